Context: an optimization exercise on an open-source flow, tuned for small area, a short achievable clock period and few clock cycles. The choices shown serve that exercise and are no tape-out recipe. In this exercise RTL edits were held to simulation tests only and were not proved equivalent to the original. The runs stand in the order in which they began. Some may have run side by side, so a run need not build on the results above it, and the first need not be the original design. Not every run is shown, and edits may drop behaviour that the tests do not exercise. Power is estimated from default activity; no workload was simulated.

[constraint.sdc]
create_clock -name core_clock -period 8.0 [get_ports {clk}]
set_input_delay 1.6000 -clock core_clock [delete_from_list [all_inputs] [get_ports {clk}]]
set_output_delay 1.6000 -clock core_clock [all_outputs]
set_load 0.01 [all_outputs]
[config.mk]
export PLATFORM = sky130hd
export DESIGN_NAME = anpp_deframer
export DESIGN_NICKNAME = anpp_deframer
export VERILOG_FILES = /design/flow/design.v
export SDC_FILE = /design/flow/constraint.sdc
export NUM_CORES = 4
export LEC_CHECK = 0
export ABC_CLOCK_PERIOD_IN_PS = 4000
export CAP_MARGIN = 20
export CORE_MARGIN = 2
export CORE_UTILIZATION = 35
export SETUP_SLACK_MARGIN = 3.5
export SLEW_MARGIN = 20
[design.v]
module anpp_deframer (
    input  wire       clk,
    input  wire       rst,
    input  wire       cmd_valid,
    output wire       cmd_ready,
    input  wire [1:0] cmd_op,
    input  wire [7:0] cmd_data,
    output reg        rsp_valid,
    output reg  [7:0] rsp_data,
    output reg        rsp_frame,
    output reg        rsp_last
);
    localparam BUF_CAP = 320;
    localparam RB = 3;               
    localparam TB = 4;               
    localparam RN = 1 << RB;
    localparam TN = 1 << TB;
    localparam OP_ADD    = 2'd0;
    localparam OP_DECODE = 2'd1;
    localparam OP_RDCRC  = 2'd2;
    localparam OP_RDSTAT = 2'd3;
    localparam K_NONE  = 2'd0;
    localparam K_FRAME = 2'd1;
    localparam K_RDCRC = 2'd2;
    localparam K_RDST  = 2'd3;
    function [15:0] crc16_byte;
        input [15:0] c;
        input [7:0]  b;
        reg   [15:0] x;
        integer      k;
        begin
            x = c ^ {b, 8'h00};
            for (k = 0; k < 8; k = k + 1)
                x = x[15] ? ((x << 1) ^ 16'h1021) : (x << 1);
            crc16_byte = x;
        end
    endfunction
    function [8:0] inc9;
        input [8:0] a;
        begin
            inc9 = (a == BUF_CAP - 1) ? 9'd0 : a + 9'd1;
        end
    endfunction
    function [8:0] subk;
        input [8:0] a;
        input [2:0] k;
        begin
            subk = (a >= {6'd0, k}) ? a - {6'd0, k} : a + BUF_CAP - {6'd0, k};
        end
    endfunction
    function [8:0] pdist;
        input [8:0] a;
        input [8:0] b;
        begin
            pdist = (a >= b) ? a - b : a + BUF_CAP - b;
        end
    endfunction
    reg [7:0]  mem [0:BUF_CAP-1];
    reg [8:0]  head;         
    reg [8:0]  tail;         
    reg [8:0]  count;        
    reg [31:0] crc_errors;
    reg        fault_f;      
    reg [8:0]  rec_s [0:RN-1];
    reg [8:0]  rec_e [0:RN-1];
    reg [RB-1:0] r_emit, r_cmt, r_fnd;
    reg [RB:0] n_tot, n_fnd;
    reg [8:0]  crcd0;        
    reg [1:0]  tq_k  [0:TN-1];
    reg [TB-1:0] tq_wr, tq_rd;
    reg [TB:0] tq_n;
    reg        cur_v;
    reg [1:0]  cur_k;
    reg [8:0]  cur_p;        
    reg [8:0]  cur_e;        
    reg [1:0]  cur_ph;       
    reg [7:0]  w0, w1, w2, w3, w4;    
    reg [2:0]  wn;           
    reg        mode;         
    reg [8:0]  sp;           
    reg [8:0]  cp;           
    reg [8:0]  fp;           
    reg [8:0]  unf;          
    reg [7:0]  mb0, mb1;     
    reg [1:0]  nmb;
    reg        lrc_r;        
    reg [7:0]  s4;           
    reg [7:0]  cL;           
    reg [7:0]  rem;          
    reg [15:0] crc;
    reg [15:0] cexp;
    reg        alt_f;
    reg [8:0]  alt_p;
    reg [8:0]  serr;         
    wire cur_frame = cur_v && (cur_k == K_FRAME);
    wire n_cmt_any = (n_tot != n_fnd);
    wire       onv  = cur_frame || n_cmt_any;
    wire [8:0] onp  = cur_frame ? cur_p : rec_s[r_emit];
    wire [8:0] room = pdist(onp, tail);
    reg        room_ok;
    reg        full;         
    wire settled = (unf == 9'd0) && (nmb == 2'd0) && (mode ? (rem != 8'd0) : (wn != 3'd5));
    reg [TB:0] n_rdcrc;      
    reg [TB:0] n_rdst;       
    wire [8:0] dec_inc = (n_fnd != 0) ? crcd0 : serr;
    wire rdcrc_block = ((n_rdcrc != 0) || (cur_v && cur_k == K_RDCRC)) && (dec_inc != 9'd0);
    wire rdst_pend = (n_rdst != 0) || (cur_v && cur_k == K_RDST);
    wire add_ok = full ? !rdst_pend : room_ok;
    wire dec_ok = (tq_n != TN) && ((n_fnd != 0) || settled) && !rdcrc_block;
    wire rd_ok  = (tq_n != TN);
    reg        ib_v;
    reg [1:0]  ib_op;
    reg [7:0]  ib_data;
    wire exec_ok = (ib_op == OP_ADD)    ? add_ok :
                   (ib_op == OP_DECODE) ? dec_ok : rd_ok;
    wire fire     = ib_v && exec_ok;
    assign cmd_ready = !ib_v || exec_ok;
    always @(posedge clk) begin
        if (rst) begin
            ib_v    <= 1'b0;
            ib_op   <= 2'd0;
            ib_data <= 8'd0;
        end else if (cmd_valid && cmd_ready) begin
            ib_v    <= 1'b1;
            ib_op   <= cmd_op;
            ib_data <= cmd_data;
        end else if (fire) begin
            ib_v    <= 1'b0;
        end
    end
    wire fire_add = fire && (ib_op == OP_ADD);
    wire append   = fire_add && !full;
    wire fire_dec = fire && (ib_op == OP_DECODE);
    wire fire_rd  = fire && ib_op[1];
    wire dec_frm  = fire_dec && (n_fnd != 0);
    always @(posedge clk) begin
        if (append)
            mem[tail] <= ib_data;
    end
    reg        sc_port;      
    wire       out_go  = !(cur_frame && sc_port);
    wire [8:0] port_a = sc_port ? fp : cur_p;
    wire [7:0] port_d = mem[port_a];
    wire       lrc_ok = lrc_r;
    wire       crc0_ok = ({w4, w3} == 16'hFFFF);
    wire       crc_ok  = (crc == cexp);
    wire       hunt_eval = !mode && (wn == 3'd5);
    wire       cmp       = mode && (rem == 8'd0);
    wire       la_valid  = (rem != cL);
    wire       refetch_c = cmp && !crc_ok && alt_f;
    wire       ev        = hunt_eval || (cmp && !crc_ok && !alt_f);
    wire       ev_drop   = ev && !lrc_ok;
    wire       ev_l0     = ev && lrc_ok && (w2 == 8'd0);
    wire       ev_l0_ok  = ev_l0 && crc0_ok;
    wire       ev_start  = ev && lrc_ok && (w2 != 8'd0);
    wire       push_now  = (cmp && crc_ok) || ev_l0_ok;
    wire [1:0] err_now   = {1'b0, cmp && !crc_ok} + {1'b0, ev_l0 && !crc0_ok};
    wire [8:0] errs_bef  = serr + {7'd0, err_now};
    wire       sc_stall  = push_now && ((n_tot == RN) ||
                                        ((n_fnd != 0) && ((serr != 9'd0) || (err_now != 2'd0))));
    wire       mv        = (nmb != 2'd0);
    wire       sync      = (unf == 9'd0) && !mv;
    wire       can_take  = !sc_stall && !refetch_c;
    wire       take_mb   = mv && can_take;
    wire       take_cmd  = sync && append && can_take;
    wire       bv        = take_mb || take_cmd;
    wire [7:0] b         = mv ? mb0 : ib_data;
    wire [7:0] s4m       = s4 - w1;           
    wire [7:0] s4_neg    = 8'd0 - s4;
    wire [8:0] unf_n = refetch_c ? unf + pdist(fp, alt_p) + (append ? 9'd1 : 9'd0)
                                 : unf + ((append && !take_cmd) ? 9'd1 : 9'd0)
                                       - (do_fetch ? 9'd1 : 9'd0);
    wire       unf_nz = refetch_c ||
                        !(((unf == 9'd0) && ((append && !take_cmd) == do_fetch)) ||
                          ((unf == 9'd1) && do_fetch && !(append && !take_cmd)));
    wire [1:0] nmb_n = refetch_c ? 2'd0
                                 : nmb + (do_fetch ? 2'd1 : 2'd0) - (take_mb ? 2'd1 : 2'd0);
    wire       do_fetch  = sc_port && !refetch_c;
    wire [8:0] cp_m5 = subk(cp, 3'd5);
    wire [8:0] cp_m4 = subk(cp, 3'd4);
    wire [15:0] crc_c   = ev ? crc16_byte(16'hFFFF, 8'h00) : crc16_byte(crc, 8'h00);
    wire [15:0] crc_nx  = crc_c ^ crc16_byte(16'h0000, b);
    always @(posedge clk) begin
        if (rst) begin
            head <= 9'd0; tail <= 9'd0; count <= 9'd0;
            crc_errors <= 32'd0; fault_f <= 1'b0;
            r_emit <= 0; r_cmt <= 0; r_fnd <= 0;
            n_tot <= 0; n_fnd <= 0; crcd0 <= 9'd0;
            tq_wr <= 0; tq_rd <= 0; tq_n <= 0; n_rdcrc <= 0; n_rdst <= 0;
            cur_v <= 1'b0; cur_k <= 2'd0; cur_p <= 9'd0; cur_e <= 9'd0;
            cur_ph <= 2'd0;
            wn <= 3'd0; mode <= 1'b0; sp <= 9'd0; cp <= 9'd0; fp <= 9'd0;
            unf <= 9'd0; nmb <= 2'd0; sc_port <= 1'b0; room_ok <= 1'b1; full <= 1'b0; mb0 <= 8'd0; mb1 <= 8'd0; lrc_r <= 1'b0; s4 <= 8'd0; cL <= 8'd0; rem <= 8'd0;
            crc <= 16'hFFFF; cexp <= 16'd0; alt_f <= 1'b0; alt_p <= 9'd0;
            serr <= 9'd0;
            w0 <= 8'd0; w1 <= 8'd0; w2 <= 8'd0; w3 <= 8'd0; w4 <= 8'd0;
            rsp_valid <= 1'b0; rsp_data <= 8'd0; rsp_frame <= 1'b0; rsp_last <= 1'b0;
        end else begin
            if (fire_add) begin
                if (full) begin
                    fault_f <= 1'b1;
                end else begin
                    tail  <= inc9(tail);
                    count <= count + 9'd1;
                end
            end
            if (fire_dec) begin
                tq_k[tq_wr]  <= dec_frm ? K_FRAME : K_NONE;
                tq_wr        <= tq_wr + 1'b1;
                if (dec_frm) begin
                    head       <= rec_e[r_cmt];
                    count      <= (rec_e[r_cmt] == head) ? 9'd0
                                  : count - pdist(rec_e[r_cmt], head);
                    crc_errors <= crc_errors + {23'd0, crcd0};
                    crcd0      <= 9'd0;
                    r_cmt      <= r_cmt + 1'b1;
                end else begin
                    head       <= sp;
                    count      <= count - pdist(sp, head);
                    crc_errors <= crc_errors + {23'd0, serr};
                end
            end
            if (fire_rd) begin
                tq_k[tq_wr]  <= ib_op[0] ? K_RDST : K_RDCRC;
                tq_wr        <= tq_wr + 1'b1;
            end
            begin : outeng
                reg done;
                reg pop;
                done = 1'b0;
                rsp_valid <= 1'b0;
                rsp_data  <= 8'd0;
                rsp_frame <= 1'b0;
                rsp_last  <= 1'b0;
                if (cur_v && out_go) begin
                    rsp_valid <= 1'b1;
                    case (cur_k)
                        K_NONE: begin
                            rsp_last <= 1'b1;
                            done = 1'b1;
                        end
                        K_FRAME: begin
                            rsp_frame <= 1'b1;
                            rsp_data  <= port_d;
                            cur_p     <= inc9(cur_p);
                            if (inc9(cur_p) == cur_e) begin
                                rsp_last <= 1'b1;
                                done = 1'b1;
                            end
                        end
                        K_RDCRC: begin
                            case (cur_p[1:0])
                                2'd0: rsp_data <= crc_errors[7:0];
                                2'd1: rsp_data <= crc_errors[15:8];
                                2'd2: rsp_data <= crc_errors[23:16];
                                default: rsp_data <= crc_errors[31:24];
                            endcase
                            cur_p <= cur_p + 9'd1;
                            if (cur_p[1:0] == 2'd3) begin
                                rsp_last <= 1'b1;
                                done = 1'b1;
                            end
                        end
                        default: begin
                            rsp_data <= cur_p[0] ? (fault_f ? 8'h84 : 8'h00) : {6'd0, cur_ph};
                            cur_p <= cur_p + 9'd1;
                            if (cur_p[0]) begin
                                rsp_last <= 1'b1;
                                done = 1'b1;
                            end
                        end
                    endcase
                end
                pop = (!cur_v || done) && (tq_n != 0);
                if (!cur_v || done)
                    cur_v <= 1'b0;
                if (pop) begin
                    cur_v  <= 1'b1;
                    cur_k  <= tq_k[tq_rd];
                    if (tq_k[tq_rd] == K_FRAME)
                        cur_ph <= 2'd1;
                    else if (tq_k[tq_rd] == K_NONE)
                        cur_ph <= 2'd2;
                    tq_rd  <= tq_rd + 1'b1;
                    if (tq_k[tq_rd] == K_FRAME) begin
                        cur_p  <= rec_s[r_emit];
                        cur_e  <= rec_e[r_emit];
                        r_emit <= r_emit + 1'b1;
                    end else begin
                        cur_p  <= 9'd0;
                    end
                end
                tq_n <= tq_n + ((fire_dec || fire_rd) ? 1'b1 : 1'b0) - (pop ? 1'b1 : 1'b0);
                n_rdst <= n_rdst + ((fire_rd && ib_op[0]) ? 1'b1 : 1'b0)
                                 - ((pop && tq_k[tq_rd] == K_RDST) ? 1'b1 : 1'b0);
                n_rdcrc <= n_rdcrc + ((fire_rd && !ib_op[0]) ? 1'b1 : 1'b0)
                                   - ((pop && tq_k[tq_rd] == K_RDCRC) ? 1'b1 : 1'b0);
                n_tot <= n_tot + ((!sc_stall && push_now) ? 1'b1 : 1'b0)
                               - ((pop && tq_k[tq_rd] == K_FRAME) ? 1'b1 : 1'b0);
                n_fnd <= n_fnd + ((!sc_stall && push_now) ? 1'b1 : 1'b0)
                               - (dec_frm ? 1'b1 : 1'b0);
            end
            if (do_fetch)
                fp <= inc9(fp);
            if (take_mb) begin
                if (do_fetch && nmb == 2'd1)
                    mb0 <= port_d;
                else
                    mb0 <= mb1;
            end else if (do_fetch) begin
                if (nmb == 2'd0)
                    mb0 <= port_d;
                else
                    mb1 <= port_d;
            end
            unf     <= unf_n;
            nmb     <= nmb_n;
            sc_port <= unf_nz && (nmb_n != 2'd2);
            room_ok <= onv ? (room > (append ? 9'd1 : 9'd0))
                           : (!dec_frm || (rec_s[r_cmt] != tail));
            if (append)
                full <= (count == BUF_CAP - 1);
            else if (fire_dec && (dec_frm || sp != head))
                full <= 1'b0;
            if (refetch_c) begin
                fp  <= alt_p;
            end else begin
                if (take_cmd)
                    fp <= inc9(fp);
            end
            if (fire_dec && !dec_frm)
                serr <= 9'd0;
            else if (!sc_stall)
                serr <= push_now ? 9'd0 : errs_bef;
            if (!sc_stall) begin
                if (bv) begin
                    w0 <= w1; w1 <= w2; w2 <= w3; w3 <= w4; w4 <= b;
                    lrc_r <= (b == s4_neg);
                    s4    <= s4m + b;
                    cp <= inc9(cp);
                end
                if (push_now) begin
                    rec_s[r_fnd] <= (cmp && crc_ok) ? sp : cp_m5;
                    rec_e[r_fnd] <= cp;
                    r_fnd        <= r_fnd + 1'b1;
                    if (n_fnd == 0)
                        crcd0 <= errs_bef;
                end
                if (refetch_c) begin
                    sp    <= alt_p;
                    cp    <= alt_p;
                    mode  <= 1'b0;
                    wn    <= 3'd0;
                end else if (cmp && crc_ok) begin
                    sp   <= cp;
                    mode <= 1'b0;
                    wn   <= bv ? 3'd1 : 3'd0;
                end else if (ev) begin
                    if (ev_drop || (ev_l0 && !crc0_ok)) begin
                        sp   <= cp_m4;
                        mode <= 1'b0;
                        wn   <= bv ? 3'd5 : 3'd4;
                    end else if (ev_l0_ok) begin
                        sp   <= cp;
                        mode <= 1'b0;
                        wn   <= bv ? 3'd1 : 3'd0;
                    end else begin
                        sp    <= cp_m5;
                        mode  <= 1'b1;
                        cL    <= w2;
                        cexp  <= {w4, w3};
                        alt_f <= 1'b0;
                        rem   <= bv ? w2 - 8'd1 : w2;
                        crc   <= bv ? crc_nx : 16'hFFFF;
                    end
                end else if (mode) begin
                    if (bv) begin
                        rem <= rem - 8'd1;
                        crc <= crc_nx;
                    end
                    if (la_valid && lrc_ok && !alt_f) begin
                        alt_f <= 1'b1;
                        alt_p <= cp_m5;
                    end
                end else begin
                    if (bv) wn <= wn + 3'd1;
                end
            end
        end
    end
endmodule
[run.sh]
#!/bin/bash
# synth_recipe.tcl (not shown) runs the flow's synth.tcl, then flattens the netlist and writes it again
# the make line also repeats each setting of config.mk as NAME=value (left out here)
make -C /OpenROAD-flow-scripts/flow DESIGN_CONFIG=/design/flow/config.mk WORK_HOME=/design/flow/orfs CLKGATE_MAP_FILE= SYNTH_SCRIPT=/design/flow/synth_recipe.tcl finish
==> results of run 1 <==
[sequential cells by signal, summed over array words and instances (netlist names), 16 cells and up, named ones only]
| signal | cells |
|---|---|
| rec_s | 72 |
| crc_errors | 32 |
| rec_e | 72 |
| cexp | 16 |
| tq_k | 32 |
| mem | 2560 |
| crc | 16 |
[final timing paths]
kind | start | to | slack [ps]
worst max-delay path | rem[0]$_SDFFE_PP0P_ | cmd_ready | 3290
worst min-delay path | mb0[3]$_SDFFE_PP0P_ | mb0[3]$_SDFFE_PP0P_ | 460
worst max register to register | nmb[1]$_SDFF_PP0_ | crc_errors[12]$_SDFFE_PP0N_ | 3330
worst min register to register | mb0[3]$_SDFFE_PP0P_ | mb0[3]$_SDFFE_PP0P_ | 460
[per-stage QoR]
step	cell area, sq um	util (%)	power, mW	worst slack, ps	cells
global route	149000	40.3	47.2	3070	13500
detailed placement	136000	36.8	30.1	1630	12700
floorplan	130000	-	26.6	3340	8069
finish	149000	40.3	45.6	3290	13500
CTS	148000	40.0	45.6	3210	13400
global placement	135000	36.8	30.0	1670	12700
[Yosys cell counts, types with 33 or more instances]
cell type,instances,area share (%)
edfxtp_1,2736,63
nor2_1,727,2.1
nand2_1,677,2.0
mux4_2,647,11
dfxtp_1,333,5.2
a21oi_1,325,1.3
clkbuf_1,229,0.66
inv_1,219,0.64
ha_1,188,1.8
mux2i_1,172,1.3
nand3_1,158,0.61
o21ai_0,157,0.61
xnor2_1,145,0.98
xor2_1,138,0.93
buf_2,112,0.43
a22oi_1,109,0.63
nor3_1,89,0.34
a211oi_1,67,0.39
a31oi_1,54,0.26
o22ai_1,54,0.26
fa_1,51,0.79
a221oi_1,42,0.28
and3_1,41,0.20
nand4_1,38,0.18
nor4_1,36,0.17
buf_1,35,0.10
buf_4,35,0.20
buf_6,33,0.29
[repair_timing]
action,4_1_cts,5_1_grt
setup buffers,74,48
endpoints found under the setup margin,1522,363
gates resized for setup,169,124
pin swaps,43,39
cloned,13,4
[worst max-delay path: stages, from the launching register on]
cell	delay [ps]
dfxtp_2	350
inv_2	90
ha_4	140
or3b_4	410
o31ai_4	290
o21ai_4	110
a31oi_4	180
buf_4	140
nor2_2	40
a21oi_2	200
nand2_2	140
buf_6	160
[power groups by stage]
stage          combinational, mW  clock (mW)  sequential [mW]
3_3_place_gp                11.5           0             18.5
5_1_grt                     13.3        15.7             18.2
4_1_cts                     12.3        15.1             18.2
2_1_floorplan               8.17           0             18.4
3_5_place_dp                11.6           0             18.5
6_report                    12.5        15.0             18.2
[cell families after synthesis]
kind of cell	synth area share [%]
flip-flops	68.6
AND/OR/NAND/NOR	6.34
AO/OA/AOI/OAI	5.33
multiplexers	12.8
buffers and inverters	2.38
XOR/XNOR	1.92
adder cells (fa/ha/maj)	2.61
[layout make-up]
| type | instances | area share [%] |
|---|---|---|
| flip-flops and latches | 3069 | 59.8 |
| multi-input cells | 4337 | 26.3 |
| clock buffers | 397 | 5.70 |
| well taps | 4950 | 4.17 |
| repair buffers | 304 | 2.12 |
| clock inverters | 177 | 1.28 |
| inverters | 225 | 0.575 |
| diodes | 8 | 0.0135 |
[routing by layer]
metal  vias up  GRT usage, %  part of all wire, %
met5         -             0                0.012
met3       645          3.66                  8.6
met1     39000          25.7                   40
met4         6          6.12                  3.6
li1      31700             -                    -
met2      3354          30.9                   48
==> impl_metrics.py, run 1 <==
metrics = {
    "run_status": {
        "status": "finished clean",
    },
    "sta": {
        "setup_violations": 0,
        "hold_violations": 0,
        "fin_skew_ps": 102,
        "slew_headroom_pct": 15.5,
        "fmax_ghz": 0.212,
        "drv_slew": 0,
        "whs_ps": 458,
        "fin_tns_setup_ps": 0,
        "worst_slew_pin_slew_ps": 1270,
        "timing.final.crit_share_pct": 58.8,
        "rsz0062_at_grt": "yes",
        "min_period_ps": 4710,
    },
    "power": {
        "p_int_mw": 31.7,
        "power.switching_mw": 13.9,
        "swShare_pct": 30.5,
        "power_frac_seq_pct": 39.8,
        "leakagePower_nw": 48.4,
        "power.density_nw_per_um2": 307,
        "power_frac_comb_pct": 27.4,
        "clock_power_share_pct": 32.8,
        "vdd_drop_max_mv": 0.215,
    },
    "route": {
        "vias": 74800,
        "drt_pre_antenna_iters": 14,
        "ant_nets": 0,
        "drtIter0Drc": 8387,
        "drc": 0,
        "via_per_inst": 5.55,
        "routedWlPerCell_um": 27.1,
        "wl_mm": 365,
    },
    "global_route": {
        "grt_usage_pct": 19.0,
        "grt_pass1_vias": 74400,
        "grt_pass1_wl_mm": 525,
        "grt_max_degree": 209,
        "grt.overflow.total": 0,
        "antenna_found_initial": 13,
    },
    "place": {
        "io_buffers": 24,
        "dp_hpwl_mm": 219,
        "globalplace.congestion": 0.844,
    },
    "synth": {
        "synthDistinctLibCells": 89,
        "syn_area_per_cell_sq_um": 16.0,
        "synth.net_count": 8321,
        "synth_edf_count": 2736,
        "synth_seq_cells": 3069,
        "synth_seq_area_share_pct": 68.6,
        "async_flop_share_pct": 0,
        "syn_inst": 8069,
        "synth_warnings": 1,
        "ys.flop_type": "edfxtp_1",
        "syn-cell-area_sq_um": 129000,
    },
    "final_layout": {
        "seq_area_sq_um": 88900,
        "multi_input_area_sq_um": 39100,
        "fillers": 33000,
        "layout.cells.most_common": "edfxtp_1",
        "final_cell_mix": "edfxtp_1, nor2_1, mux4_2, nand2_1, clkbuf_16",
        "drive_above_1_share_pct": 19.8,
        "syn_to_final_growth_pct": 14.8,
        "fin_nets": 8509,
    },
    "floorplanning": {
        "die_w_um": 612,
        "design.die.area_sq_um": 375000,
        "initial_core_util_pct": 35.1,
        "num_io_pins": 25,
        "core_sq_um": 369000,
        "fp.dieH_um": 612,
        "num_rows": 223,
    },
    "critical_path": {
        "worst_ep_arrival_time_ps": 3110,
        "worstSetupPathType": "register to primary output",
        "cp_max_fo": 5,
        "reg2reg_depth": 25,
        "cp.required_ps": 6400,
        "startpoint_type": "register",
        "endpoint_kind": "primary output",
    },
    "clocking": {
        "clk_path_buf_depth": 4,
        "cts_num_sinks": 3069,
        "h-tree-depth": 5,
        "cts_root_buffer": "clkbuf_16",
        "clk_latency_ps": 910,
        "cts_tree": "done",
        "numCtsBuffers": 320,
        "holdBufCountCts": 0,
        "clk_pin_slew_worst_paths_ps": 60,
    },
    "hold_path": {
        "holdPathStages": 2,
        "hp-class": "register to register",
    },
    "run": {
        "maxCapViolations": 0,
    },
}
Testbench counts, summed over its fixed seeds: cycles 61,886.
==> run 2, diff against run 1 <==
--- a/design.v
+++ b/design.v
@@ -59,6 +59,7 @@
     reg [8:0]  head;         
     reg [8:0]  tail;         
-    reg [8:0]  count;        
     reg [31:0] crc_errors;
+    reg [8:0]  cpend;        
+    reg        chi;          
     reg        fault_f;      
     reg [8:0]  rec_s [0:RN-1];
@@ -88,4 +89,5 @@
     reg [7:0]  cL;           
     reg [7:0]  rem;          
+    reg        rem_z;        
     reg [15:0] crc;
     reg [15:0] cexp;
@@ -100,5 +102,5 @@
     reg        room_ok;
     reg        full;         
-    wire settled = (unf == 9'd0) && (nmb == 2'd0) && (mode ? (rem != 8'd0) : (wn != 3'd5));
+    wire settled = (unf == 9'd0) && (nmb == 2'd0) && (mode ? !rem_z : (wn != 3'd5));
     reg [TB:0] n_rdcrc;      
     reg [TB:0] n_rdst;       
@@ -134,17 +136,20 @@
     wire fire_rd  = fire && ib_op[1];
     wire dec_frm  = fire_dec && (n_fnd != 0);
+    reg        wr_v;
+    reg [8:0]  wr_a;
+    reg [7:0]  wr_d;
     always @(posedge clk) begin
-        if (append)
-            mem[tail] <= ib_data;
+        if (wr_v)
+            mem[wr_a] <= wr_d;
     end
     reg        sc_port;      
     wire       out_go  = !(cur_frame && sc_port);
     wire [8:0] port_a = sc_port ? fp : cur_p;
-    wire [7:0] port_d = mem[port_a];
+    wire [7:0] port_d = (wr_v && wr_a == port_a) ? wr_d : mem[port_a];
     wire       lrc_ok = lrc_r;
     wire       crc0_ok = ({w4, w3} == 16'hFFFF);
     wire       crc_ok  = (crc == cexp);
     wire       hunt_eval = !mode && (wn == 3'd5);
-    wire       cmp       = mode && (rem == 8'd0);
+    wire       cmp       = mode && rem_z;
     wire       la_valid  = (rem != cL);
     wire       refetch_c = cmp && !crc_ok && alt_f;
@@ -181,8 +186,15 @@
     wire [15:0] crc_c   = ev ? crc16_byte(16'hFFFF, 8'h00) : crc16_byte(crc, 8'h00);
     wire [15:0] crc_nx  = crc_c ^ crc16_byte(16'h0000, b);
+    reg [21:0] hi_inc;
+    integer hk;
+    always @(*) begin
+        for (hk = 0; hk < 22; hk = hk + 1)
+            hi_inc[hk] = crc_errors[10 + hk] ^ (chi & ((crc_errors[31:10] & ((22'd1 << hk) - 22'd1)) == ((22'd1 << hk) - 22'd1)));
+    end
     always @(posedge clk) begin
         if (rst) begin
-            head <= 9'd0; tail <= 9'd0; count <= 9'd0;
-            crc_errors <= 32'd0; fault_f <= 1'b0;
+            head <= 9'd0; tail <= 9'd0;
+            crc_errors <= 32'd0; cpend <= 9'd0; chi <= 1'b0;
+            wr_v <= 1'b0; wr_a <= 9'd0; wr_d <= 8'd0; fault_f <= 1'b0;
             r_emit <= 0; r_cmt <= 0; r_fnd <= 0;
             n_tot <= 0; n_fnd <= 0; crcd0 <= 9'd0;
@@ -191,5 +203,5 @@
             cur_ph <= 2'd0;
             wn <= 3'd0; mode <= 1'b0; sp <= 9'd0; cp <= 9'd0; fp <= 9'd0;
-            unf <= 9'd0; nmb <= 2'd0; sc_port <= 1'b0; room_ok <= 1'b1; full <= 1'b0; mb0 <= 8'd0; mb1 <= 8'd0; lrc_r <= 1'b0; s4 <= 8'd0; cL <= 8'd0; rem <= 8'd0;
+            unf <= 9'd0; nmb <= 2'd0; sc_port <= 1'b0; room_ok <= 1'b1; full <= 1'b0; mb0 <= 8'd0; mb1 <= 8'd0; lrc_r <= 1'b0; s4 <= 8'd0; cL <= 8'd0; rem <= 8'd0; rem_z <= 1'b1;
             crc <= 16'hFFFF; cexp <= 16'd0; alt_f <= 1'b0; alt_p <= 9'd0;
             serr <= 9'd0;
@@ -202,5 +214,4 @@
                 end else begin
                     tail  <= inc9(tail);
-                    count <= count + 9'd1;
                 end
             end
@@ -210,13 +221,8 @@
                 if (dec_frm) begin
                     head       <= rec_e[r_cmt];
-                    count      <= (rec_e[r_cmt] == head) ? 9'd0
-                                  : count - pdist(rec_e[r_cmt], head);
-                    crc_errors <= crc_errors + {23'd0, crcd0};
                     crcd0      <= 9'd0;
                     r_cmt      <= r_cmt + 1'b1;
                 end else begin
                     head       <= sp;
-                    count      <= count - pdist(sp, head);
-                    crc_errors <= crc_errors + {23'd0, serr};
                 end
             end
@@ -225,4 +231,10 @@
                 tq_wr        <= tq_wr + 1'b1;
             end
+            wr_v <= append;
+            wr_a <= tail;
+            wr_d <= ib_data;
+            cpend <= fire_dec ? dec_inc : 9'd0;
+            {chi, crc_errors[9:0]} <= {1'b0, crc_errors[9:0]} + {2'b0, cpend};
+            crc_errors[31:10] <= hi_inc;
             begin : outeng
                 reg done;
@@ -320,5 +332,5 @@
                            : (!dec_frm || (rec_s[r_cmt] != tail));
             if (append)
-                full <= (count == BUF_CAP - 1);
+                full <= (inc9(tail) == head);
             else if (fire_dec && (dec_frm || sp != head))
                 full <= 1'b0;
@@ -372,4 +384,5 @@
                         alt_f <= 1'b0;
                         rem   <= bv ? w2 - 8'd1 : w2;
+                        rem_z <= bv && (w2 == 8'd1);
                         crc   <= bv ? crc_nx : 16'hFFFF;
                     end
@@ -377,4 +390,5 @@
                     if (bv) begin
                         rem <= rem - 8'd1;
+                        rem_z <= (rem == 8'd1);
                         crc <= crc_nx;
                     end
--- a/config.mk
+++ b/config.mk
@@ -10,4 +10,5 @@
 export CORE_MARGIN = 2
 export CORE_UTILIZATION = 35
-export SETUP_SLACK_MARGIN = 3.5
+export SETUP_SLACK_MARGIN = 4.0
 export SLEW_MARGIN = 20
+export TNS_END_PERCENT = 100
==> run 2 against run 1 <==
Synthesized cell count rose by 3.6%. Synthesized area rose by 0.13%. Critical endpoint unchanged. First-iteration DRC count up 13%. Register-to-register slack improved by 340 ps. Global-route usage increased by 1.1 points.
==> impl_metrics.py, run 2 <==
metrics = {
    "run_status": {
        "status": "finished clean",
    },
    "synth": {
        "synth_warnings": 1,
        "syn_area_per_cell_sq_um": 15.5,
        "ys.flop_type": "edfxtp_1",
        "synth_area_leaders": "edfxtp_1, mux4_2, dfxtp_1",
        "synthTopCellsByCount": "edfxtp_1, nor2_1, nand2_1, mux2i_1, mux4_2",
        "synth_area_leader_cell": "edfxtp_1",
        "syn_inst": 8363,
        "synth_edf_count": 2736,
        "syn-cell-area_sq_um": 130000,
        "synthDistinctLibCells": 94,
        "post-synth-top-area-fraction_pct": 63.4,
        "async_flop_share_pct": 0,
        "synth.net_count": 8546,
        "synth_seq_cells": 3089,
        "yosysMostFrequentCell": "edfxtp_1",
        "synth_seq_area_share_pct": 68.9,
    },
    "global_route": {
        "grt_use_met2_pct": 32.3,
        "top_usage_layer": "met2",
        "antenna_found_initial": 15,
        "grt_max_degree": 228,
        "grt.overflow.total": 0,
        "use_met1_pct": 27.1,
        "grt_pass1_wl_mm": 554,
        "grt_pass1_vias": 76600,
        "grt_usage_pct": 20.1,
        "met3_usage_pct": 3.92,
    },
    "place": {
        "placedCellCount": 13000,
        "post-place-ws_ps": 1960,
        "dpl_cell_area_sq_um": 135000,
        "dp_hpwl_mm": 219,
        "globalplace.congestion": 0.869,
        "io_buffers": 24,
    },
    "final_layout": {
        "stdcell_count": 13900,
        "syn_to_final_growth_pct": 17.5,
        "fin_nets": 8855,
        "final_cell_mix": "edfxtp_1, nor2_1, nand2_1, mux4_2, mux2i_1",
        "drive_above_1_share_pct": 20.5,
        "final_cell_area_sq_um": 152000,
        "layout.cells.most_common": "edfxtp_1",
        "top_register": "mem",
        "largest_reg_flops": 2560,
        "fin_util_pct": 41.3,
        "top_regs": "mem x2560, rec_e x72, rec_s x72",
    },
    "power": {
        "power_mw": 48.1,
        "p_int_mw": 32.6,
        "clock_power_share_pct": 30.7,
        "power.density_nw_per_um2": 316,
        "swShare_pct": 32.4,
        "power_frac_comb_pct": 31.6,
        "power_frac_seq_pct": 37.8,
        "power.switching_mw": 15.6,
        "vdd_drop_max_mv": 0.265,
        "leakagePower_nw": 48.6,
    },
    "critical_path": {
        "max_stage_delay_ps": 320,
        "slowest_stage": "dfxtp_2",
        "cp_max_fo": 7,
        "worstSetupPathType": "register to primary output",
        "cp.required_ps": 6400,
        "reg2reg_depth": 23,
        "reg2reg_to": "n_tot[3]$_SDFF_PP0_",
        "startpoint_type": "register",
        "reg2reg_slack_ps": 3670,
        "worst_ep_arrival_time_ps": 2870,
        "endpoint_kind": "primary output",
        "worstReg2RegStart": "crc[0]$_SDFFE_PP1P_",
        "crit_path_cell_trace": "inv_2 > ha_4 > nor3b_4 > buf_12 > mux2i_4 > nand4_1 > o21ai_1 > nand3_1 > and2_4 > nand2_4 > buf_6",
    },
    "route": {
        "wl_mm": 391,
        "via_per_inst": 5.67,
        "ant_nets": 0,
        "drtIter0Drc": 9490,
        "drt_pre_antenna_iters": 8,
        "routedWlPerCell_um": 28.2,
        "drc": 0,
        "vias": 78800,
    },
    "clocking": {
        "clk_latency_ps": 950,
        "cts_num_sinks": 3089,
        "cts_tree": "done",
        "h-tree-depth": 5,
        "cts_root_buffer": "clkbuf_16",
        "clk_path_buf_depth": 4,
        "holdBufCountCts": 0,
        "clk_pin_slew_worst_paths_ps": 60,
        "numCtsBuffers": 328,
    },
    "sta": {
        "drv_slew": 0,
        "fin_tns_setup_ps": 0,
        "slew_headroom_pct": 15.9,
        "whs_ps": 459,
        "timing.final.crit_share_pct": 55.9,
        "min_period_ps": 4470,
        "fmax_ghz": 0.223,
        "rsz0062_at_grt": "yes",
        "worst_slack_ps": 3530,
        "setup_violations": 0,
        "hold_violations": 0,
        "fin_skew_ps": 78.8,
        "worst_slew_pin_slew_ps": 1260,
    },
    "hold_path": {
        "holdPathStages": 2,
        "hp-class": "register to register",
        "worstHoldEndpoint": "s4[3]$_SDFFE_PP0P_",
        "hold_path.startpoint": "s4[3]$_SDFFE_PP0P_",
    },
    "floorplanning": {
        "num_rows": 223,
        "initial_core_util_pct": 35.1,
        "die_w_um": 612,
        "core_sq_um": 369000,
        "fp.dieH_um": 612,
        "design.die.area_sq_um": 375000,
        "num_io_pins": 25,
    },
    "run": {
        "maxCapViolations": 0,
    },
}
## run 2: changes by cell type after synthesis, moves of 44 or more
cell / delta
a21oi_1: +89
a22oi_1: -93
clkbuf_1: +52
ha_1: -51
inv_1: -44
mux2i_1: +330
mux4_2: -169
nor3_1: +45
o221ai_1: +123
o22ai_1: +49
xor2_1: -44
## run 2: logic make-up after synthesis
| logic type | synth area share (%) |
|---|---|
| flops | 68.9 |
| simple gates | 6.52 |
| compound gates | 6.18 |
| mux | 12.4 |
| buf+inv | 2.57 |
| xor+xnor | 1.66 |
| fa+ha+maj | 1.83 |
## run 2: critical path, delay by kind of cell (launching register included)
kind	cells	cell delay (ps)
and+or+nand+nor	5	770
buffers and inverters	3	350
DFF	1	320
muxes	1	240
AOI/OAI and AO/OA	1	160
adders and majority gates	1	120
## run 2: power groups by stage
| stage | Sequential (mW) | Combinational, mW | Clock [mW] |
|---|---|---|---|
| 5_1_grt | 18.2 | 16.0 | 15.5 |
| 4_1_cts | 18.2 | 14.0 | 14.9 |
| 2_1_floorplan | 18.4 | 8.40 | 0 |
| 3_3_place_gp | 18.5 | 11.7 | 0 |
| 3_5_place_dp | 18.6 | 11.8 | 0 |
| 6_report | 18.2 | 15.2 | 14.8 |
## run 2: routing by layer
metal	vias to the layer above	wire [um]	part of all wire (%)
li1	33100	-	-
met1	40800	155000	40
met2	4027	183000	47
met3	792	36700	9.4
met4	10	15800	4.0
met5	-	69	0.018
## run 2: layout make-up
class | count | area, sq um
diodes | 4 | 10.0
clock buffers | 420 | 8710
clock inverters | 168 | 1520
fillers | 33000 | 217000
inverters | 177 | 676
multi-input cells | 4598 | 39800
flip-flops and latches | 3089 | 89300
well taps | 4950 | 6190
repair buffers | 477 | 5990
repair inverters | 1 | 3.75
## run 2: repair_timing
item,4_1_cts,5_1_grt
setup buffers,141,106
setup endpoints to repair,375,247
pin swaps,71,103
hold endpoints to repair,0,0
resized for setup,391,286
cloned,42,25
## run 2: worst max path at each step
stage / from / to / slack [ps] / cells after the start
4_1_cts: n_fnd[2]$_SDFF_PP0_ / cmd_ready / 3500 / 11
5_1_grt: n_fnd[2]$_SDFF_PP0_ / unf[8]$_SDFF_PP0_ / 3400 / 26
6_report: n_fnd[2]$_SDFF_PP0_ / cmd_ready / 3530 / 11
3_5_place_dp: sc_port$_SDFF_PP0_ / mb1[1]$_SDFFE_PP0P_ / 1960 / 10
2_1_floorplan: crc[5]$_SDFFE_PP1P_ / rec_e[2][0]$_DFFE_PP_ / 3720 / 17
3_3_place_gp: sc_port$_SDFF_PP0_ / mb0[1]$_SDFFE_PP0P_ / 1630 / 12
Testbench counts for the RTL of run 2, summed over its fixed seeds: cycles 61,886.
==> run 3, diff against run 2 <==
--- a/design.v
+++ b/design.v
@@ -56,5 +56,9 @@
         end
     endfunction
-    reg [7:0]  mem [0:BUF_CAP-1];
+    reg [7:0]  mem0 [0:63];
+    reg [7:0]  mem1 [0:63];
+    reg [7:0]  mem2 [0:63];
+    reg [7:0]  mem3 [0:63];
+    reg [7:0]  mem4 [0:63];
     reg [8:0]  head;         
     reg [8:0]  tail;         
@@ -71,8 +75,10 @@
     reg [TB-1:0] tq_wr, tq_rd;
     reg [TB:0] tq_n;
+    reg [1:0]  tq_hk;        
     reg        cur_v;
     reg [1:0]  cur_k;
     reg [8:0]  cur_p;        
     reg [8:0]  cur_e;        
+    reg        cur_fin;      
     reg [1:0]  cur_ph;       
     reg [7:0]  w0, w1, w2, w3, w4;    
@@ -83,8 +89,13 @@
     reg [8:0]  fp;           
     reg [8:0]  unf;          
-    reg [7:0]  mb0, mb1;     
+    reg        unf_z, unf_1;  
+    reg [7:0]  mb0, mb1, mb2;  
     reg [1:0]  nmb;
+    reg        rd_own;       
     reg        lrc_r;        
     reg [7:0]  s4;           
+    reg        z2, z3, z4;   
+    reg        o3, o4;       
+    reg [8:0]  adist;        
     reg [7:0]  cL;           
     reg [7:0]  rem;          
@@ -96,5 +107,5 @@
     reg [8:0]  serr;         
     wire cur_frame = cur_v && (cur_k == K_FRAME);
-    wire n_cmt_any = (n_tot != n_fnd);
+    wire n_cmt_any = cmt_any;
     wire       onv  = cur_frame || n_cmt_any;
     wire [8:0] onp  = cur_frame ? cur_p : rec_s[r_emit];
@@ -102,13 +113,14 @@
     reg        room_ok;
     reg        full;         
-    wire settled = (unf == 9'd0) && (nmb == 2'd0) && (mode ? !rem_z : (wn != 3'd5));
+    wire settled = unf_z && (nmb == 2'd0) && !rd_own && (mode ? !rem_z : (wn != 3'd5));
     reg [TB:0] n_rdcrc;      
     reg [TB:0] n_rdst;       
-    wire [8:0] dec_inc = (n_fnd != 0) ? crcd0 : serr;
-    wire rdcrc_block = ((n_rdcrc != 0) || (cur_v && cur_k == K_RDCRC)) && (dec_inc != 9'd0);
-    wire rdst_pend = (n_rdst != 0) || (cur_v && cur_k == K_RDST);
+    reg        tq_nz, tq_full, rdst_nz, rdcrc_nz, tot_full, fnd_nz, cmt_any, serr_nz, crcd0_nz;
+    wire [8:0] dec_inc = fnd_nz ? crcd0 : serr;
+    wire rdcrc_block = (rdcrc_nz || (cur_v && cur_k == K_RDCRC)) && (fnd_nz ? crcd0_nz : serr_nz);
+    wire rdst_pend = rdst_nz || (cur_v && cur_k == K_RDST);
     wire add_ok = full ? !rdst_pend : room_ok;
-    wire dec_ok = (tq_n != TN) && ((n_fnd != 0) || settled) && !rdcrc_block;
-    wire rd_ok  = (tq_n != TN);
+    wire dec_ok = !tq_full && (fnd_nz || settled) && !rdcrc_block;
+    wire rd_ok  = !tq_full;
     reg        ib_v;
     reg [1:0]  ib_op;
@@ -135,18 +147,47 @@
     wire fire_dec = fire && (ib_op == OP_DECODE);
     wire fire_rd  = fire && ib_op[1];
-    wire dec_frm  = fire_dec && (n_fnd != 0);
+    wire dec_frm  = fire_dec && fnd_nz;
+    wire [1:0] tq_push_k = fire_dec ? (fnd_nz ? K_FRAME : K_NONE)
+                                    : (ib_op[0] ? K_RDST : K_RDCRC);
     reg        wr_v;
     reg [8:0]  wr_a;
     reg [7:0]  wr_d;
     always @(posedge clk) begin
-        if (wr_v)
-            mem[wr_a] <= wr_d;
+        if (wr_v) begin
+            case (wr_a[8:6])
+                3'd0: mem0[wr_a[5:0]] <= wr_d;
+                3'd1: mem1[wr_a[5:0]] <= wr_d;
+                3'd2: mem2[wr_a[5:0]] <= wr_d;
+                3'd3: mem3[wr_a[5:0]] <= wr_d;
+                default: mem4[wr_a[5:0]] <= wr_d;
+            endcase
+        end
     end
     reg        sc_port;      
     wire       out_go  = !(cur_frame && sc_port);
     wire [8:0] port_a = sc_port ? fp : cur_p;
-    wire [7:0] port_d = (wr_v && wr_a == port_a) ? wr_d : mem[port_a];
+    reg [7:0]  rd_b0, rd_b1, rd_b2, rd_b3, rd_b4;
+    reg [2:0]  rd_bank;
+    reg        rd_byp;
+    reg [7:0]  rd_bd;
+    always @(posedge clk) begin
+        rd_b0   <= mem0[port_a[5:0]];
+        rd_b1   <= mem1[port_a[5:0]];
+        rd_b2   <= mem2[port_a[5:0]];
+        rd_b3   <= mem3[port_a[5:0]];
+        rd_b4   <= mem4[port_a[5:0]];
+        rd_bank <= port_a[8:6];
+        rd_byp  <= wr_v && (wr_a == port_a);
+        rd_bd   <= wr_d;
+    end
+    wire [7:0] port_d = rd_byp ? rd_bd :
+                        (rd_bank == 3'd0) ? rd_b0 :
+                        (rd_bank == 3'd1) ? rd_b1 :
+                        (rd_bank == 3'd2) ? rd_b2 :
+                        (rd_bank == 3'd3) ? rd_b3 : rd_b4;
+    reg        bt_v, bt_frame, bt_last, bt_mem;
+    reg [7:0]  bt_imm;
     wire       lrc_ok = lrc_r;
-    wire       crc0_ok = ({w4, w3} == 16'hFFFF);
+    wire       crc0_ok = o3 && o4;
     wire       crc_ok  = (crc == cexp);
     wire       hunt_eval = !mode && (wn == 3'd5);
@@ -156,14 +197,14 @@
     wire       ev        = hunt_eval || (cmp && !crc_ok && !alt_f);
     wire       ev_drop   = ev && !lrc_ok;
-    wire       ev_l0     = ev && lrc_ok && (w2 == 8'd0);
+    wire       ev_l0     = ev && lrc_ok && z2;
     wire       ev_l0_ok  = ev_l0 && crc0_ok;
-    wire       ev_start  = ev && lrc_ok && (w2 != 8'd0);
+    wire       ev_start  = ev && lrc_ok && !z2;
     wire       push_now  = (cmp && crc_ok) || ev_l0_ok;
     wire [1:0] err_now   = {1'b0, cmp && !crc_ok} + {1'b0, ev_l0 && !crc0_ok};
     wire [8:0] errs_bef  = serr + {7'd0, err_now};
-    wire       sc_stall  = push_now && ((n_tot == RN) ||
-                                        ((n_fnd != 0) && ((serr != 9'd0) || (err_now != 2'd0))));
+    wire       sc_stall  = push_now && (tot_full ||
+                                        (fnd_nz && (serr_nz || (err_now != 2'd0))));
     wire       mv        = (nmb != 2'd0);
-    wire       sync      = (unf == 9'd0) && !mv;
+    wire       sync      = unf_z && !mv && !rd_own;
     wire       can_take  = !sc_stall && !refetch_c;
     wire       take_mb   = mv && can_take;
@@ -173,12 +214,13 @@
     wire [7:0] s4m       = s4 - w1;           
     wire [7:0] s4_neg    = 8'd0 - s4;
-    wire [8:0] unf_n = refetch_c ? unf + pdist(fp, alt_p) + (append ? 9'd1 : 9'd0)
+    wire [8:0] unf_n = refetch_c ? unf + adist + {7'd0, nmb} + {8'd0, rd_own} + (append ? 9'd1 : 9'd0)
                                  : unf + ((append && !take_cmd) ? 9'd1 : 9'd0)
                                        - (do_fetch ? 9'd1 : 9'd0);
     wire       unf_nz = refetch_c ||
-                        !(((unf == 9'd0) && ((append && !take_cmd) == do_fetch)) ||
-                          ((unf == 9'd1) && do_fetch && !(append && !take_cmd)));
+                        !((unf_z && ((append && !take_cmd) == do_fetch)) ||
+                          (unf_1 && do_fetch && !(append && !take_cmd)));
+    wire       land  = rd_own && !refetch_c;   
     wire [1:0] nmb_n = refetch_c ? 2'd0
-                                 : nmb + (do_fetch ? 2'd1 : 2'd0) - (take_mb ? 2'd1 : 2'd0);
+                                 : nmb + (land ? 2'd1 : 2'd0) - (take_mb ? 2'd1 : 2'd0);
     wire       do_fetch  = sc_port && !refetch_c;
     wire [8:0] cp_m5 = subk(cp, 3'd5);
@@ -192,4 +234,37 @@
             hi_inc[hk] = crc_errors[10 + hk] ^ (chi & ((crc_errors[31:10] & ((22'd1 << hk) - 22'd1)) == ((22'd1 << hk) - 22'd1)));
     end
+    wire fin_c  = (cur_k == K_NONE) || (cur_k == K_FRAME && cur_fin) ||
+                  (cur_k == K_RDCRC && cur_p[1:0] == 2'd3) || (cur_k == K_RDST && cur_p[0]);
+    wire done_w = cur_v && out_go && fin_c;
+    wire pop_w  = (!cur_v || done_w) && tq_nz;
+    wire push_t = fire_dec || fire_rd;
+    wire push_sc = !sc_stall && push_now;
+    wire [TB:0] tq_n_n    = tq_n + (push_t ? 1'b1 : 1'b0) - (pop_w ? 1'b1 : 1'b0);
+    wire [TB:0] n_rdst_n  = n_rdst + ((fire_rd && ib_op[0]) ? 1'b1 : 1'b0)
+                                   - ((pop_w && tq_hk == K_RDST) ? 1'b1 : 1'b0);
+    wire [TB:0] n_rdcrc_n = n_rdcrc + ((fire_rd && !ib_op[0]) ? 1'b1 : 1'b0)
+                                    - ((pop_w && tq_hk == K_RDCRC) ? 1'b1 : 1'b0);
+    wire [RB:0] n_tot_n   = n_tot + (push_sc ? 1'b1 : 1'b0)
+                                  - ((pop_w && tq_hk == K_FRAME) ? 1'b1 : 1'b0);
+    wire [RB:0] n_fnd_n   = n_fnd + (push_sc ? 1'b1 : 1'b0) - (dec_frm ? 1'b1 : 1'b0);
+    wire [8:0]  serr_n    = (fire_dec && !dec_frm) ? 9'd0 :
+                            !sc_stall ? (push_now ? 9'd0 : errs_bef) : serr;
+    wire [8:0]  crcd0_n   = (push_sc && !fnd_nz) ? errs_bef : dec_frm ? 9'd0 : crcd0;
+    always @(posedge clk) begin
+        if (rst) begin
+            tq_nz <= 1'b0; tq_full <= 1'b0; rdst_nz <= 1'b0; rdcrc_nz <= 1'b0;
+            tot_full <= 1'b0; fnd_nz <= 1'b0; cmt_any <= 1'b0; serr_nz <= 1'b0; crcd0_nz <= 1'b0;
+        end else begin
+            tq_nz    <= (tq_n_n != 0);
+            tq_full  <= (tq_n_n == TN);
+            rdst_nz  <= (n_rdst_n != 0);
+            rdcrc_nz <= (n_rdcrc_n != 0);
+            tot_full <= (n_tot_n == RN);
+            fnd_nz   <= (n_fnd_n != 0);
+            cmt_any  <= (n_tot_n != n_fnd_n);
+            serr_nz  <= (serr_n != 9'd0);
+            crcd0_nz <= (crcd0_n != 9'd0);
+        end
+    end
     always @(posedge clk) begin
         if (rst) begin
@@ -203,5 +278,7 @@
             cur_ph <= 2'd0;
             wn <= 3'd0; mode <= 1'b0; sp <= 9'd0; cp <= 9'd0; fp <= 9'd0;
-            unf <= 9'd0; nmb <= 2'd0; sc_port <= 1'b0; room_ok <= 1'b1; full <= 1'b0; mb0 <= 8'd0; mb1 <= 8'd0; lrc_r <= 1'b0; s4 <= 8'd0; cL <= 8'd0; rem <= 8'd0; rem_z <= 1'b1;
+            unf <= 9'd0; nmb <= 2'd0; rd_own <= 1'b0; unf_z <= 1'b1; unf_1 <= 1'b0; cur_fin <= 1'b0; tq_hk <= 2'd0; sc_port <= 1'b0; mb2 <= 8'd0;
+            bt_v <= 1'b0; bt_frame <= 1'b0; bt_last <= 1'b0; bt_mem <= 1'b0; bt_imm <= 8'd0; room_ok <= 1'b1; full <= 1'b0; mb0 <= 8'd0; mb1 <= 8'd0; lrc_r <= 1'b0; s4 <= 8'd0; adist <= 9'd0;
+            z2 <= 1'b1; z3 <= 1'b1; z4 <= 1'b1; o3 <= 1'b0; o4 <= 1'b0; cL <= 8'd0; rem <= 8'd0; rem_z <= 1'b1;
             crc <= 16'hFFFF; cexp <= 16'd0; alt_f <= 1'b0; alt_p <= 9'd0;
             serr <= 9'd0;
@@ -241,21 +318,27 @@
                 reg pop;
                 done = 1'b0;
-                rsp_valid <= 1'b0;
-                rsp_data  <= 8'd0;
-                rsp_frame <= 1'b0;
-                rsp_last  <= 1'b0;
+                rsp_valid <= bt_v;
+                rsp_frame <= bt_frame;
+                rsp_last  <= bt_last;
+                rsp_data  <= bt_mem ? port_d : bt_imm;
+                bt_v      <= 1'b0;
+                bt_imm    <= 8'd0;
+                bt_frame  <= 1'b0;
+                bt_last   <= 1'b0;
+                bt_mem    <= 1'b0;
                 if (cur_v && out_go) begin
-                    rsp_valid <= 1'b1;
+                    bt_v <= 1'b1;
                     case (cur_k)
                         K_NONE: begin
-                            rsp_last <= 1'b1;
+                            bt_last <= 1'b1;
                             done = 1'b1;
                         end
                         K_FRAME: begin
-                            rsp_frame <= 1'b1;
-                            rsp_data  <= port_d;
+                            bt_frame <= 1'b1;
+                            bt_mem    <= 1'b1;
                             cur_p     <= inc9(cur_p);
-                            if (inc9(cur_p) == cur_e) begin
-                                rsp_last <= 1'b1;
+                            cur_fin   <= (inc9(inc9(cur_p)) == cur_e);
+                            if (cur_fin) begin
+                                bt_last <= 1'b1;
                                 done = 1'b1;
                             end
@@ -263,20 +346,20 @@
                         K_RDCRC: begin
                             case (cur_p[1:0])
-                                2'd0: rsp_data <= crc_errors[7:0];
-                                2'd1: rsp_data <= crc_errors[15:8];
-                                2'd2: rsp_data <= crc_errors[23:16];
-                                default: rsp_data <= crc_errors[31:24];
+                                2'd0: bt_imm <= crc_errors[7:0];
+                                2'd1: bt_imm <= crc_errors[15:8];
+                                2'd2: bt_imm <= crc_errors[23:16];
+                                default: bt_imm <= crc_errors[31:24];
                             endcase
                             cur_p <= cur_p + 9'd1;
                             if (cur_p[1:0] == 2'd3) begin
-                                rsp_last <= 1'b1;
+                                bt_last <= 1'b1;
                                 done = 1'b1;
                             end
                         end
                         default: begin
-                            rsp_data <= cur_p[0] ? (fault_f ? 8'h84 : 8'h00) : {6'd0, cur_ph};
+                            bt_imm <= cur_p[0] ? (fault_f ? 8'h84 : 8'h00) : {6'd0, cur_ph};
                             cur_p <= cur_p + 9'd1;
                             if (cur_p[0]) begin
-                                rsp_last <= 1'b1;
+                                bt_last <= 1'b1;
                                 done = 1'b1;
                             end
@@ -284,17 +367,18 @@
                     endcase
                 end
-                pop = (!cur_v || done) && (tq_n != 0);
+                pop = pop_w;
                 if (!cur_v || done)
                     cur_v <= 1'b0;
                 if (pop) begin
                     cur_v  <= 1'b1;
-                    cur_k  <= tq_k[tq_rd];
-                    if (tq_k[tq_rd] == K_FRAME)
+                    cur_k  <= tq_hk;
+                    if (tq_hk == K_FRAME)
                         cur_ph <= 2'd1;
-                    else if (tq_k[tq_rd] == K_NONE)
+                    else if (tq_hk == K_NONE)
                         cur_ph <= 2'd2;
                     tq_rd  <= tq_rd + 1'b1;
-                    if (tq_k[tq_rd] == K_FRAME) begin
+                    if (tq_hk == K_FRAME) begin
                         cur_p  <= rec_s[r_emit];
+                        cur_fin <= 1'b0;
                         cur_e  <= rec_e[r_emit];
                         r_emit <= r_emit + 1'b1;
@@ -303,11 +387,19 @@
                     end
                 end
+                if (pop) begin
+                    if (tq_n > 1)
+                        tq_hk <= tq_k[tq_rd + 1'b1];
+                    else if (fire_dec || fire_rd)
+                        tq_hk <= tq_push_k;
+                end else if ((fire_dec || fire_rd) && !tq_nz) begin
+                    tq_hk <= tq_push_k;
+                end
                 tq_n <= tq_n + ((fire_dec || fire_rd) ? 1'b1 : 1'b0) - (pop ? 1'b1 : 1'b0);
                 n_rdst <= n_rdst + ((fire_rd && ib_op[0]) ? 1'b1 : 1'b0)
-                                 - ((pop && tq_k[tq_rd] == K_RDST) ? 1'b1 : 1'b0);
+                                 - ((pop && tq_hk == K_RDST) ? 1'b1 : 1'b0);
                 n_rdcrc <= n_rdcrc + ((fire_rd && !ib_op[0]) ? 1'b1 : 1'b0)
-                                   - ((pop && tq_k[tq_rd] == K_RDCRC) ? 1'b1 : 1'b0);
+                                   - ((pop && tq_hk == K_RDCRC) ? 1'b1 : 1'b0);
                 n_tot <= n_tot + ((!sc_stall && push_now) ? 1'b1 : 1'b0)
-                               - ((pop && tq_k[tq_rd] == K_FRAME) ? 1'b1 : 1'b0);
+                               - ((pop && tq_hk == K_FRAME) ? 1'b1 : 1'b0);
                 n_fnd <= n_fnd + ((!sc_stall && push_now) ? 1'b1 : 1'b0)
                                - (dec_frm ? 1'b1 : 1'b0);
@@ -315,18 +407,30 @@
             if (do_fetch)
                 fp <= inc9(fp);
-            if (take_mb) begin
-                if (do_fetch && nmb == 2'd1)
-                    mb0 <= port_d;
-                else
-                    mb0 <= mb1;
-            end else if (do_fetch) begin
-                if (nmb == 2'd0)
-                    mb0 <= port_d;
-                else
-                    mb1 <= port_d;
+            rd_own <= do_fetch;
+            begin : fq
+                reg [7:0] t0, t1, t2;
+                reg [1:0] wp;
+                t0 = take_mb ? mb1 : mb0;
+                t1 = take_mb ? mb2 : mb1;
+                t2 = mb2;
+                wp = nmb - (take_mb ? 2'd1 : 2'd0);
+                if (land) begin
+                    if (wp == 2'd0) t0 = port_d;
+                    else if (wp == 2'd1) t1 = port_d;
+                    else t2 = port_d;
+                end
+                mb0 <= t0;
+                mb1 <= t1;
+                mb2 <= t2;
             end
             unf     <= unf_n;
             nmb     <= nmb_n;
-            sc_port <= unf_nz && (nmb_n != 2'd2);
+            unf_z   <= !unf_nz;
+            unf_1   <= (unf_n == 9'd1);
+            sc_port <= unf_nz && (refetch_c ||
+                       (nmb == 2'd0) ||
+                       (nmb == 2'd1 && !(land && do_fetch && !take_mb)) ||
+                       (nmb == 2'd2 && ((!land && !do_fetch) || (take_mb && !(land && do_fetch)))) ||
+                       (nmb == 2'd3 && take_mb && !land && !do_fetch));
             room_ok <= onv ? (room > (append ? 9'd1 : 9'd0))
                            : (!dec_frm || (rec_s[r_cmt] != tail));
@@ -349,4 +453,6 @@
                     w0 <= w1; w1 <= w2; w2 <= w3; w3 <= w4; w4 <= b;
                     lrc_r <= (b == s4_neg);
+                    z2 <= z3; z3 <= z4; z4 <= (b == 8'h00);
+                    o3 <= o4; o4 <= (b == 8'hFF);
                     s4    <= s4m + b;
                     cp <= inc9(cp);
@@ -356,5 +462,5 @@
                     rec_e[r_fnd] <= cp;
                     r_fnd        <= r_fnd + 1'b1;
-                    if (n_fnd == 0)
+                    if (!fnd_nz)
                         crcd0 <= errs_bef;
                 end
@@ -396,4 +502,7 @@
                         alt_f <= 1'b1;
                         alt_p <= cp_m5;
+                        adist <= bv ? 9'd6 : 9'd5;
+                    end else if (bv) begin
+                        adist <= adist + 9'd1;
                     end
                 end else begin
--- a/config.mk
+++ b/config.mk
@@ -10,4 +10,6 @@
 export CORE_MARGIN = 2
 export CORE_UTILIZATION = 35
+export CTS_CLUSTER_DIAMETER = 100
+export CTS_CLUSTER_SIZE = 20
 export SETUP_SLACK_MARGIN = 4.0
 export SLEW_MARGIN = 20
==> run 3 against run 2 <==
Cell area fell by 5.7%. Still clean. Register-to-register slack improved by 360 ps. Critical endpoint unchanged. Clock-buffer cell count fell by 159. Total power fell by 21%. Largest power group unchanged.
==> impl_metrics.py, run 3 <==
metrics = {
    "sta": {
        "fin_skew_ps": 114,
        "min_period_ps": 4190,
        "slew_headroom_pct": 22.8,
        "rsz0062_at_grt": "yes",
        "hold_violations": 0,
        "worst_slew_pin_slew_ps": 1150,
        "timing.final.crit_share_pct": 52.4,
        "fin_tns_setup_ps": 0,
        "fmax_ghz": 0.239,
        "drv_slew": 0,
        "setup_violations": 0,
    },
    "power": {
        "power.density_nw_per_um2": 263,
        "vdd_drop_max_mv": 0.275,
        "power_mw": 37.8,
        "leakagePower_nw": 46.0,
    },
    "run_status": {
        "status": "finished clean",
    },
    "floorplanning": {
        "die_w_um": 616,
        "num_rows": 224,
        "fp.dieH_um": 616,
        "core_sq_um": 373000,
        "design.die.area_sq_um": 380000,
        "initial_core_util_pct": 35.2,
        "num_io_pins": 25,
    },
    "synth": {
        "synth_warnings": 1,
        "synthTopCellsByCount": "edfxtp_1, nand2_1, mux4_2, nor2_1, dfxtp_1",
        "synth_comb_area_leader": "multiplexers",
        "syn-cell-area_sq_um": 131000,
        "ys.flop_type": "edfxtp_1",
        "synth_compound_area_share_pct": 4.10,
        "synth_area_leader_cell": "edfxtp_1",
        "synth_area_leaders": "edfxtp_1, mux4_2, dfxtp_1",
        "yosysMostFrequentCell": "edfxtp_1",
        "synthDistinctLibCells": 96,
        "synth.net_count": 8382,
        "synth_edf_count": 2736,
        "synthAdderAreaFrac_pct": 1.61,
        "synth_mux_area_share_pct": 13.4,
        "post-synth-top-area-fraction_pct": 62.6,
        "async_flop_share_pct": 0,
        "synth-simple-area-share_pct": 7.78,
        "syn_inst": 8217,
        "synth_seq_area_share_pct": 69.5,
        "synth_seq_cells": 3185,
        "syn_area_per_cell_sq_um": 16.0,
        "synthXorXnorAreaFrac_pct": 1.63,
    },
    "route": {
        "vias": 73400,
        "wl_mm": 349,
        "drc": 0,
        "via_per_inst": 5.57,
        "routedWlPerCell_um": 26.5,
        "ant_nets": 0,
        "drt_pre_antenna_iters": 6,
        "drtIter0Drc": 8875,
    },
    "clocking": {
        "cts_num_sinks": 3185,
        "h-tree-depth": 4,
        "clk_path_buf_depth": 4,
        "clk_latency_ps": 910,
        "holdBufCountCts": 0,
        "cts_tree": "done",
        "clk_pin_slew_worst_paths_ps": 90,
        "numCtsBuffers": 186,
        "cts_root_buffer": "clkbuf_16",
    },
    "global_route": {
        "antenna_found_initial": 11,
        "grt_max_degree": 186,
        "grt_pass1_wl_mm": 505,
        "grt_pass1_vias": 72200,
        "grt_usage_pct": 17.8,
        "grt.overflow.total": 0,
    },
    "hold_path": {
        "hp-class": "register to register",
    },
    "place": {
        "dp_hpwl_mm": 212,
        "io_buffers": 24,
        "dpl_cell_area_sq_um": 137000,
        "globalplace.congestion": 0.836,
    },
    "final_layout": {
        "syn_to_final_growth_pct": 9.43,
        "fin_util_pct": 38.5,
        "final_cell_mix": "edfxtp_1, nand2_1, mux4_2, nor2_1, dfxtp_1",
        "final_cell_area_sq_um": 144000,
        "drive_above_1_share_pct": 15.9,
        "layout.cells.most_common": "edfxtp_1",
        "fin_nets": 8273,
        "fillers": 34100,
    },
    "critical_path": {
        "startpoint_type": "register",
        "reg2reg_slack_ps": 4030,
        "reg2reg_to": "s4[7]$_SDFFE_PP0P_",
        "cp-endpoint": "cmd_ready",
        "endpoint_kind": "primary output",
        "cp.required_ps": 6400,
        "worst_ep_arrival_time_ps": 2590,
        "worstReg2RegStart": "nmb[0]$_SDFF_PP0_",
        "worstSetupPathType": "register to primary output",
        "cp_max_fo": 3,
        "crit_start": "wn[1]$_SDFFE_PP0P_",
        "reg2reg_depth": 13,
    },
    "run": {
        "maxCapViolations": 0,
    },
}
## run 3: cell count changes in the layout (fill, tap and decap cells not counted), moves of 94 or more
cell       before  now
a21oi_1       382  221
buf_4         276  129
clkbuf_16     346  193
dfxtp_1       314  408
mux2i_1       476  103
mux4_2        478  724
nand2_1       631  992
nand3_1       124  250
o221ai_1      124    6
## run 3: area by class of cell
type	instances	area, sq um	area share, %
Multi-Input combinational cell	4389	38300	26.7
Antenna cell	10	25.0	0.0174
Sequential cell	3185	91200	63.5
Timing Repair Buffer	194	2090	1.45
Tap cell	4972	6220	4.33
Inverter	152	574	0.400
Clock buffer	261	5020	3.50
Clock inverter	11	125	0.0871
## run 3: metal layers
metal	up-vias	global-route usage, %	routed length (um)
li1	31300	-	-
met1	38700	25.4	147000
met2	2930	28.4	165000
met3	437	2.71	27200
met4	0	4.39	9220
met5	-	0	0
## run 3: through the flow
| stage | setup slack, ps | hold WS, ps | cells |
|---|---|---|---|
| after floorplan | 3990 | 414 | 8217 |
| after global placement | 3120 | 451 | 12800 |
| after detailed placement | 3110 | 451 | 12800 |
| after CTS | 3760 | 469 | 13100 |
| after global routing | 3710 | 492 | 13200 |
| final | 3810 | 462 | 13200 |
## run 3: critical path, stage by stage (launching register included)
cell and delay, ps:
dfxtp_2 340, inv_2 60, ha_4 120, nand3b_1 180, a31o_4 320, a31oi_4 180, o32a_1 230, nand2_4 110
buf_6 160
## run 3: logic make-up (layout without fill, tap and decap cells)
family,after synthesis,count (layout)
flops,3185,3185
simple gates,2338,2339
mux,852,853
compound gates,799,800
buf+inv,646,618
xor+xnor,244,244
fa+ha+maj,153,153
other cells,0,10
## run 3: timing repair
| action | CTS | global route |
|---|---|---|
| pin swaps | 15 | 15 |
| resized for setup | 92 | 72 |
| endpoints found under the setup margin | 198 | 87 |
| setup buffers | 32 | 11 |
| cloned | 5 | 5 |
## run 3: worst min path at each step
| stage | start | endpoint | slack (ps) | cells after the start |
|---|---|---|---|---|
| after floorplan | bt_last$_SDFF_PP0_ | rsp_last$_SDFF_PP0_ | 410 | 1 |
| after global placement | fault_f$_SDFFE_PP0P_ | fault_f$_SDFFE_PP0P_ | 450 | 2 |
| after detailed placement | fault_f$_SDFFE_PP0P_ | fault_f$_SDFFE_PP0P_ | 450 | 2 |
| after CTS | fault_f$_SDFFE_PP0P_ | fault_f$_SDFFE_PP0P_ | 470 | 2 |
| after global routing | cexp[7]$_SDFFE_PP0P_ | cexp[7]$_SDFFE_PP0P_ | 490 | 2 |
| final | fault_f$_SDFFE_PP0P_ | fault_f$_SDFFE_PP0P_ | 460 | 2 |
## run 3: power breakdown
group          switching, mW  internal, mW
Combinational           5.26          4.08
Sequential             0.423          18.3
Clock                   5.32          4.40
Testbench counts for the RTL of run 3, summed over its fixed seeds: cycles 61,906.
==> run 4, diff against run 3 <==
--- a/config.mk
+++ b/config.mk
@@ -6,5 +6,5 @@
 export NUM_CORES = 4
 export LEC_CHECK = 0
-export ABC_CLOCK_PERIOD_IN_PS = 4000
+export ABC_CLOCK_PERIOD_IN_PS = 3500
 export CAP_MARGIN = 20
 export CORE_MARGIN = 2
@@ -12,5 +12,5 @@
 export CTS_CLUSTER_DIAMETER = 100
 export CTS_CLUSTER_SIZE = 20
-export SETUP_SLACK_MARGIN = 4.0
+export SETUP_SLACK_MARGIN = 4.6
 export SLEW_MARGIN = 20
 export TNS_END_PERCENT = 100
==> run 4 against run 3 <==
Still clean on timing, DRC and antenna. Total power grew 4.1%. Sequential cell count is the same. Sequential share of layout area is 1.8 points lower. Worst hold slack got worse by 6.2 ps. Clock power rose by 0.6%. Critical path depth fell by 1. Clock skew is 45 ps lower. Combinational power grew 16%. Global-route usage up 0.49 points. Setup slack gained 77 ps. Final cell count is 1.3% higher. Critical endpoint unchanged. Highest routed layer unchanged.
==> impl_metrics.py, run 4 <==
metrics = {
    "run_status": {
        "status": "finished clean",
    },
    "place": {
        "io_buffers": 24,
        "post-place-ws_ps": 3150,
        "dp_hpwl_mm": 211,
        "dpl_cell_area_sq_um": 138000,
        "globalplace.congestion": 0.840,
    },
    "synth": {
        "synth_edf_count": 2736,
        "synth_warnings": 1,
        "syn_area_per_cell_sq_um": 16.0,
        "synth_area_leader_cell": "edfxtp_1",
        "synth_seq_cells": 3185,
        "synth_seq_area_share_pct": 69.5,
        "synthTopCellsByCount": "edfxtp_1, nand2_1, mux4_2, nor2_1, dfxtp_1",
        "synth_area_leaders": "edfxtp_1, mux4_2, dfxtp_1",
        "synthDistinctLibCells": 96,
        "syn-cell-area_sq_um": 131000,
        "syn_inst": 8217,
        "post-synth-top-area-fraction_pct": 62.6,
        "synth.net_count": 8382,
        "yosysMostFrequentCell": "edfxtp_1",
        "async_flop_share_pct": 0,
        "ys.flop_type": "edfxtp_1",
    },
    "final_layout": {
        "drive_above_1_share_pct": 22.1,
        "fillers": 33700,
        "layout.cells.most_common": "edfxtp_1",
        "final_cell_area_sq_um": 148000,
        "fin_nets": 8441,
        "syn_to_final_growth_pct": 12.7,
        "final_cell_mix": "edfxtp_1, nand2_1, mux4_2, nor2_1, dfxtp_1",
    },
    "floorplanning": {
        "initial_core_util_pct": 35.2,
        "num_io_pins": 25,
        "num_rows": 224,
        "design.die.area_sq_um": 380000,
        "fp.dieH_um": 616,
        "die_w_um": 616,
        "core_sq_um": 373000,
    },
    "power": {
        "power_frac_seq_pct": 47.6,
        "power.switching_mw": 11.6,
        "vdd_drop_max_mv": 0.184,
        "power.density_nw_per_um2": 266,
        "swShare_pct": 29.6,
        "clock_power_share_pct": 24.9,
        "leakagePower_nw": 47.5,
        "p_int_mw": 27.7,
        "power_frac_comb_pct": 27.5,
    },
    "global_route": {
        "grt_use_met2_pct": 29.0,
        "grt_max_degree": 206,
        "top_usage_layer": "met2",
        "met3_usage_pct": 3.27,
        "grt_pass1_wl_mm": 517,
        "grt.overflow.total": 0,
        "grt_usage_pct": 18.3,
        "antenna_found_initial": 8,
        "use_met1_pct": 25.8,
        "grt_pass1_vias": 72900,
    },
    "route": {
        "via_per_inst": 5.57,
        "drt_pre_antenna_iters": 6,
        "routedWlPerCell_um": 26.9,
        "drtIter0Drc": 8915,
        "wl_mm": 358,
        "drc": 0,
        "vias": 74300,
        "ant_nets": 0,
    },
    "critical_path": {
        "crit_path_cell_trace": "buf_12 > nor4b_4 > a31o_4 > a31oi_4 > o32a_1 > nand2_2 > buf_6",
        "worst_ep_arrival_time_ps": 2510,
        "endpoint_kind": "primary output",
        "slowest_stage": "dfxtp_2",
        "cp.required_ps": 6400,
        "cp_max_fo": 3,
        "startpoint_type": "register",
        "worstSetupPathType": "register to primary output",
        "max_stage_delay_ps": 340,
    },
    "clocking": {
        "numCtsBuffers": 183,
        "cts_num_sinks": 3185,
        "h-tree-depth": 4,
        "clk_latency_ps": 920,
        "holdBufCountCts": 0,
        "clk_path_buf_depth": 4,
        "clk_pin_slew_worst_paths_ps": 90,
        "cts_tree": "done",
        "cts_root_buffer": "clkbuf_16",
    },
    "sta": {
        "fmax_ghz": 0.243,
        "setup_violations": 0,
        "worst_slew_pin_slew_ps": 1280,
        "fin_tns_setup_ps": 0,
        "hold_violations": 0,
        "min_period_ps": 4110,
        "timing.final.crit_share_pct": 51.4,
        "slew_headroom_pct": 14.6,
        "rsz0062_at_grt": "yes",
        "worst_slack_ps": 3890,
        "drv_slew": 0,
        "fin_skew_ps": 68.6,
    },
    "run": {
        "maxCapViolations": 0,
    },
    "hold_path": {
        "hp-class": "register to register",
    },
}
==> run 4: cell counts after synthesis <==
No cell type changed its count.
==> run 4: power by group through the flow <==
| stage | registers, mW | logic [mW] | clock network (mW) |
|---|---|---|---|
| CTS | 18.7 | 10.2 | 9.95 |
| global placement | 19.1 | 9.11 | 0 |
| finish | 18.7 | 10.8 | 9.79 |
| floorplan | 18.9 | 6.57 | 0 |
| detailed placement | 19.1 | 9.23 | 0 |
| global route | 18.8 | 11.5 | 10.5 |
==> run 4: layout make-up <==
type                    instances  area [sq um]  area share (%)
diodes                          3          7.51         0.00508
clock buffers                 269          5030            3.40
clock inverters                14           169           0.114
inverters                     152           599           0.405
multi-input cells            4395         40100            27.1
flip-flops and latches       3185         91300            61.7
well taps                    4972          6220            4.21
repair buffers                359          4450            3.01
==> run 4: per-layer routing <==
layer  up-vias  share of wire, %
met5         -                 0
met4         0               3.0
met3       495               8.1
met2      3020                47
met1     39100                42
li1      31700                 -
==> run 4: timing repair <==
item / CTS / global route
endpoints found under the setup margin: 911 / 1600
cloned: 23 / 15
setup buffers: 94 / 85
pin swaps: 62 / 106
resized for setup: 349 / 332
hold endpoints to repair: 0 / 0
==> run 4: final timing paths <==
kind | slack (ps) | to | start | cells past startpoint
worst max-delay path | 3890 | cmd_ready | nmb[1]$_SDFF_PP0_ | 7
worst min-delay path | 460 | fault_f$_SDFFE_PP0P_ | fault_f$_SDFFE_PP0P_ | 2
worst max register to register | 4010 | fnd_nz$_SDFF_PP0_ | cexp[10]$_SDFFE_PP0P_ | 20
worst min register to register | 460 | fault_f$_SDFFE_PP0P_ | fault_f$_SDFFE_PP0P_ | 2
==> run 4: critical path: cells and delay by family (launching register included) <==
kind / cells / cell delay (ps)
flip-flops: 1 / 340
AO/OA/AOI/OAI: 3 / 530
buffers and inverters: 2 / 260
AND/OR/NAND/NOR: 2 / 500
==> run 4: logic make-up (layout without fill, tap and decap cells) <==
group | Yosys count | after routing | synth area share [%]
AO/OA/AOI/OAI | 799 | 802 | 4.10
XOR/XNOR | 244 | 244 | 1.63
adder cells (fa/ha/maj) | 153 | 153 | 1.61
buffers and inverters | 646 | 794 | 1.99
flip-flops | 3185 | 3185 | 69.5
multiplexers | 852 | 853 | 13.4
other | 0 | 3 | 0
AND/OR/NAND/NOR | 2338 | 2343 | 7.78
==> run 4: stage by stage <==
step,hold WS [ps],cells,utilization [%],power (mW)
after floorplan,414,8217,-,25.5
after global placement,454,12800,36.9,28.2
after detailed placement,447,12800,36.9,28.3
after CTS,460,13200,39.1,38.9
after global routing,487,13300,39.7,40.8
final,456,13300,39.7,39.3
==> run 5, diff against run 4 <==
--- a/design.v
+++ b/design.v
@@ -98,9 +98,10 @@
     reg        o3, o4;       
     reg [8:0]  adist;        
-    reg [7:0]  cL;           
+    reg        la_on;        
     reg [7:0]  rem;          
     reg        rem_z;        
     reg [15:0] crc;
     reg [15:0] cexp;
+    reg        crc_eq;       
     reg        alt_f;
     reg [8:0]  alt_p;
@@ -126,19 +127,34 @@
     reg [1:0]  ib_op;
     reg [7:0]  ib_data;
+    reg        ib2_v;
+    reg [1:0]  ib2_op;
+    reg [7:0]  ib2_data;
     wire exec_ok = (ib_op == OP_ADD)    ? add_ok :
                    (ib_op == OP_DECODE) ? dec_ok : rd_ok;
     wire fire     = ib_v && exec_ok;
-    assign cmd_ready = !ib_v || exec_ok;
+    assign cmd_ready = !(ib_v && ib2_v);
+    wire take = cmd_valid && cmd_ready;
     always @(posedge clk) begin
         if (rst) begin
-            ib_v    <= 1'b0;
-            ib_op   <= 2'd0;
-            ib_data <= 8'd0;
-        end else if (cmd_valid && cmd_ready) begin
-            ib_v    <= 1'b1;
-            ib_op   <= cmd_op;
-            ib_data <= cmd_data;
-        end else if (fire) begin
-            ib_v    <= 1'b0;
+            ib_v     <= 1'b0;
+            ib_op    <= 2'd0;
+            ib_data  <= 8'd0;
+            ib2_v    <= 1'b0;
+            ib2_op   <= 2'd0;
+            ib2_data <= 8'd0;
+        end else if (fire && ib2_v) begin
+            ib_op    <= ib2_op;
+            ib_data  <= ib2_data;
+            ib2_v    <= take;
+            ib2_op   <= cmd_op;
+            ib2_data <= cmd_data;
+        end else if (fire || !ib_v) begin
+            ib_v     <= take;
+            ib_op    <= cmd_op;
+            ib_data  <= cmd_data;
+        end else if (!ib2_v) begin
+            ib2_v    <= take;
+            ib2_op   <= cmd_op;
+            ib2_data <= cmd_data;
         end
     end
@@ -190,8 +206,8 @@
     wire       lrc_ok = lrc_r;
     wire       crc0_ok = o3 && o4;
-    wire       crc_ok  = (crc == cexp);
+    wire       crc_ok  = crc_eq;
     wire       hunt_eval = !mode && (wn == 3'd5);
     wire       cmp       = mode && rem_z;
-    wire       la_valid  = (rem != cL);
+    wire       la_valid  = la_on;
     wire       refetch_c = cmp && !crc_ok && alt_f;
     wire       ev        = hunt_eval || (cmp && !crc_ok && !alt_f);
@@ -227,5 +243,6 @@
     wire [8:0] cp_m4 = subk(cp, 3'd4);
     wire [15:0] crc_c   = ev ? crc16_byte(16'hFFFF, 8'h00) : crc16_byte(crc, 8'h00);
-    wire [15:0] crc_nx  = crc_c ^ crc16_byte(16'h0000, b);
+    wire [15:0] crc_ub  = crc16_byte(16'h0000, b);
+    wire [15:0] crc_nx  = crc_c ^ crc_ub;
     reg [21:0] hi_inc;
     integer hk;
@@ -240,4 +257,6 @@
     wire push_t = fire_dec || fire_rd;
     wire push_sc = !sc_stall && push_now;
+    wire popf    = pop_w && (tq_hk == K_FRAME);
+    reg [RB:0] n_cmt;        
     wire [TB:0] tq_n_n    = tq_n + (push_t ? 1'b1 : 1'b0) - (pop_w ? 1'b1 : 1'b0);
     wire [TB:0] n_rdst_n  = n_rdst + ((fire_rd && ib_op[0]) ? 1'b1 : 1'b0)
@@ -254,13 +273,14 @@
         if (rst) begin
             tq_nz <= 1'b0; tq_full <= 1'b0; rdst_nz <= 1'b0; rdcrc_nz <= 1'b0;
-            tot_full <= 1'b0; fnd_nz <= 1'b0; cmt_any <= 1'b0; serr_nz <= 1'b0; crcd0_nz <= 1'b0;
+            tot_full <= 1'b0; fnd_nz <= 1'b0; cmt_any <= 1'b0; n_cmt <= 0; serr_nz <= 1'b0; crcd0_nz <= 1'b0;
         end else begin
-            tq_nz    <= (tq_n_n != 0);
-            tq_full  <= (tq_n_n == TN);
-            rdst_nz  <= (n_rdst_n != 0);
-            rdcrc_nz <= (n_rdcrc_n != 0);
-            tot_full <= (n_tot_n == RN);
-            fnd_nz   <= (n_fnd_n != 0);
-            cmt_any  <= (n_tot_n != n_fnd_n);
+            tq_nz    <= push_t || (tq_n > 1) || (tq_n == 1 && !pop_w);
+            tq_full  <= (tq_n == TN && !(pop_w && !push_t)) || (tq_n == TN - 1 && push_t && !pop_w);
+            rdst_nz  <= (fire_rd && ib_op[0]) || (n_rdst > 1) || (n_rdst == 1 && !(pop_w && tq_hk == K_RDST));
+            rdcrc_nz <= (fire_rd && !ib_op[0]) || (n_rdcrc > 1) || (n_rdcrc == 1 && !(pop_w && tq_hk == K_RDCRC));
+            tot_full <= (n_tot == RN && !(popf && !push_sc)) || (n_tot == RN - 1 && push_sc && !popf);
+            fnd_nz   <= push_sc || (n_fnd > 1) || (n_fnd == 1 && !dec_frm);
+            cmt_any  <= dec_frm || (n_cmt > 1) || (n_cmt == 1 && !popf);
+            n_cmt    <= n_cmt + (dec_frm ? 1'b1 : 1'b0) - (popf ? 1'b1 : 1'b0);
             serr_nz  <= (serr_n != 9'd0);
             crcd0_nz <= (crcd0_n != 9'd0);
@@ -280,6 +300,6 @@
             unf <= 9'd0; nmb <= 2'd0; rd_own <= 1'b0; unf_z <= 1'b1; unf_1 <= 1'b0; cur_fin <= 1'b0; tq_hk <= 2'd0; sc_port <= 1'b0; mb2 <= 8'd0;
             bt_v <= 1'b0; bt_frame <= 1'b0; bt_last <= 1'b0; bt_mem <= 1'b0; bt_imm <= 8'd0; room_ok <= 1'b1; full <= 1'b0; mb0 <= 8'd0; mb1 <= 8'd0; lrc_r <= 1'b0; s4 <= 8'd0; adist <= 9'd0;
-            z2 <= 1'b1; z3 <= 1'b1; z4 <= 1'b1; o3 <= 1'b0; o4 <= 1'b0; cL <= 8'd0; rem <= 8'd0; rem_z <= 1'b1;
-            crc <= 16'hFFFF; cexp <= 16'd0; alt_f <= 1'b0; alt_p <= 9'd0;
+            z2 <= 1'b1; z3 <= 1'b1; z4 <= 1'b1; o3 <= 1'b0; o4 <= 1'b0; la_on <= 1'b0; rem <= 8'd0; rem_z <= 1'b1;
+            crc <= 16'hFFFF; cexp <= 16'd0; crc_eq <= 1'b0; alt_f <= 1'b0; alt_p <= 9'd0;
             serr <= 9'd0;
             w0 <= 8'd0; w1 <= 8'd0; w2 <= 8'd0; w3 <= 8'd0; w4 <= 8'd0;
@@ -427,5 +447,8 @@
             nmb     <= nmb_n;
             unf_z   <= !unf_nz;
-            unf_1   <= (unf_n == 9'd1);
+            unf_1   <= !refetch_c &&
+                       ((unf_z && (append && !take_cmd) && !do_fetch) ||
+                        (unf_1 && ((append && !take_cmd) == do_fetch)) ||
+                        (unf == 9'd2 && do_fetch && !(append && !take_cmd)));
             sc_port <= unf_nz && (refetch_c ||
                        (nmb == 2'd0) ||
@@ -486,5 +509,5 @@
                         sp    <= cp_m5;
                         mode  <= 1'b1;
-                        cL    <= w2;
+                        la_on <= bv;
                         cexp  <= {w4, w3};
                         alt_f <= 1'b0;
@@ -492,10 +515,13 @@
                         rem_z <= bv && (w2 == 8'd1);
                         crc   <= bv ? crc_nx : 16'hFFFF;
+                        crc_eq <= bv ? (crc_ub == (crc16_byte(16'hFFFF, 8'h00) ^ {w4, w3})) : crc0_ok;
                     end
                 end else if (mode) begin
                     if (bv) begin
+                        la_on <= 1'b1;
                         rem <= rem - 8'd1;
                         rem_z <= (rem == 8'd1);
                         crc <= crc_nx;
+                        crc_eq <= (crc_ub == (crc16_byte(crc, 8'h00) ^ cexp));
                     end
                     if (la_valid && lrc_ok && !alt_f) begin
--- a/config.mk
+++ b/config.mk
@@ -6,5 +6,5 @@
 export NUM_CORES = 4
 export LEC_CHECK = 0
-export ABC_CLOCK_PERIOD_IN_PS = 3500
+export ABC_CLOCK_PERIOD_IN_PS = 4000
 export CAP_MARGIN = 20
 export CORE_MARGIN = 2
@@ -12,5 +12,5 @@
 export CTS_CLUSTER_DIAMETER = 100
 export CTS_CLUSTER_SIZE = 20
-export SETUP_SLACK_MARGIN = 4.6
+export SETUP_SLACK_MARGIN = 4.0
 export SLEW_MARGIN = 20
 export TNS_END_PERCENT = 100
==> run 5 against run 4 <==
Still clean on timing, DRC and antenna. Cell area down 2.4%. Routed wire length down 4.3%. Highest routed layer unchanged. Synthesized cell count up 1.3%.
==> impl_metrics.py, run 5 <==
metrics = {
    "synth": {
        "synthTopCellsByCount": "edfxtp_1, nand2_1, mux4_2, nor2_1, dfxtp_1",
        "syn_area_per_cell_sq_um": 15.9,
        "synth_seq_cells": 3194,
        "ys.flop_type": "edfxtp_1",
        "synth_seq_area_share_pct": 69.0,
        "post-synth-top-area-fraction_pct": 62.1,
        "synth.net_count": 8515,
        "synth_area_leaders": "edfxtp_1, mux4_2, dfxtp_1",
        "syn_inst": 8326,
        "async_flop_share_pct": 0,
        "synthDistinctLibCells": 102,
        "synth_edf_count": 2736,
        "synth_warnings": 1,
        "syn-cell-area_sq_um": 132000,
        "synth_area_leader_cell": "edfxtp_1",
        "yosysMostFrequentCell": "edfxtp_1",
    },
    "final_layout": {
        "layout.cells.most_common": "edfxtp_1",
        "drive_above_1_share_pct": 15.1,
        "stdcell_count": 13300,
        "syn_to_final_growth_pct": 9.06,
        "fin_nets": 8385,
        "final_cell_mix": "edfxtp_1, nand2_1, mux4_2, nor2_1, dfxtp_1",
    },
    "hold_path": {
        "hold_path.startpoint": "bt_v$_SDFF_PP0_",
        "holdPathStages": 1,
        "hp-class": "register to register",
        "worstHoldEndpoint": "rsp_valid$_SDFF_PP0_",
    },
    "floorplanning": {
        "core_sq_um": 376000,
        "die_w_um": 619,
        "num_io_pins": 25,
        "fp.dieH_um": 619,
        "num_rows": 225,
        "design.die.area_sq_um": 383000,
        "initial_core_util_pct": 35.2,
    },
    "global_route": {
        "grt_pass1_vias": 72300,
        "antenna_found_initial": 4,
        "grt_pass1_wl_mm": 501,
        "grt_max_degree": 217,
        "grt_usage_pct": 17.4,
        "grt.overflow.total": 0,
    },
    "power": {
        "power.switching_mw": 11.5,
        "power.density_nw_per_um2": 270,
        "leakagePower_nw": 46.4,
        "vdd_drop_max_mv": 0.231,
        "clock_power_share_pct": 25.2,
        "power_frac_comb_pct": 26.1,
        "power_frac_seq_pct": 48.7,
        "p_int_mw": 27.4,
        "swShare_pct": 29.6,
    },
    "sta": {
        "fmax_ghz": 0.256,
        "fin_skew_ps": 104,
        "slew_headroom_pct": 17.4,
        "rsz0062_at_grt": "yes",
        "hold_violations": 0,
        "worst_slew_pin_slew_ps": 1240,
        "timing.final.crit_share_pct": 48.8,
        "fin_tns_setup_ps": 0,
        "setup_violations": 0,
        "whs_ps": 460,
        "min_period_ps": 3910,
        "worst_slack_ps": 4090,
        "drv_slew": 0,
    },
    "critical_path": {
        "worst_ep_arrival_time_ps": 4370,
        "worstReg2RegStart": "wr_a[2]$_SDFF_PP0_",
        "worstSetupPathType": "register to register",
        "cp.required_ps": 8460,
        "cp_max_fo": 9,
        "reg2reg_to": "mem4[46][0]$_DFFE_PP_",
        "startpoint_type": "register",
        "reg2reg_depth": 4,
        "endpoint_kind": "register",
        "reg2reg_slack_ps": 4090,
        "crit_start": "wr_a[2]$_SDFF_PP0_",
    },
    "place": {
        "post-place-ws_ps": 3150,
        "globalplace.congestion": 0.869,
        "io_buffers": 24,
        "placedCellCount": 13000,
        "dp_hpwl_mm": 209,
    },
    "route": {
        "drtIter0Drc": 8544,
        "routedWlPerCell_um": 25.8,
        "wl_mm": 343,
        "ant_nets": 0,
        "drc": 0,
        "vias": 73300,
        "drt_pre_antenna_iters": 8,
        "via_per_inst": 5.51,
    },
    "clocking": {
        "clk_latency_ps": 900,
        "clk_path_buf_depth": 4,
        "cts_num_sinks": 3194,
        "numCtsBuffers": 187,
        "clk_pin_slew_worst_paths_ps": 90,
        "cts_root_buffer": "clkbuf_16",
        "h-tree-depth": 4,
        "cts_tree": "done",
    },
    "run_status": {
        "status": "finished clean",
    },
    "run": {
        "maxCapViolations": 0,
    },
}
[run 5: per-layer routing]
metal	GRT usage [%]	wire, um	vias up
met3	2.58	25500	454
met2	28.2	162000	2947
met5	0	0	-
met4	4.77	10200	0
li1	-	-	31700
met1	24.5	145000	38200
[run 5: cell type report]
cell class,instances,area [sq um]
Timing Repair inverter,1,5.00
Inverter,159,609
Tap cell,4994,6250
Multi-Input combinational cell,4474,38900
Fill cell,34600,232000
Clock buffer,291,5110
Sequential cell,3194,91400
Clock inverter,10,120
Timing Repair Buffer,179,1980
Antenna cell,6,15.0
[run 5: logic make-up (layout without fill, tap and decap cells)]
group                    count (synthesis)  in the layout  share of synthesized area, %
flip-flops                            3194           3194                          69.0
AND/OR/NAND/NOR                       2345           2347                          7.69
multiplexers                           862            862                          13.4
AO/OA/AOI/OAI                          847            847                          4.25
buffers and inverters                  660            640                          2.22
XOR/XNOR                               242            242                          1.62
adder cells (fa/ha/maj)                176            176                          1.82
other                                    0              6                             0
[run 5: repair_timing]
action                     CTS  global route
setup endpoints to repair  211            58
resized for setup           63            74
hold buffers                 0             0
pin swaps                    4            21
cloned                       2             5
setup buffers               20            15
[run 5: worst max path at each step]
stage / endpoint
final: mem4[46][0]$_DFFE_PP_
after detailed placement: rd_b4[0]$_DFF_P_
after CTS: rd_b4[5]$_DFF_P_
after global placement: rd_b4[5]$_DFF_P_
after global routing: n_fnd[2]$_SDFF_PP0_
after floorplan: rec_e[1][0]$_DFFE_PP_
[run 5: power by group through the flow]
stage | logic [mW] | clock network, mW | registers, mW
after floorplan | 7.20 | 0 | 19.2
final | 10.2 | 9.79 | 19.0
after global placement | 9.69 | 0 | 19.3
after CTS | 10.0 | 9.99 | 19.0
after detailed placement | 9.79 | 0 | 19.4
after global routing | 10.9 | 10.5 | 19.0
[run 5: worst max-delay path: stages, from the launching register on]
cell	delay, ps
dfxtp_1	630
nand2_1	110
nor2_1	820
nand2_1	870
nor2_1	1060
[run 5: metrics by stage]
step / cell area [sq um] / power (mW) / utilization [%]
after global routing: 144000 / 40.5 / 38.4
after floorplan: 132000 / 26.4 / -
after detailed placement: 138000 / 29.1 / 36.7
final: 144000 / 38.9 / 38.4
after CTS: 144000 / 39.0 / 38.2
after global placement: 138000 / 29.0 / 36.7
Testbench counts for the RTL of run 5, summed over its fixed seeds: cycles 61,906.
==> run 6, diff against run 5 <==
--- a/config.mk
+++ b/config.mk
@@ -12,5 +12,5 @@
 export CTS_CLUSTER_DIAMETER = 100
 export CTS_CLUSTER_SIZE = 20
-export SETUP_SLACK_MARGIN = 4.0
+export SETUP_SLACK_MARGIN = 3.7
 export SLEW_MARGIN = 20
 export TNS_END_PERCENT = 100
==> run 6 against run 5 <==
Synthesized area stayed put. Global-route usage increased by 0.14 points. Cell area is 0.50% lower. Sequential cell count unchanged. Maximum frequency is 7.1% lower. Critical path depth rose by 11. Via count increased by 0.36%. Worst hold slack improved by 7.1 ps. Sequential power hardly changed. Clock-buffer cell count down 5. Critical endpoint is now room_ok$_SDFF_PP1_.
==> impl_metrics.py, run 6 <==
metrics = {
    "clocking": {
        "numCtsBuffers": 188,
        "clk_latency_ps": 940,
        "clk_pin_slew_worst_paths_ps": 90,
        "cts_num_sinks": 3194,
        "h-tree-depth": 4,
        "cts_root_buffer": "clkbuf_16",
        "cts_tree": "done",
        "holdBufCountCts": 0,
        "clk_path_buf_depth": 4,
    },
    "critical_path": {
        "worst_ep_arrival_time_ps": 4920,
        "worstSetupPathType": "register to register",
        "endpoint_kind": "register",
        "slowest_stage": "dfxtp_2",
        "crit_path_cell_trace": "mux4_2 > mux2_2 > mux2i_2 > inv_1 > ha_1 > ha_1 > inv_1 > fa_1 > o21bai_1 > a21oi_1 > xnor2_1 > o21ai_0 > or4b_1 > a2111oi_2 > a211oi_1",
        "cp_max_fo": 18,
        "max_stage_delay_ps": 660,
        "startpoint_type": "register",
        "cp.required_ps": 8720,
    },
    "synth": {
        "synth_area_leader_cell": "edfxtp_1",
        "synth.net_count": 8515,
        "synth_seq_cells": 3194,
        "async_flop_share_pct": 0,
        "synth_warnings": 1,
        "syn_area_per_cell_sq_um": 15.9,
        "synthTopCellsByCount": "edfxtp_1, nand2_1, mux4_2, nor2_1, dfxtp_1",
        "post-synth-top-area-fraction_pct": 62.1,
        "synth_area_leaders": "edfxtp_1, mux4_2, dfxtp_1",
        "syn-cell-area_sq_um": 132000,
        "syn_inst": 8326,
        "ys.flop_type": "edfxtp_1",
        "synthDistinctLibCells": 102,
        "synth_edf_count": 2736,
        "synth_seq_area_share_pct": 69.0,
        "yosysMostFrequentCell": "edfxtp_1",
    },
    "power": {
        "leakagePower_nw": 46.1,
        "clock_power_share_pct": 25.6,
        "p_int_mw": 27.4,
        "power.switching_mw": 11.5,
        "power_frac_comb_pct": 25.6,
        "power_frac_seq_pct": 48.8,
        "swShare_pct": 29.6,
        "vdd_drop_max_mv": 0.262,
        "power.density_nw_per_um2": 270,
    },
    "global_route": {
        "antenna_found_initial": 5,
        "grt_use_met2_pct": 27.8,
        "grt_max_degree": 201,
        "grt_pass1_wl_mm": 505,
        "grt_pass1_vias": 73100,
        "top_usage_layer": "met2",
        "met3_usage_pct": 3.27,
        "grt_usage_pct": 17.6,
        "grt.overflow.total": 0,
        "use_met1_pct": 24.9,
    },
    "sta": {
        "fmax_ghz": 0.238,
        "drv_slew": 0,
        "slew_headroom_pct": 12.3,
        "worst_slew_pin_slew_ps": 1320,
        "rsz0062_at_grt": "yes",
        "min_period_ps": 4200,
        "timing.final.crit_share_pct": 52.6,
        "fin_skew_ps": 132,
        "hold_violations": 0,
        "setup_violations": 0,
        "fin_tns_setup_ps": 0,
    },
    "final_layout": {
        "fin_nets": 8373,
        "stdcell_count": 13300,
        "final_cell_mix": "edfxtp_1, nand2_1, mux4_2, nor2_1, dfxtp_1",
        "layout.cells.most_common": "edfxtp_1",
        "syn_to_final_growth_pct": 8.52,
        "drive_above_1_share_pct": 14.3,
    },
    "route": {
        "drt_pre_antenna_iters": 6,
        "routedWlPerCell_um": 25.9,
        "vias": 73500,
        "drtIter0Drc": 8321,
        "wl_mm": 344,
        "ant_nets": 0,
        "drc": 0,
        "via_per_inst": 5.53,
    },
    "place": {
        "globalplace.congestion": 0.862,
        "io_buffers": 24,
        "dp_hpwl_mm": 216,
        "placedCellCount": 13000,
    },
    "floorplanning": {
        "num_io_pins": 25,
        "fp.dieH_um": 619,
        "initial_core_util_pct": 35.2,
        "die_w_um": 619,
        "core_sq_um": 376000,
        "num_rows": 225,
        "design.die.area_sq_um": 383000,
    },
    "run_status": {
        "status": "finished clean",
    },
    "hold_path": {
        "hp-class": "register to register",
    },
    "run": {
        "maxCapViolations": 0,
    },
}
-- run 6: cell counts after synthesis --
No cell type changed its count.
-- run 6: path summary, 6_finish.rpt --
| path | startpoint | end | slack (ps) | cells past startpoint |
|---|---|---|---|---|
| hold reg to reg | bt_v$_SDFF_PP0_ | rsp_valid$_SDFF_PP0_ | 470 | 1 |
| hold / removal | bt_v$_SDFF_PP0_ | rsp_valid$_SDFF_PP0_ | 470 | 1 |
| setup / recovery | register | room_ok$_SDFF_PP1_ | 3800 | 15 |
| setup reg to reg | register | room_ok$_SDFF_PP1_ | 3800 | 15 |
-- run 6: power groups by stage --
stage / clock (mW) / combinational [mW] / sequential [mW]
after floorplan: 0 / 7.19 / 19.2
after global placement: 0 / 9.76 / 19.3
after detailed placement: 0 / 9.86 / 19.3
after CTS: 10.1 / 9.93 / 19.0
after global routing: 10.6 / 10.7 / 19.0
final: 9.94 / 9.94 / 19.0
-- run 6: cell families (layout without fill, tap and decap cells) --
kind of cell / count (synthesis) / in the layout / share of synthesized area [%]
mux: 862 / 862 / 13.4
simple gates: 2345 / 2345 / 7.69
flops: 3194 / 3194 / 69.0
xor+xnor: 242 / 242 / 1.62
compound gates: 847 / 847 / 4.25
fa+ha+maj: 176 / 176 / 1.82
buf+inv: 660 / 625 / 2.22
other cells: 0 / 3 / 0
-- run 6: critical path: cells and delay by family, from the launching register on --
kind	cells	cell delay, ps
flip-flops	1	660
multiplexers	3	890
XOR/XNOR	1	140
buffers and inverters	2	140
AO/OA/AOI/OAI	5	750
adder cells (fa/ha/maj)	3	960
AND/OR/NAND/NOR	1	500
-- run 6: routing by layer --
metal	routed length, um	vias to the layer above	share of wire [%]
li1	-	31600	-
met1	147000	38700	43
met2	159000	2698	46
met3	27500	465	8.0
met4	9840	2	2.9
met5	91	-	0.026
-- run 6: area by class of cell --
type	instances	area, sq um
antenna	3	7.51
inverter	159	609
clock buffer	286	5180
sequential	3194	91400
timing repair buffer	169	1700
multi-input combinational	4472	38400
clock inverter	11	156
fill	34600	232000
tap	4994	6250
-- run 6: stage by stage --
| stage | setup slack, ps | power, mW | hold slack (ps) | utilization, % | instance area, sq um |
|---|---|---|---|---|---|
| floorplan | 3710 | 26.3 | 414 | - | 132000 |
| global placement | 3340 | 29.1 | 456 | 36.7 | 138000 |
| detailed placement | 3320 | 29.2 | 459 | 36.7 | 138000 |
| CTS | 3710 | 39.0 | 470 | 38.1 | 143000 |
| global route | 3500 | 40.4 | 491 | 38.2 | 144000 |
| finish | 3800 | 38.8 | 467 | 38.2 | 144000 |
-- run 6: what timing repair did --
| item | CTS | global route |
|---|---|---|
| gates resized for setup | 9 | 19 |
| pin swaps | 0 | 2 |
| setup buffers | 4 | 16 |
| hold endpoints to repair | 0 | 0 |
| endpoints found under the setup margin | 31 | 26 |
==> run 7, diff against run 6 <==
--- a/design.v
+++ b/design.v
@@ -97,5 +97,5 @@
     reg        z2, z3, z4;   
     reg        o3, o4;       
-    reg [8:0]  adist;        
+    reg [8:0]  fdist;        
     reg        la_on;        
     reg [7:0]  rem;          
@@ -182,5 +182,5 @@
     reg        sc_port;      
     wire       out_go  = !(cur_frame && sc_port);
-    wire [8:0] port_a = sc_port ? fp : cur_p;
+    reg  [8:0] port_a;       
     reg [7:0]  rd_b0, rd_b1, rd_b2, rd_b3, rd_b4;
     reg [2:0]  rd_bank;
@@ -230,7 +230,10 @@
     wire [7:0] s4m       = s4 - w1;           
     wire [7:0] s4_neg    = 8'd0 - s4;
-    wire [8:0] unf_n = refetch_c ? unf + adist + {7'd0, nmb} + {8'd0, rd_own} + (append ? 9'd1 : 9'd0)
-                                 : unf + ((append && !take_cmd) ? 9'd1 : 9'd0)
-                                       - (do_fetch ? 9'd1 : 9'd0);
+    wire       unf_a = append && !take_cmd;    
+    wire [8:0] unf_n = refetch_c ? unf + fdist + (append ? 9'd1 : 9'd0) :
+                       (unf_a && !do_fetch) ? unf + 9'd1 :
+                       (do_fetch && !unf_a) ? unf - 9'd1 : unf;
+    wire       fp_inc = do_fetch || take_cmd;
+    wire       alt_det = !sc_stall && mode && !rem_z && la_valid && lrc_ok && !alt_f;
     wire       unf_nz = refetch_c ||
                         !((unf_z && ((append && !take_cmd) == do_fetch)) ||
@@ -287,4 +290,14 @@
         end
     end
+    wire sc_port_n = unf_nz && (refetch_c ||
+                     (nmb == 2'd0) ||
+                     (nmb == 2'd1 && !(land && do_fetch && !take_mb)) ||
+                     (nmb == 2'd2 && ((!land && !do_fetch) || (take_mb && !(land && do_fetch)))) ||
+                     (nmb == 2'd3 && take_mb && !land && !do_fetch));
+    wire [8:0] fp_n    = refetch_c ? alt_p : (do_fetch || take_cmd) ? inc9(fp) : fp;
+    wire [8:0] cur_p_n = pop_w ? ((tq_hk == K_FRAME) ? rec_s[r_emit] : 9'd0) :
+                         (cur_v && out_go) ? ((cur_k == K_FRAME) ? inc9(cur_p) :
+                                              (cur_k != K_NONE) ? cur_p + 9'd1 : cur_p)
+                                           : cur_p;
     always @(posedge clk) begin
         if (rst) begin
@@ -298,6 +311,6 @@
             cur_ph <= 2'd0;
             wn <= 3'd0; mode <= 1'b0; sp <= 9'd0; cp <= 9'd0; fp <= 9'd0;
-            unf <= 9'd0; nmb <= 2'd0; rd_own <= 1'b0; unf_z <= 1'b1; unf_1 <= 1'b0; cur_fin <= 1'b0; tq_hk <= 2'd0; sc_port <= 1'b0; mb2 <= 8'd0;
-            bt_v <= 1'b0; bt_frame <= 1'b0; bt_last <= 1'b0; bt_mem <= 1'b0; bt_imm <= 8'd0; room_ok <= 1'b1; full <= 1'b0; mb0 <= 8'd0; mb1 <= 8'd0; lrc_r <= 1'b0; s4 <= 8'd0; adist <= 9'd0;
+            unf <= 9'd0; nmb <= 2'd0; rd_own <= 1'b0; unf_z <= 1'b1; unf_1 <= 1'b0; cur_fin <= 1'b0; tq_hk <= 2'd0; sc_port <= 1'b0; port_a <= 9'd0; mb2 <= 8'd0;
+            bt_v <= 1'b0; bt_frame <= 1'b0; bt_last <= 1'b0; bt_mem <= 1'b0; bt_imm <= 8'd0; room_ok <= 1'b1; full <= 1'b0; mb0 <= 8'd0; mb1 <= 8'd0; lrc_r <= 1'b0; s4 <= 8'd0; fdist <= 9'd0;
             z2 <= 1'b1; z3 <= 1'b1; z4 <= 1'b1; o3 <= 1'b0; o4 <= 1'b0; la_on <= 1'b0; rem <= 8'd0; rem_z <= 1'b1;
             crc <= 16'hFFFF; cexp <= 16'd0; crc_eq <= 1'b0; alt_f <= 1'b0; alt_p <= 9'd0;
@@ -445,4 +458,8 @@
             end
             unf     <= unf_n;
+            if (alt_det)
+                fdist <= 9'd5 + {7'd0, nmb} + {8'd0, rd_own} + (fp_inc ? 9'd1 : 9'd0);
+            else
+                fdist <= fdist + (fp_inc ? 9'd1 : 9'd0);
             nmb     <= nmb_n;
             unf_z   <= !unf_nz;
@@ -451,9 +468,6 @@
                         (unf_1 && ((append && !take_cmd) == do_fetch)) ||
                         (unf == 9'd2 && do_fetch && !(append && !take_cmd)));
-            sc_port <= unf_nz && (refetch_c ||
-                       (nmb == 2'd0) ||
-                       (nmb == 2'd1 && !(land && do_fetch && !take_mb)) ||
-                       (nmb == 2'd2 && ((!land && !do_fetch) || (take_mb && !(land && do_fetch)))) ||
-                       (nmb == 2'd3 && take_mb && !land && !do_fetch));
+            sc_port <= sc_port_n;
+            port_a  <= sc_port_n ? fp_n : cur_p_n;
             room_ok <= onv ? (room > (append ? 9'd1 : 9'd0))
                            : (!dec_frm || (rec_s[r_cmt] != tail));
@@ -528,7 +542,4 @@
                         alt_f <= 1'b1;
                         alt_p <= cp_m5;
-                        adist <= bv ? 9'd6 : 9'd5;
-                    end else if (bv) begin
-                        adist <= adist + 9'd1;
                     end
                 end else begin
--- a/config.mk
+++ b/config.mk
@@ -12,5 +12,5 @@
 export CTS_CLUSTER_DIAMETER = 100
 export CTS_CLUSTER_SIZE = 20
-export SETUP_SLACK_MARGIN = 3.7
+export SETUP_SLACK_MARGIN = 4.0
 export SLEW_MARGIN = 20
 export TNS_END_PERCENT = 100
==> run 7 against run 6 <==
Still clean. Setup slack better by 330 ps. Sequential cell count up 9. Clock-buffer cell count is 6 higher. Combinational power down 23%.
==> impl_metrics.py, run 7 <==
metrics = {
    "critical_path": {
        "startpoint_type": "register",
        "cp.required_ps": 8740,
        "crit_buf_inv": 1,
        "cp_common_cell": "ha_4",
        "crit_path_cell_trace": "ha_4 > nand3b_1 > nand2_8 > nand3_4 > ha_4 > nand2b_4 > a21o_4 > o21ai_4 > a31oi_4 > ha_4 > inv_8 > fa_2 > a21o_1 > a21oi_2 > o21bai_1 > a2111oi_1 > nor3_1 > mux2i_1 > mux2i_1 > mux2_2",
        "worstReg2RegStart": "wn[0]$_SDFFE_PP0P_",
        "endpoint_kind": "register",
        "crit_start": "wn[0]$_SDFFE_PP0P_",
        "worstSetupPathType": "register to register",
        "max_stage_delay_ps": 380,
        "crit_family": "compound AO/OA/AOI/OAI gates",
        "slowest_stage": "dfxtp_2",
        "cp_max_fo": 6,
        "worst_ep_arrival_time_ps": 4610,
    },
    "power": {
        "p_int_mw": 26.6,
        "leakagePower_nw": 43.0,
        "power_frac_seq_pct": 52.3,
        "power.switching_mw": 9.98,
        "power.density_nw_per_um2": 255,
        "clock_power_share_pct": 26.6,
        "power_frac_comb_pct": 21.1,
        "vdd_drop_max_mv": 0.212,
        "swShare_pct": 27.3,
    },
    "route": {
        "drtIter0Drc": 6969,
        "via_per_inst": 5.41,
        "vias": 67300,
        "drc": 0,
        "ant_nets": 0,
        "routedWlPerCell_um": 26.5,
        "wl_mm": 329,
        "drt_pre_antenna_iters": 8,
    },
    "sta": {
        "worst_slew_pin_slew_ps": 1300,
        "fin_skew_ps": 127,
        "drv_slew": 0,
        "timing.final.crit_share_pct": 48.4,
        "fin_tns_setup_ps": 0,
        "whs_ps": 408,
        "min_period_ps": 3870,
        "fmax_ghz": 0.258,
        "worst_slack_ps": 4130,
        "hold_violations": 0,
        "rsz0062_at_grt": "yes",
        "slew_headroom_pct": 13.1,
        "setup_violations": 0,
    },
    "clocking": {
        "clk_path_buf_depth": 4,
        "clk_pin_slew_worst_paths_ps": 100,
        "clk_latency_ps": 920,
        "h-tree-depth": 4,
        "cts_root_buffer": "clkbuf_16",
        "numCtsBuffers": 187,
        "cts_tree": "done",
        "cts_num_sinks": 3203,
        "holdBufCountCts": 0,
    },
    "synth": {
        "synth_area_leader_cell": "edfxtp_1",
        "synth_area_leaders": "edfxtp_1, mux4_2, dfxtp_1",
        "ys.flop_type": "edfxtp_1",
        "synth_seq_cells": 3203,
        "async_flop_share_pct": 0,
        "synthDistinctLibCells": 92,
        "synthTopCellsByCount": "edfxtp_1, mux4_2, nor2_1, dfxtp_1, nand2_1",
        "synth_warnings": 1,
        "synth_edf_count": 2736,
        "syn-cell-area_sq_um": 131000,
        "post-synth-top-area-fraction_pct": 62.6,
        "synth.net_count": 7607,
        "syn_area_per_cell_sq_um": 17.7,
        "syn_inst": 7425,
        "synth_seq_area_share_pct": 69.7,
        "yosysMostFrequentCell": "edfxtp_1",
    },
    "final_layout": {
        "layout.cells.most_common": "edfxtp_1",
        "final_cell_mix": "edfxtp_1, mux4_2, nor2_1, dfxtp_1, nand2_1",
        "syn_to_final_growth_pct": 8.98,
        "drive_above_1_share_pct": 18.7,
        "fin_nets": 7526,
        "fin_util_pct": 38.4,
    },
    "run": {
        "maxCapViolations": 0,
    },
    "place": {
        "globalplace.congestion": 0.833,
        "io_buffers": 24,
        "dp_hpwl_mm": 205,
        "post-place-ws_ps": 2900,
    },
    "floorplanning": {
        "initial_core_util_pct": 35.2,
        "num_io_pins": 25,
        "fp.dieH_um": 616,
        "core_sq_um": 373000,
        "num_rows": 224,
        "die_w_um": 616,
        "design.die.area_sq_um": 380000,
    },
    "global_route": {
        "grt_usage_pct": 16.9,
        "grt_pass1_wl_mm": 476,
        "grt_pass1_vias": 67500,
        "grt_max_degree": 209,
        "grt.overflow.total": 0,
        "antenna_found_initial": 19,
    },
    "hold_path": {
        "hold_path.startpoint": "port_a[6]$_SDFF_PP0_",
        "hp-class": "register to register",
    },
    "run_status": {
        "status": "finished clean",
    },
}
-- run 7: changes by cell type in the layout (fill, tap and decap cells not counted), sizes merged, moves of 21 or more --
cell | previous run | this run
inv | 162 | 138
a31oi | 79 | 31
mux4 | 727 | 916
nand2 | 1011 | 393
nor2 | 712 | 733
a311oi | 125 | 24
and3 | 112 | 26
nand3 | 253 | 74
a21oi | 255 | 212
-- run 7: kinds of logic (layout without fill, tap and decap cells) --
logic type	count (synthesis)	count (layout)	synth area share (%)
buffers and inverters	570	597	1.69
muxes	1059	1059	16.9
adders and majority gates	170	170	1.77
and+or+nand+nor	1533	1534	5.14
xor gates and xnor gates	254	254	1.69
AOI/OAI and AO/OA	636	636	3.11
DFF	3203	3203	69.7
other	0	21	0
-- run 7: worst paths after layout --
check                        endpoint  slack (ps)  depth (start not counted)
setup reg to reg  unf[8]$_SDFFE_PP0P_        4130                         20
hold / removal     rd_bank[0]$_DFF_P_         410                          0
setup / recovery  unf[8]$_SDFFE_PP0P_        4130                         20
hold reg to reg    rd_bank[0]$_DFF_P_         410                          0
-- run 7: what timing repair did --
action / 4_1_cts / 5_1_grt
setup buffers: 23 / 14
endpoints found under the setup margin: 70 / 44
cloned: 1 / 0
gates resized for setup: 44 / 35
pin swaps: 14 / 16
-- run 7: per-layer routing --
| layer | global-route usage (%) | routed length (um) |
|---|---|---|
| met1 | 22.5 | 135000 |
| met2 | 28.4 | 162000 |
| met3 | 3.29 | 23600 |
| met4 | 4.44 | 9350 |
| met5 | 0 | 232 |
-- run 7: cell type report --
class | count | area [sq um]
Timing Repair Buffer | 156 | 1520
Multi-Input combinational cell | 3653 | 37900
Sequential cell | 3203 | 91600
Inverter | 143 | 553
Tap cell | 4972 | 6220
Clock inverter | 6 | 63.8
Clock buffer | 292 | 5120
Fill cell | 33700 | 230000
Antenna cell | 21 | 52.6
-- run 7: worst register-to-register path: stages (launching register included) --
cell and delay [ps]:
dfxtp_2 380, ha_4 140, nand3b_1 190, nand2_8 150, nand3_4 90, ha_4 190, nand2b_4 60, a21o_4 130
o21ai_4 70, a31oi_4 250, ha_4 210, inv_8 50, fa_2 340, a21o_1 180, a21oi_2 140, o21bai_1 90
a2111oi_1 340, nor3_1 120, mux2i_1 130, mux2i_1 160, mux2_2 340
-- run 7: power groups by stage --
stage                     Combinational (mW)  Clock [mW]  Sequential [mW]
after floorplan                         5.51           0             19.2
after global placement                  7.52           0             19.5
after detailed placement                7.60           0             19.5
after CTS                               7.75        9.96             19.1
after global routing                    8.28        10.5             19.1
final                                   7.69        9.74             19.1
-- run 7: stage by stage --
| step | cells | power [mW] | area [sq um] |
|---|---|---|---|
| floorplan | 7425 | 24.7 | 131000 |
| global placement | 12100 | 27.0 | 137000 |
| detailed placement | 12100 | 27.1 | 137000 |
| CTS | 12400 | 36.8 | 143000 |
| global route | 12400 | 37.9 | 143000 |
| finish | 12400 | 36.5 | 143000 |
Testbench counts for the RTL of run 7, summed over its fixed seeds: cycles 61,906.
==> run 8, diff against run 7 <==
--- a/config.mk
+++ b/config.mk
@@ -12,5 +12,5 @@
 export CTS_CLUSTER_DIAMETER = 100
 export CTS_CLUSTER_SIZE = 20
-export SETUP_SLACK_MARGIN = 4.0
+export SETUP_SLACK_MARGIN = 4.3
 export SLEW_MARGIN = 20
 export TNS_END_PERCENT = 100
==> run 8 against run 7 <==
Highest routed layer unchanged. Die area did not move. Sequential power about the same. Clock-buffer cell count grew 9. Largest cell class unchanged. Register-to-register slack lost 40 ps. Clock skew decreased by 36 ps. Non-clock buffer count up 39. Critical endpoint is now port_a[6]$_SDFF_PP0_. Combinational power rose by 3.0%. Final cell count grew 0.35%. Still clean.
==> impl_metrics.py, run 8 <==
metrics = {
    "final_layout": {
        "stdcell_count": 12500,
        "drive_above_1_share_pct": 20.0,
        "fin_nets": 7566,
        "syn_to_final_growth_pct": 9.66,
        "fin_util_pct": 38.6,
        "fillers": 33600,
        "final_cell_mix": "edfxtp_1, mux4_2, nor2_1, dfxtp_1, nand2_1",
        "layout.cells.most_common": "edfxtp_1",
        "final_cell_area_sq_um": 144000,
    },
    "route": {
        "drt_pre_antenna_iters": 7,
        "drc": 0,
        "ant_nets": 0,
        "routedWlPerCell_um": 26.6,
        "drtIter0Drc": 7636,
        "vias": 67900,
        "via_per_inst": 5.44,
        "wl_mm": 332,
    },
    "synth": {
        "synthTopCellsByCount": "edfxtp_1, mux4_2, nor2_1, dfxtp_1, nand2_1",
        "synth_edf_count": 2736,
        "ys.flop_type": "edfxtp_1",
        "synthDistinctLibCells": 92,
        "synth_seq_cells": 3203,
        "synth_area_leaders": "edfxtp_1, mux4_2, dfxtp_1",
        "synth_seq_area_share_pct": 69.7,
        "syn-cell-area_sq_um": 131000,
        "async_flop_share_pct": 0,
        "synth_area_leader_cell": "edfxtp_1",
        "post-synth-top-area-fraction_pct": 62.6,
        "yosysMostFrequentCell": "edfxtp_1",
        "syn_area_per_cell_sq_um": 17.7,
        "synth_warnings": 1,
        "synth.net_count": 7607,
        "syn_inst": 7425,
    },
    "power": {
        "vdd_drop_max_mv": 0.219,
        "power_mw": 36.9,
        "leakagePower_nw": 43.3,
        "power.density_nw_per_um2": 256,
    },
    "critical_path": {
        "cp_max_fo": 11,
        "endpoint_kind": "register",
        "reg2reg_to": "port_a[6]$_SDFF_PP0_",
        "worst_ep_arrival_time_ps": 4650,
        "reg2reg_slack_ps": 4090,
        "worstSetupPathType": "register to register",
        "cp.required_ps": 8740,
        "reg2reg_depth": 27,
        "worstReg2RegStart": "wn[1]$_SDFFE_PP0P_",
        "startpoint_type": "register",
    },
    "global_route": {
        "antenna_found_initial": 11,
        "grt_usage_pct": 17.1,
        "grt_pass1_wl_mm": 482,
        "grt_pass1_vias": 68300,
        "grt_max_degree": 178,
        "grt.overflow.total": 0,
    },
    "hold_path": {
        "worstHoldEndpoint": "rd_bank[1]$_DFF_P_",
        "hp-class": "register to register",
        "holdPathStages": 0,
        "hold_path.startpoint": "port_a[7]$_SDFF_PP0_",
    },
    "sta": {
        "slew_headroom_pct": 15.6,
        "worst_slack_ps": 4090,
        "worst_slew_pin_slew_ps": 1260,
        "fin_tns_setup_ps": 0,
        "timing.final.crit_share_pct": 48.9,
        "fin_skew_ps": 91.3,
        "whs_ps": 405,
        "min_period_ps": 3910,
        "rsz0062_at_grt": "yes",
        "drv_slew": 0,
        "fmax_ghz": 0.256,
        "hold_violations": 0,
        "setup_violations": 0,
    },
    "clocking": {
        "cts_num_sinks": 3203,
        "clk_path_buf_depth": 4,
        "clk_latency_ps": 910,
        "cts_tree": "done",
        "h-tree-depth": 4,
        "cts_root_buffer": "clkbuf_16",
        "clk_pin_slew_worst_paths_ps": 80,
        "numCtsBuffers": 188,
    },
    "floorplanning": {
        "core_sq_um": 373000,
        "num_rows": 224,
        "initial_core_util_pct": 35.2,
        "num_io_pins": 25,
        "die_w_um": 616,
        "fp.dieH_um": 616,
        "design.die.area_sq_um": 380000,
    },
    "place": {
        "dp_hpwl_mm": 208,
        "dpl_cell_area_sq_um": 137000,
        "globalplace.congestion": 0.826,
        "io_buffers": 24,
        "post-place-ws_ps": 2910,
        "placedCellCount": 12100,
    },
    "run": {
        "maxCapViolations": 0,
    },
    "run_status": {
        "status": "finished clean",
    },
}
-- run 8: worst max path at each step --
stage	from	endpoint	cells past startpoint
after floorplan	rst	rec_e[2][0]$_DFFE_PP_	4
after global placement	mode$_SDFFE_PP0P_	unf[8]$_SDFFE_PP0P_	19
after detailed placement	mode$_SDFFE_PP0P_	unf[8]$_SDFFE_PP0P_	19
after CTS	wn[1]$_SDFFE_PP0P_	unf[8]$_SDFFE_PP0P_	21
after global routing	wn[1]$_SDFFE_PP0P_	unf[8]$_SDFFE_PP0P_	22
final	wn[1]$_SDFFE_PP0P_	port_a[6]$_SDFF_PP0_	27
-- run 8: critical path, stage by stage (launching register included) --
cell	delay, ps
dfxtp_2	340
inv_2	40
ha_4	150
nand3b_1	220
nand2_8	70
nand3_4	100
ha_4	140
nand2b_4	50
buf_4	130
buf_4	120
buf_4	110
buf_4	120
buf_4	120
buf_4	120
buf_4	120
buf_4	120
buf_4	120
buf_4	120
buf_4	110
buf_4	110
buf_4	120
buf_4	130
a21oi_4	180
a211oi_1	70
nor2_1	130
a31oi_1	110
buf_4	220
mux2_2	290
-- run 8: power by group --
group	internal (mW)	switching [mW]
Clock	4.48	5.37
Combinational	3.75	4.18
Sequential	18.5	0.568
Total	26.8	10.1
-- run 8: what timing repair did --
action                     4_1_cts  5_1_grt
hold buffers                     0        0
setup buffers                   42       21
pin swaps                       17       34
resized for setup               81       98
gates cloned                     3        1
setup endpoints to repair      221      420
-- run 8: cell families after synthesis --
group	after synthesis	synth area share [%]
AND/OR/NAND/NOR	1533	5.14
flip-flops	3203	69.7
XOR/XNOR	254	1.69
buffers and inverters	570	1.69
multiplexers	1059	16.9
AO/OA/AOI/OAI	636	3.11
adder cells (fa/ha/maj)	170	1.77
-- run 8: cell type report --
| cell class | count | area [sq um] | area share [%] |
|---|---|---|---|
| clock inverters | 10 | 115 | 0.0800 |
| multi-input cells | 3653 | 38300 | 26.6 |
| repair buffers | 195 | 1940 | 1.35 |
| clock buffers | 301 | 5170 | 3.59 |
| inverters | 143 | 556 | 0.386 |
| diodes | 13 | 32.5 | 0.0226 |
| well taps | 4972 | 6220 | 4.32 |
| flip-flops and latches | 3203 | 91600 | 63.6 |
-- run 8: routing by layer --
layer | vias up | GRT usage, % | share of wire, %
li1 | 29100 | - | -
met1 | 36000 | 23.1 | 41
met2 | 2298 | 28.0 | 48
met3 | 439 | 3.54 | 7.3
met4 | 4 | 4.74 | 2.9
met5 | - | 0.0126 | 0.047
==> run 9, diff against run 8 <==
==> design.v: back to that of run 5 <==
==> run 9 against run 8 <==
Clock-buffer cell count decreased by 17. Die area grew 0.85%. Sequential cell count fell by 9. Combinational power is 29% higher. Register-to-register slack got worse by 170 ps. Largest cell class unchanged. First-iteration DRC count up 10%. Critical path type unchanged. Non-clock buffer count down 1. Global-route usage is 0.76 points higher. Critical endpoint is now room_ok$_SDFF_PP1_. Highest routed layer unchanged. Synthesized cell count rose by 12%.
==> impl_metrics.py, run 9 <==
metrics = {
    "final_layout": {
        "final_cell_mix": "edfxtp_1, nand2_1, mux4_2, nor2_1, dfxtp_1",
        "syn_to_final_growth_pct": 9.21,
        "drive_above_1_share_pct": 15.5,
        "fillers": 34600,
        "fin_nets": 8396,
        "final_cell_area_sq_um": 145000,
        "layout.cells.most_common": "edfxtp_1",
    },
    "place": {
        "post-place-ws_ps": 3400,
        "globalplace.congestion": 0.850,
        "io_buffers": 24,
        "dp_hpwl_mm": 215,
        "dpl_cell_area_sq_um": 138000,
    },
    "sta": {
        "setup_violations": 0,
        "worst_slack_ps": 3920,
        "min_period_ps": 4080,
        "slew_headroom_pct": 22.0,
        "fin_tns_setup_ps": 0,
        "fin_skew_ps": 109,
        "whs_ps": 467,
        "hold_violations": 0,
        "worst_slew_pin_slew_ps": 1170,
        "drv_slew": 0,
        "rsz0062_at_grt": "yes",
        "timing.final.crit_share_pct": 51.0,
        "fmax_ghz": 0.245,
    },
    "synth": {
        "synthXorXnorAreaFrac_pct": 1.62,
        "synth_compound_area_share_pct": 4.25,
        "syn_area_per_cell_sq_um": 15.9,
        "synth_warnings": 1,
        "synth.net_count": 8515,
        "synth_seq_area_share_pct": 69.0,
        "synth_seq_cells": 3194,
        "yosysMostFrequentCell": "edfxtp_1",
        "synthAdderAreaFrac_pct": 1.82,
        "synth_area_leader_cell": "edfxtp_1",
        "post-synth-top-area-fraction_pct": 62.1,
        "synth_area_leaders": "edfxtp_1, mux4_2, dfxtp_1",
        "synth_mux_area_share_pct": 13.4,
        "ys.flop_type": "edfxtp_1",
        "synthTopCellsByCount": "edfxtp_1, nand2_1, mux4_2, nor2_1, dfxtp_1",
        "synth-simple-area-share_pct": 7.69,
        "syn-cell-area_sq_um": 132000,
        "synthDistinctLibCells": 102,
        "syn_inst": 8326,
        "synth_comb_area_leader": "multiplexers",
        "async_flop_share_pct": 0,
        "synth_edf_count": 2736,
    },
    "critical_path": {
        "crit_family": "multiplexers",
        "slowest_stage": "or4b_4",
        "crit_buf_inv": 3,
        "endpoint_kind": "register",
        "worstSetupPathType": "register to register",
        "cp.required_ps": 8720,
        "cp_common_cell": "o21a_1",
        "max_stage_delay_ps": 550,
        "worst_ep_arrival_time_ps": 4800,
        "startpoint_type": "register",
        "cp_max_fo": 6,
        "crit_path_cell_trace": "buf_12 > mux4_2 > mux2_4 > mux2i_4 > inv_2 > ha_4 > inv_4 > fa_1 > nand2b_4 > a21oi_4 > o21a_1 > o21a_1 > nor3_1 > or4b_4 > a2111oi_4 > a211oi_2",
    },
    "clocking": {
        "clk_pin_slew_worst_paths_ps": 90,
        "clk_latency_ps": 960,
        "cts_num_sinks": 3194,
        "numCtsBuffers": 183,
        "h-tree-depth": 4,
        "clk_path_buf_depth": 4,
        "cts_root_buffer": "clkbuf_16",
        "cts_tree": "done",
    },
    "power": {
        "leakagePower_nw": 46.4,
        "power_frac_seq_pct": 48.6,
        "power.switching_mw": 11.7,
        "power_frac_comb_pct": 26.1,
        "swShare_pct": 29.9,
        "power.density_nw_per_um2": 271,
        "p_int_mw": 27.4,
        "vdd_drop_max_mv": 0.259,
        "power_mw": 39.1,
        "clock_power_share_pct": 25.2,
    },
    "route": {
        "drtIter0Drc": 8415,
        "ant_nets": 0,
        "routedWlPerCell_um": 26.2,
        "wl_mm": 350,
        "vias": 73900,
        "drt_pre_antenna_iters": 7,
        "drc": 0,
        "via_per_inst": 5.54,
    },
    "global_route": {
        "grt.overflow.total": 0,
        "grt_pass1_vias": 73000,
        "grt_max_degree": 224,
        "grt_usage_pct": 17.8,
        "grt_pass1_wl_mm": 510,
        "antenna_found_initial": 14,
    },
    "floorplanning": {
        "num_rows": 225,
        "die_w_um": 619,
        "core_sq_um": 376000,
        "design.die.area_sq_um": 383000,
        "fp.dieH_um": 619,
        "num_io_pins": 25,
        "initial_core_util_pct": 35.2,
    },
    "hold_path": {
        "hp-class": "register to register",
    },
    "run": {
        "maxCapViolations": 0,
    },
    "run_status": {
        "status": "finished clean",
    },
}
[run 9: changes by cell type after synthesis, sizes merged, moves of 15 or more]
cell | before | now
mux4 | 916 | 727
nand3 | 74 | 253
nor2 | 733 | 712
a31oi | 31 | 79
clkbuf | 308 | 266
a211oi | 78 | 93
and3 | 26 | 112
a21oi | 212 | 255
a311oi | 24 | 125
nand2 | 392 | 1011
inv | 136 | 156
buf | 119 | 235
xnor2 | 171 | 154
[run 9: final timing paths]
check	startpoint	to	slack [ps]	cells past startpoint
setup / recovery	register	room_ok$_SDFF_PP1_	3920	16
hold / removal	bt_v$_SDFF_PP0_	rsp_valid$_SDFF_PP0_	470	1
setup reg to reg	register	room_ok$_SDFF_PP1_	3920	16
hold reg to reg	bt_v$_SDFF_PP0_	rsp_valid$_SDFF_PP0_	470	1
[run 9: metal layers]
layer  up-vias  global-route usage, %  routed length [um]
met5         -                      0                  69
li1      31700                      -                   -
met3       531                   2.99               27300
met1     38800                   24.6              145000
met2      2844                   28.9              166000
met4        12                   5.46               11600
[run 9: worst register-to-register path, stage by stage (launching register included)]
cell and delay [ps]:
dfxtp_4 390, buf_12 130, mux4_2 510, mux2_4 300, mux2i_4 210, inv_2 70
ha_4 170, inv_4 60, fa_1 420, nand2b_4 160, a21oi_4 130, o21a_1 170
o21a_1 180, nor3_1 60, or4b_4 550, a2111oi_4 360, a211oi_2 60
[run 9: cells by family (layout without fill, tap and decap cells)]
| logic type | Yosys count | count (layout) |
|---|---|---|
| muxes | 862 | 862 |
| buffers and inverters | 660 | 651 |
| adders and majority gates | 176 | 176 |
| xor gates and xnor gates | 242 | 242 |
| DFF | 3194 | 3194 |
| other | 0 | 13 |
| and+or+nand+nor | 2345 | 2347 |
| AOI/OAI and AO/OA | 847 | 847 |
[run 9: layout make-up]
cell class              count  area [sq um]  area share [%]
flip-flops and latches   3194         91400            63.2
multi-input cells        4474         39000            27.0
well taps                4994          6250            4.32
clock buffers             284          5110            3.53
repair buffers            194          2060            1.42
inverters                 159           613           0.424
clock inverters            13           158           0.109
diodes                     13          32.5          0.0225
repair inverters            1          3.75         0.00260
[run 9: stage by stage]
stage                     utilization, %  cells
after floorplan                        -   8326
after global placement              36.7  13000
after detailed placement            36.7  13000
after CTS                           38.3  13300
after global routing                38.4  13300
final                               38.4  13300
[run 9: power groups by stage]
stage	clock network [mW]	logic (mW)	registers [mW]
after floorplan	0	7.22	19.2
after global placement	0	9.84	19.4
after detailed placement	0	9.96	19.4
after CTS	10.0	10.2	19.0
after global routing	10.6	11.0	19.1
final	9.87	10.2	19.0
[run 9: what timing repair did]
| item | CTS | global route |
|---|---|---|
| hold buffers | 0 | 0 |
| cloned | 4 | 2 |
| gates resized for setup | 72 | 67 |
| pin swaps | 8 | 22 |
| setup buffers | 27 | 10 |
| endpoints found under the setup margin | 277 | 81 |
Testbench counts for the RTL of run 9, summed over its fixed seeds: cycles 61,906.

==> port drivers added, routing unchanged <==
How much do the figures lean on ideal ports? The routed layouts below were timed once more, with nothing changed but the port constraints. Step 1, drivers: a clkbuf_16 drives clk and a buf_2 each remaining input, both assumed. Step 2 moves the port delays by t, midway between the first and last clock arrival at a register: inputs arrive t later, outputs are due t later. That takes back most of the time a late clock gives input paths. a / b / c = no drivers / after step 1 / after step 2; a / b = the first two.
run	t (ns)	slack for setup (ns)	clock arrival spread, ns	worst slew at a driven data input, ns
run 1	0.961	3.293 / 3.189 / 3.251	0.107 / 0.108	0.07
run 2	1.010	3.525 / 3.424 / 3.668	0.090 / 0.089	0.06
run 3	0.957	3.810 / 3.708 / 3.876	0.128 / 0.127	0.06
run 4	0.986	3.887 / 3.785 / 3.905	0.072 / 0.073	0.07
run 5	0.956	4.093 / 4.093 / 3.685	0.123 / 0.123	0.05
run 6	0.972	3.796 / 3.796 / 3.796	0.135 / 0.135	0.06
run 7	0.967	4.127 / 4.108 / 3.613	0.136 / 0.136	0.06
run 8	0.955	4.091 / 4.091 / 3.787	0.124 / 0.123	0.05
run 9	1.004	3.920 / 3.920 / 3.920	0.111 / 0.112	0.05
After both steps every run listed still meets setup and hold. The setup slack of run 7, which loses most, moves by -0.019 ns with the drivers and by -0.514 ns with both steps.
